From an optimization exercise on the open Yosys and OpenROAD flow, aimed at small area and few clock cycles; shortcuts taken in it are not production practice. RTL that was checked went through simulation tests only; none was proved equivalent to the original. The runs stand in the order in which they began. Some may have run side by side, so a run need not build on the results above it, and the first need not be the original design. The series may have gaps, and a smaller design here may also do less where the tests do not look. For run 1, only the layout was checked, not whether the RTL still works. Power figures rest on the tool's default switching activity, not on a simulated workload.

$ cat flow/design.v
module cart_stream (
    input  wire        clk,
    input  wire        rst,
    input  wire        op_valid,
    output wire        op_ready,
    input  wire [1:0]  op_code,
    input  wire [31:0] op_arg,
    output wire        a_valid,
    input  wire        a_ready,
    output reg  [7:0]  a_data,
    output wire        b_valid,
    input  wire        b_ready,
    output reg  [7:0]  b_data,
    input  wire        sa_valid,
    input  wire [7:0]  sa_data,
    input  wire        sb_valid,
    input  wire [7:0]  sb_data,
    output reg         w_valid,
    output reg  [15:0] w_data
);
    localparam [1:0] OP_SETUP   = 2'd0;    
    localparam [1:0] OP_RESET   = 2'd1;    
    localparam [1:0] OP_SETADDR = 2'd2;    
    localparam [1:0] OP_READROM = 2'd3;    
    localparam [7:0] A_SET_LO  = 8'h80;
    localparam [7:0] A_SET_HI  = 8'h82;
    localparam [7:0] A_READ_HI = 8'h83;
    localparam [7:0] A_SET_DIV = 8'h86;
    localparam [7:0] A_WAIT_HI = 8'h88;
    localparam [7:0] A_WAIT_L  = 8'h8F;
    localparam [7:0] CS_A      = 8'h08;
    localparam [7:0] RD_A      = 8'h10;
    localparam [7:0] ALEL_A    = 8'h20;
    localparam [7:0] ALEH_A    = 8'h40;
    localparam [7:0] RST_A     = 8'h80;
    localparam [7:0] IDLE_A    = 8'h98;
    localparam [7:0] DIR_A     = 8'hF8;
    localparam [7:0] RD_B      = 8'h10;
    localparam [7:0] IDLE_B    = 8'h10;
    localparam [7:0] DIR_B     = 8'h10;
    localparam [15:0] DIV_CART = 16'd2;
    localparam [15:0] WL_SETTLE = 16'd2;      
    localparam [15:0] WL_RESET  = 16'd2500;   
    reg        busy_a, busy_b;
    reg [1:0]  op;
    reg [31:0] arg;
    assign op_ready = !busy_a && !busy_b;
    wire   op_take  = op_valid && op_ready;
    reg [4:0] step_a;
    reg [7:0] rep_a;
    reg       last_a;      
    reg       final_a;     
    wire       half_a = rep_a[0];                        
    wire [7:0] ale_a  = half_a ? ALEL_A : ALEH_A;
    wire [7:0] lo_v   = half_a ? arg[7:0] : arg[23:16];
    always @* begin
        a_data  = 8'h00;
        last_a  = 1'b0;
        final_a = 1'b0;
        case (op)
            OP_SETUP: begin
                final_a = 1'b1;
                case (step_a)
                    5'd0: a_data = A_SET_DIV;
                    5'd1: a_data = DIV_CART[7:0];
                    5'd2: a_data = DIV_CART[15:8];
                    5'd3: a_data = A_SET_LO;
                    5'd4: a_data = IDLE_A;
                    5'd5: a_data = DIR_A;
                    5'd6: a_data = A_SET_HI;
                    5'd7: a_data = 8'h00;
                    default: begin a_data = 8'h00; last_a = 1'b1; end
                endcase
            end
            OP_RESET: begin
                final_a = 1'b1;
                case (step_a)
                    5'd0: a_data = A_SET_LO;
                    5'd1: a_data = IDLE_A ^ RST_A;
                    5'd2: a_data = DIR_A;
                    5'd3: a_data = A_WAIT_L;
                    5'd4: a_data = WL_RESET[7:0];
                    5'd5: a_data = WL_RESET[15:8];
                    5'd6: a_data = A_SET_LO;
                    5'd7: a_data = IDLE_A;
                    default: begin a_data = DIR_A; last_a = 1'b1; end
                endcase
            end
            OP_SETADDR: begin
                if (rep_a == 8'd2) begin
                    final_a = 1'b1;
                    case (step_a)
                        5'd0: a_data = A_SET_HI;
                        5'd1: a_data = 8'h00;
                        default: begin a_data = 8'h00; last_a = 1'b1; end
                    endcase
                end else begin
                    case (step_a)
                        5'd0:  a_data = A_SET_LO;
                        5'd1:  a_data = IDLE_A ^ CS_A;
                        5'd2:  a_data = DIR_A;
                        5'd3:  a_data = A_SET_HI;
                        5'd4:  a_data = lo_v;
                        5'd5:  a_data = 8'hFF;
                        5'd6:  a_data = A_SET_LO;
                        5'd7:  a_data = IDLE_A;
                        5'd8:  a_data = DIR_A;
                        5'd9:  a_data = A_SET_LO;
                        5'd10: a_data = IDLE_A ^ ale_a ^ CS_A;
                        5'd11: a_data = DIR_A;
                        5'd12: a_data = A_SET_LO;
                        5'd13: a_data = IDLE_A ^ ale_a;
                        5'd14: a_data = DIR_A;
                        5'd15: a_data = A_SET_LO;
                        5'd16: a_data = IDLE_A ^ ale_a ^ CS_A;
                        5'd17: a_data = DIR_A;
                        5'd18: a_data = A_WAIT_L;
                        5'd19: a_data = WL_SETTLE[7:0];
                        5'd20: a_data = WL_SETTLE[15:8];
                        5'd21: a_data = A_SET_LO;
                        5'd22: a_data = IDLE_A ^ ale_a;
                        5'd23: a_data = DIR_A;
                        5'd24: a_data = A_SET_LO;
                        5'd25: a_data = IDLE_A ^ CS_A;
                        5'd26: a_data = DIR_A;
                        5'd27: a_data = A_SET_LO;
                        5'd28: a_data = IDLE_A;
                        default: begin a_data = DIR_A; last_a = 1'b1; end
                    endcase
                end
            end
            default: begin  
                final_a = (rep_a == 8'd255);
                case (step_a)
                    5'd0:  a_data = A_SET_LO;
                    5'd1:  a_data = IDLE_A ^ CS_A;
                    5'd2:  a_data = DIR_A;
                    5'd3:  a_data = A_SET_LO;
                    5'd4:  a_data = IDLE_A ^ CS_A ^ RD_A;
                    5'd5:  a_data = DIR_A;
                    5'd6:  a_data = A_WAIT_L;
                    5'd7:  a_data = WL_SETTLE[7:0];
                    5'd8:  a_data = WL_SETTLE[15:8];
                    5'd9:  a_data = A_READ_HI;
                    5'd10: a_data = A_SET_LO;
                    5'd11: a_data = IDLE_A ^ CS_A;
                    5'd12: a_data = DIR_A;
                    5'd13: a_data = A_SET_LO;
                    5'd14: a_data = IDLE_A;
                    default: begin a_data = DIR_A; last_a = 1'b1; end
                endcase
            end
        endcase
    end
    assign a_valid = busy_a;
    reg [4:0] step_b;
    reg [7:0] rep_b;
    reg       last_b;
    reg       final_b;
    wire [7:0] hi_v = rep_b[0] ? arg[15:8] : arg[31:24];
    always @* begin
        b_data  = 8'h00;
        last_b  = 1'b0;
        final_b = 1'b0;
        case (op)
            OP_SETUP: begin
                final_b = 1'b1;
                case (step_b)
                    5'd0: b_data = A_SET_DIV;
                    5'd1: b_data = DIV_CART[7:0];
                    5'd2: b_data = DIV_CART[15:8];
                    5'd3: b_data = A_SET_LO;
                    5'd4: b_data = IDLE_B;
                    5'd5: b_data = DIR_B;
                    5'd6: b_data = A_SET_HI;
                    5'd7: b_data = 8'h00;
                    default: begin b_data = 8'h00; last_b = 1'b1; end
                endcase
            end
            OP_SETADDR: begin
                if (rep_b == 8'd2) begin
                    final_b = 1'b1;
                    case (step_b)
                        5'd0: b_data = A_SET_HI;
                        5'd1: b_data = 8'h00;
                        default: begin b_data = 8'h00; last_b = 1'b1; end
                    endcase
                end else begin
                    case (step_b)
                        5'd0: b_data = A_WAIT_HI;           
                        5'd1: b_data = A_SET_HI;
                        5'd2: b_data = hi_v;
                        5'd3: b_data = 8'hFF;
                        5'd4: b_data = A_WAIT_HI;           
                        5'd5: b_data = A_WAIT_HI;           
                        5'd6: b_data = A_WAIT_L;
                        5'd7: b_data = WL_SETTLE[7:0];
                        5'd8: b_data = WL_SETTLE[15:8];
                        default: begin b_data = A_WAIT_HI; last_b = 1'b1; end   
                    endcase
                end
            end
            default: begin  
                final_b = (rep_b == 8'd255);
                case (step_b)
                    5'd0: b_data = A_WAIT_HI;
                    5'd1: b_data = A_SET_LO;
                    5'd2: b_data = IDLE_B ^ RD_B;
                    5'd3: b_data = DIR_B;
                    5'd4: b_data = A_WAIT_L;
                    5'd5: b_data = WL_SETTLE[7:0];
                    5'd6: b_data = WL_SETTLE[15:8];
                    5'd7: b_data = A_READ_HI;
                    5'd8: b_data = A_SET_LO;
                    5'd9: b_data = IDLE_B;
                    default: begin b_data = DIR_B; last_b = 1'b1; end
                endcase
            end
        endcase
    end
    assign b_valid = busy_b;
    always @(posedge clk) begin
        if (rst) begin
            busy_a <= 1'b0;
            busy_b <= 1'b0;
            op     <= 2'd0;
            arg    <= 32'd0;
            step_a <= 5'd0;
            rep_a  <= 8'd0;
            step_b <= 5'd0;
            rep_b  <= 8'd0;
        end else begin
            if (op_take) begin
                op     <= op_code;
                arg    <= op_arg;
                busy_a <= 1'b1;
                busy_b <= (op_code != OP_RESET);
                step_a <= 5'd0;
                rep_a  <= 8'd0;
                step_b <= 5'd0;
                rep_b  <= 8'd0;
            end
            if (busy_a && a_ready) begin
                if (!last_a) begin
                    step_a <= step_a + 5'd1;
                end else begin
                    step_a <= 5'd0;
                    rep_a  <= rep_a + 8'd1;
                    if (final_a) busy_a <= 1'b0;
                end
            end
            if (busy_b && b_ready) begin
                if (!last_b) begin
                    step_b <= step_b + 5'd1;
                end else begin
                    step_b <= 5'd0;
                    rep_b  <= rep_b + 8'd1;
                    if (final_b) busy_b <= 1'b0;
                end
            end
        end
    end
    reg [7:0] fifo_a [0:255];
    reg [7:0] fifo_b [0:255];
    reg [7:0] wr_a, rd_a, wr_b, rd_b;
    reg [8:0] cnt_a, cnt_b;
    wire       have_a = (cnt_a != 9'd0) || sa_valid;
    wire       have_b = (cnt_b != 9'd0) || sb_valid;
    wire       pair   = have_a && have_b;
    wire [7:0] head_a = (cnt_a != 9'd0) ? fifo_a[rd_a] : sa_data;
    wire [7:0] head_b = (cnt_b != 9'd0) ? fifo_b[rd_b] : sb_data;
    wire push_a = sa_valid && !(pair && cnt_a == 9'd0);
    wire push_b = sb_valid && !(pair && cnt_b == 9'd0);
    wire pop_a  = pair && (cnt_a != 9'd0);
    wire pop_b  = pair && (cnt_b != 9'd0);
    always @(posedge clk) begin
        if (push_a) fifo_a[wr_a] <= sa_data;
        if (push_b) fifo_b[wr_b] <= sb_data;
    end
    always @(posedge clk) begin
        if (rst) begin
            wr_a    <= 8'd0;
            rd_a    <= 8'd0;
            cnt_a   <= 9'd0;
            wr_b    <= 8'd0;
            rd_b    <= 8'd0;
            cnt_b   <= 9'd0;
            w_valid <= 1'b0;
            w_data  <= 16'd0;
        end else begin
            if (push_a) wr_a <= wr_a + 8'd1;
            if (pop_a)  rd_a <= rd_a + 8'd1;
            cnt_a <= cnt_a + {8'd0, push_a} - {8'd0, pop_a};
            if (push_b) wr_b <= wr_b + 8'd1;
            if (pop_b)  rd_b <= rd_b + 8'd1;
            cnt_b <= cnt_b + {8'd0, push_b} - {8'd0, pop_b};
            w_valid <= pair;
            if (pair) w_data <= {head_b, head_a};
        end
    end
endmodule
$ cat flow/run.sh
#!/bin/bash
# synth_recipe.tcl (not shown) runs the flow's synth.tcl, then flattens the netlist and writes it again
# the make line also repeats each setting of config.mk as NAME=value (left out here)
make -C /OpenROAD-flow-scripts/flow DESIGN_CONFIG=/design/flow/config.mk WORK_HOME=/design/flow/orfs CLKGATE_MAP_FILE= SYNTH_SCRIPT=/design/flow/synth_recipe.tcl finish
$ cat flow/config.mk
export PLATFORM = sky130hd
export DESIGN_NAME = cart_stream
export DESIGN_NICKNAME = cart_stream
export VERILOG_FILES = /design/flow/design.v
export SDC_FILE = /design/flow/constraint.sdc
export NUM_CORES = 4
export LEC_CHECK = 0
export CAP_MARGIN = 20
export CORE_MARGIN = 2
export CORE_UTILIZATION = 40
export SLEW_MARGIN = 20
$ cat flow/constraint.sdc
create_clock -name core_clock -period 8.0 [get_ports {clk}]
set_input_delay 1.6000 -clock core_clock [delete_from_list [all_inputs] [get_ports {clk}]]
set_output_delay 1.6000 -clock core_clock [all_outputs]
set_load 0.01 [all_outputs]
==> run notes, run 1 <==
- Run status: complete, no violations
- Number of global-route vias before repair: 85380
- Final period util: 0.8341
- Post-synth EDFFs: 4096
- Clock Path Buffers: 4
- PD cells: 304.1 nW/um^2
- Via density: 5.927
- Cts hold-fix bufs: 0
- Final hold vios: 0
- Relative slew margins: 0.1481
- Initial antenna violation count: 10
- Max Cap Viol: 0
- Met1 Track Usage GR: 0.2953
- Final setup viols: 0
- PnR worst setup slack: 1.327 ns
- Crit Path Max Fanout: 21
- Post-Route Setup TNS: 0 ns
- Clk_skew: 0.1073 ns
- Post-Syn Area: 167800 sq um
- Root Driver: clkbuf_16
- Starting Density: 0.4023
- GRT Util Overall: 0.2090
- Detail Placement HPWL: 275600 um
- Largest net degree at the start of global routing: 174
- Max Clk Rate: 149.9 MHz
- # IOs: 93
- RSZ-0062 raised after global routing: no
- Ys Warns: 1
- Critical path's slowest cell: dfxtp_1
- Layout Nets: 8617
- Final WL: 452200 um
- Post-synthesis cell count: 8286
- Worst Path Arrival: 5.07 ns
- Placed Cells: 13570
- DP Area: 174700 sq um
- Critical-path cell list: clkinv_1, ha_1, nor4_1, nor4b_1, o21bai_1, o21ai_0, a31oi_1, clkdlybuf4s50_1
- Synthesized area per cell: 20.26 sq um
- Minimum clock period: 6.673 ns
- Non-filler instance count after layout: 14370
- Routing usage on met2: 0.3225
- Detailed Route Iter0 Violations: 11800
- Flop2flop setup slack: 3.46 ns
- Worst-path clk slew: 0.06 ns
- Hold Crit Class: register to register
- Grt peak-use layer: met2
- GRT overflow: 0
- Slew Viols, Final: 0
- Latest clock arrival within the worst-skew pair: 1.01 ns
- GP Congestion: 0.9036
- Area growth, synth to finish: 12.58%
- CTS tree: done
- Cell family with most CP delay: buffers and inverters
- Met3 track demand over resource: 0.04456
- Core Footprint: 417200 sq um
- Synth Flop Type: edfxtp_1
- Post-CTS setup buffers: 0
- Sequential element share of the synthesized area: 0.7540
- Worst vdd rail ir drop: 0.2337 mV
- Share of cells above drive strength 1: 0.2221
- Req. time, crit path: 6.40 ns
- Setup crit end kind: primary output
- Die height: 651.8 um
- Fill count: 34350
- DR vias: 85150
- Rows: 237
- Pre-Repair DR Iteration Count: 8
- Antenna violation net count after detailed routing: 0
- Routed wire per std cell: 31.47 um
- I/O Buffers: 92
- FFs w/ async S/R, synth: 0
- Pre-CTS setup slack: 2.211 ns
- Total CTS buffers: 427
- Post-synthesis net count: 8404
- Die area: 424800 sq um
- Critical path class: register to primary output
- Final Instance Area: 188900 sq um
- Die span in x: 651.8 um
- # DRC: 0
- Actual slew at the worst max-slew pin: 1.246 ns
- Leakage power: 57.25 nW
- Post-synthesis register bit count: 4273
- Clock sinks: 4273
- Critical Path Source Type: register
- H-tree levels: 5
- Bufs and invs on worst path: 2
- First-pass GRT wire length: 645500 um
- CTS resizes: 0
- Count of unique library cells instantiated by Yosys: 94
- Critical path's largest stage delay: 0.76 ns
[cells in the final DEF, fill, tap and decap left out, types with 28 or more instances in the layout]
cell type           n
a211oi_1           42
a21oi_1           181
a22o_1             29
a22oi_1           108
and2_1             36
and3_1             28
buf_4             145
bufinv_16          46
clkbuf_1           83
clkbuf_16         429
clkbuf_8           29
clkdlybuf4s50_1    75
clkinv_1           83
clkinv_2           76
dfxtp_1           166
edfxtp_1         4096
ha_1               59
inv_1              49
mux2_2             44
mux2i_1           203
mux4_2           1047
nand2_1           275
nand3_1            80
nor2_1            668
nor2b_1            49
nor3_1             56
o21ai_0            76
o22ai_1            71
[registers in the layout, indices dropped and copies added (netlist names), 9 cells and up, named ones only]
name and count:
fifo_a 2048, fifo_b 2048, arg 32, w_data 16
cnt_a 9, cnt_b 9
[cells by family after synthesis]
group,synth area share
buffers and inverters,0.01721
DFF,0.7540
muxes,0.1567
adders and majority gates,0.004637
and+or+nand+nor,0.03613
AOI/OAI and AO/OA,0.02905
xor gates and xnor gates,0.002348
[where the power goes]
group | internal, mW | switching, mW | total (mW)
Combinational | 5.51 | 6.58 | 12.1
Sequential | 24.7 | 0.454 | 25.1
Clock | 11.5 | 8.71 | 20.3
Total | 41.7 | 15.7 | 57.5
[metrics by stage]
stage	hold WS (ns)	util	total power, mW
after floorplan	0.4329	-	34.04
after global placement	0.4439	0.4187	37.68
after detailed placement	0.4445	0.4188	37.72
after CTS	0.4552	0.4528	57.81
after global routing	0.4786	0.4528	59.20
final	0.4544	0.4529	57.46
[routing by layer]
layer  up-vias  routed length (um)
met5         -                   0
met4         0               16790
met3       790               44760
li1      34580                   -
met1     44800              181500
met2      4979              209100
[worst register-to-register path, cell delays in order, from the launching register on]
cell     delay [ns]
dfxtp_1        0.32
inv_1          0.08
ha_1           0.15
nor4b_1        0.47
nor3b_2        0.30
o21a_2         0.35
inv_1          0.23
nor3_1         0.46
nand2_1        0.59
buf_4          0.51
nor2_1         0.63
[path summary, 6_finish.rpt]
check             from             end  cells after the start
min             arg[0]          arg[0]                      2
max          step_a[4]       a_data[6]                      8
min reg2reg     arg[0]          arg[0]                      2
max reg2reg   cnt_a[2]  fifo_b[208][7]                     10
[cells in the mapped netlist (29+ instances only)]
cell | instances | area [sq um]
edfxtp_1 | 4096 | 123000
mux4_2 | 1047 | 23580
nor2_1 | 672 | 2522
nand2_1 | 276 | 1036
mux2i_1 | 203 | 2032
clkbuf_1 | 187 | 701.9
a21oi_1 | 181 | 905.9
dfxtp_1 | 177 | 3543
buf_2 | 122 | 610.6
a22oi_1 | 108 | 810.8
buf_4 | 82 | 615.6
nand3_1 | 82 | 410.4
o21ai_0 | 77 | 385.4
o22ai_1 | 71 | 444.2
ha_1 | 59 | 738.2
nor3_1 | 56 | 280.3
nor2b_1 | 53 | 331.6
inv_1 | 49 | 183.9
buf_6 | 47 | 529.3
mux2_2 | 44 | 495.5
a211oi_1 | 43 | 322.8
and2_1 | 37 | 231.5
buf_1 | 35 | 131.4
a22o_1 | 29 | 254.0
[area by class of cell]
class | count | area, sq um | area share
tap | 5497 | 6878 | 0.03640
clock inverter | 262 | 2917 | 0.01544
antenna | 7 | 17.52 | 0.00009271
timing repair buffer | 264 | 2619 | 0.01386
multi-input combinational | 3480 | 38480 | 0.2037
sequential | 4273 | 126600 | 0.6699
clock buffer | 530 | 11260 | 0.05958
inverter | 53 | 202.7 | 0.001073
==> inputs of run 2 (changes only) <==
==> flow/design.v (replaced) <==
module cart_stream (
    input  wire        clk,
    input  wire        rst,
    input  wire        op_valid,
    output wire        op_ready,
    input  wire [1:0]  op_code,
    input  wire [31:0] op_arg,
    output wire        a_valid,
    input  wire        a_ready,
    output reg  [7:0]  a_data,
    output wire        b_valid,
    input  wire        b_ready,
    output reg  [7:0]  b_data,
    input  wire        sa_valid,
    input  wire [7:0]  sa_data,
    input  wire        sb_valid,
    input  wire [7:0]  sb_data,
    output reg         w_valid,
    output reg  [15:0] w_data
);
    localparam [1:0] OP_SETUP   = 2'd0;
    localparam [1:0] OP_RESET   = 2'd1;
    localparam [1:0] OP_SETADDR = 2'd2;
    localparam [1:0] OP_READROM = 2'd3;
    reg        busy_a, busy_b;
    reg [1:0]  op;
    reg [31:0] arg;
    reg [11:0] ca;           
    reg [11:0] cb;           
    reg        fin_a, fin_b;   
    wire xfer_a = busy_a && a_ready;
    wire xfer_b = busy_b && b_ready;
    wire done_a = !busy_a || (a_ready && fin_a);
    wire done_b = !busy_b || (b_ready && fin_b);
    assign op_ready = done_a && done_b;
    wire   op_take  = op_valid && op_ready;
    assign a_valid = busy_a;
    assign b_valid = busy_b;
    wire       hi_a  = (ca[5:0] >= 6'd30);                
    wire [4:0] sa_s  = hi_a ? (ca[4:0] - 5'd30) : ca[4:0];
    wire [7:0] ale_a = hi_a ? 8'h20 : 8'h40;
    wire [7:0] lo_v  = hi_a ? arg[7:0] : arg[23:16];
    always @* begin
        a_data = 8'h00;
        fin_a  = 1'b0;
        case (op)
            OP_SETUP: begin
                fin_a = (ca[3:0] == 4'd8);
                case (ca[3:0])
                    4'd0: a_data = 8'h86;
                    4'd1: a_data = 8'h02;
                    4'd3: a_data = 8'h80;
                    4'd4: a_data = 8'h98;
                    4'd5: a_data = 8'hF8;
                    4'd6: a_data = 8'h82;
                    default: a_data = 8'h00;
                endcase
            end
            OP_RESET: begin
                fin_a = (ca[3:0] == 4'd8);
                case (ca[3:0])
                    4'd0: a_data = 8'h80;
                    4'd1: a_data = 8'h18;
                    4'd2: a_data = 8'hF8;
                    4'd3: a_data = 8'h8F;
                    4'd4: a_data = 8'hC4;
                    4'd5: a_data = 8'h09;
                    4'd6: a_data = 8'h80;
                    4'd7: a_data = 8'h98;
                    default: a_data = 8'hF8;
                endcase
            end
            OP_SETADDR: begin
                fin_a = (ca[5:0] == 6'd62);
                if (ca[5:0] >= 6'd60) begin
                    a_data = (ca[5:0] == 6'd60) ? 8'h82 : 8'h00;
                end else begin
                    case (sa_s)
                        5'd0:  a_data = 8'h80;
                        5'd1:  a_data = 8'h90;
                        5'd2:  a_data = 8'hF8;
                        5'd3:  a_data = 8'h82;
                        5'd4:  a_data = lo_v;
                        5'd5:  a_data = 8'hFF;
                        5'd6:  a_data = 8'h80;
                        5'd7:  a_data = 8'h98;
                        5'd8:  a_data = 8'hF8;
                        5'd9:  a_data = 8'h80;
                        5'd10: a_data = 8'h90 ^ ale_a;
                        5'd11: a_data = 8'hF8;
                        5'd12: a_data = 8'h80;
                        5'd13: a_data = 8'h98 ^ ale_a;
                        5'd14: a_data = 8'hF8;
                        5'd15: a_data = 8'h80;
                        5'd16: a_data = 8'h90 ^ ale_a;
                        5'd17: a_data = 8'hF8;
                        5'd18: a_data = 8'h8F;
                        5'd19: a_data = 8'h02;
                        5'd20: a_data = 8'h00;
                        5'd21: a_data = 8'h80;
                        5'd22: a_data = 8'h98 ^ ale_a;
                        5'd23: a_data = 8'hF8;
                        5'd24: a_data = 8'h80;
                        5'd25: a_data = 8'h90;
                        5'd26: a_data = 8'hF8;
                        5'd27: a_data = 8'h80;
                        5'd28: a_data = 8'h98;
                        default: a_data = 8'hF8;
                    endcase
                end
            end
            default: begin  
                fin_a = (ca == 12'hFFF);
                case (ca[3:0])
                    4'd0:  a_data = 8'h80;
                    4'd1:  a_data = 8'h90;
                    4'd2:  a_data = 8'hF8;
                    4'd3:  a_data = 8'h80;
                    4'd4:  a_data = 8'h80;
                    4'd5:  a_data = 8'hF8;
                    4'd6:  a_data = 8'h8F;
                    4'd7:  a_data = 8'h02;
                    4'd8:  a_data = 8'h00;
                    4'd9:  a_data = 8'h83;
                    4'd10: a_data = 8'h80;
                    4'd11: a_data = 8'h90;
                    4'd12: a_data = 8'hF8;
                    4'd13: a_data = 8'h80;
                    4'd14: a_data = 8'h98;
                    default: a_data = 8'hF8;
                endcase
            end
        endcase
    end
    wire       hi_b = (cb[4:0] >= 5'd10);                 
    wire [3:0] sb_s = hi_b ? (cb[3:0] - 4'd10) : cb[3:0];
    wire [7:0] hi_v = hi_b ? arg[15:8] : arg[31:24];
    wire       rom_b_wrap = (cb[3:0] == 4'd10);
    always @* begin
        b_data = 8'h00;
        fin_b  = 1'b0;
        case (op)
            OP_SETADDR: begin
                fin_b = (cb[4:0] == 5'd22);
                if (cb[4:0] >= 5'd20) begin
                    b_data = (cb[4:0] == 5'd20) ? 8'h82 : 8'h00;
                end else begin
                    case (sb_s)
                        4'd1: b_data = 8'h82;
                        4'd2: b_data = hi_v;
                        4'd3: b_data = 8'hFF;
                        4'd6: b_data = 8'h8F;
                        4'd7: b_data = 8'h02;
                        4'd8: b_data = 8'h00;
                        default: b_data = 8'h88;
                    endcase
                end
            end
            OP_READROM: begin  
                fin_b = rom_b_wrap && (cb[11:4] == 8'hFF);
                case (cb[3:0])
                    4'd0:  b_data = 8'h88;
                    4'd1:  b_data = 8'h80;
                    4'd2:  b_data = 8'h00;
                    4'd3:  b_data = 8'h10;
                    4'd4:  b_data = 8'h8F;
                    4'd5:  b_data = 8'h02;
                    4'd6:  b_data = 8'h00;
                    4'd7:  b_data = 8'h83;
                    4'd8:  b_data = 8'h80;
                    4'd9:  b_data = 8'h10;
                    default: b_data = 8'h10;
                endcase
            end
            default: begin  
                fin_b = (cb[3:0] == 4'd8);
                case (cb[3:0])
                    4'd0: b_data = 8'h86;
                    4'd1: b_data = 8'h02;
                    4'd3: b_data = 8'h80;
                    4'd4: b_data = 8'h10;
                    4'd5: b_data = 8'h10;
                    4'd6: b_data = 8'h82;
                    default: b_data = 8'h00;
                endcase
            end
        endcase
    end
    always @(posedge clk) begin
        if (rst) begin
            busy_a <= 1'b0;
            busy_b <= 1'b0;
        end else begin
            if (xfer_a && fin_a) busy_a <= 1'b0;
            if (xfer_b && fin_b) busy_b <= 1'b0;
            if (op_take) begin
                busy_a <= 1'b1;
                busy_b <= (op_code != OP_RESET);
            end
        end
    end
    always @(posedge clk) begin
        if (op_take) begin
            op <= op_code;
            arg <= op_arg;
        end
    end
    always @(posedge clk) begin
        if (op_take) begin
            ca <= 12'd0;
        end else if (xfer_a) begin
            ca <= ca + 12'd1;
        end
    end
    always @(posedge clk) begin
        if (op_take) begin
            cb <= 12'd0;
        end else if (xfer_b) begin
            if (op == OP_READROM && rom_b_wrap)
                cb <= {cb[11:4] + 8'd1, 4'd0};
            else
                cb <= cb + 12'd1;
        end
    end
    reg          nonempty;
    reg          ahead_a;
    reg  [7:0]   rp;
    reg  [2047:0] sh;
    wire va = sa_valid;
    wire vb = sb_valid;
    wire from_a = nonempty ? ahead_a : va;       
    wire push = nonempty ? (ahead_a ? va : vb) : (va ^ vb);
    wire pop  = nonempty && (ahead_a ? vb : va);
    wire [7:0] din = from_a ? sa_data : sb_data;
    always @(posedge clk) begin
        if (push) sh <= {sh[2039:0], din};
    end
    wire [15:0] sel_hi = 16'd1 << rp[7:4];
    wire [15:0] sel_lo = 16'd1 << rp[3:0];
    reg  [7:0]  head;
    reg  [7:0]  grp [0:15];
    integer i, j;
    always @* begin
        head = 8'h00;
        for (i = 0; i < 16; i = i + 1) begin
            grp[i] = 8'h00;
            for (j = 0; j < 16; j = j + 1)
                grp[i] = grp[i] | ({8{sel_lo[j]}} & sh[8*(16*i+j) +: 8]);
            head = head | ({8{sel_hi[i]}} & grp[i]);
        end
    end
    always @* begin
        w_valid = nonempty ? pop : (va && vb);
        w_data[7:0]  = (nonempty &&  ahead_a) ? head : sa_data;
        w_data[15:8] = (nonempty && !ahead_a) ? head : sb_data;
    end
    always @(posedge clk) begin
        if (rst) begin
            nonempty <= 1'b0;
        end else begin
            if (push && !pop) begin
                nonempty <= 1'b1;
                if (!nonempty) begin
                    ahead_a <= va;
                    rp <= 8'd0;
                end else begin
                    rp <= rp + 8'd1;
                end
            end else if (pop && !push) begin
                if (rp == 8'd0) nonempty <= 1'b0;
                else rp <= rp - 8'd1;
            end
        end
    end
endmodule
--- a/flow/config.mk
+++ b/flow/config.mk
@@ -7,2 +7,3 @@
 export LEC_CHECK = 0
+export ABC_AREA = 1
 export CAP_MARGIN = 20
==> run 2 against run 1 <==
Compared with the run above:
- still clean on timing, DRC and antenna
- critical path depth increased by 8
- final area decreased by 51%
- global-route usage decreased by 0.78 points
- synthesized cell count decreased by 29%
- first-iteration DRC count decreased by 46%
- routed wire length decreased by 52%
- cell count decreased by 38%
- fmax decreased by 4.2%
- worst setup slack got worse by 0.29 ns
- die area decreased by 51%
- critical endpoint is now w_data[15]
- largest power group unchanged
==> run notes, run 2 <==
- Internal: 23.56 mW (-44%)
- PD cells: 359.8 nW/um^2 (+18%)
- Rows: 166 (-30%)
- Clock Power Share: 0.289 (-0.063)
- Total CTS buffers: 211 (-51%)
- Cts hold-fix bufs: 0 (unchanged)
- Latest clock arrival within the worst-skew pair: 0.86 ns (-0.15 ns)
- Synthesized area per cell: 13.86 sq um (-32%)
- Sw power: 9.773 mW (-38%)
- Hold_ws: 0.4300 ns (-0.02440 ns)
- Top flop regs: sh x2048, arg x32
- Critical path's largest stage delay: 0.66 ns (-0.10 ns)
- Detailed Route Iter0 Violations: 6414 (-46%)
- Number of global-route vias before repair: 48150 (-44%)
- Sw Ratio: 0.2932 (+0.01919)
- Leakage power: 32.76 nW (-43%)
- Area growth, synth to finish: 13.16%
- Sequential element share of the synthesized area: 0.7787 (+0.02474)
- Max Clk Rate: 143.6 MHz (-4.2%)
- CTS tree: done
- Most Frequent Cell on Critical Path: nor2_1
- Combinational share of power: 0.139 (-0.071)
- Die area: 208300 sq um (-51%)
- Clk_skew: 0.03019 ns (-0.07715 ns)
- # IOs: 93 (unchanged)
- Leading area contributor after synthesis: edfxtp_1
- Final WL: 215700 um (-52%)
- Core Footprint: 204000 sq um (-51%)
- CTS resizes: 0 (unchanged)
- Initial antenna violation count: 2 (-8)
- GRT Util Overall: 0.2012 (-0.007837)
- GP Congestion: 0.8267 (-8.5%)
- Hold Crit Class: register to register
- Root Driver: clkbuf_16
- Final Instance Area: 92640 sq um (-51%)
- Req. time, crit path: 6.40 ns (about the same)
- Post-Route Setup TNS: 0 ns (unchanged)
- DP Area: 86000 sq um (-51%)
- Setup crit end kind: primary output
- Critical-path cell list: inv_8, nand3_1, inv_6, buf_4, a22o_1, nor2_1, nand3_1, nor2_1, nor2_1, nor2_1, nand2_1, nor2_1, nand2_1, nand2_1, nand2_1, clkdlybuf4s50_1
- Count of unique library cells instantiated by Yosys: 56 (-40%)
- Die height: 456.4 um (-30%)
- Layout Nets: 6142 (-29%)
- Actual slew at the worst max-slew pin: 1.152 ns (-0.09362 ns)
- Max reg flops: 2048
- Run status: complete, no violations
- Worst Path Arrival: 5.36 ns (+0.29 ns)
- Starting Density: 0.4014 (-0.0008747)
- Most frequent cells in the layout: 2091 x edfxtp_1, 1560 x nand2_1, 404 x nand3_1, 349 x nor2_1, 211 x clkbuf_16
- Via density: 5.615 (-5.3%)
- Post-synthesis register bit count: 2139 (-50%)
- Antenna violation net count after detailed routing: 0 (unchanged)
- First-pass GRT wire length: 316300 um (-51%)
- FFs w/ async S/R, synth: 0 (unchanged)
- Fill count: 17920 (-48%)
- Post-Syn Area: 81870 sq um (-51%)
- Post-synthesis cell count: 5905 (-29%)
- Bufs and invs on worst path: 4 (+2)
- Die span in x: 456.4 um (-30%)
- # DRC: 0 (unchanged)
- Synth cell count leaders: 2091 x edfxtp_1, 1561 x nand2_1, 405 x nand3_1
- Crit Path Max Fanout: 91 (+330%)
- Pre-Repair DR Iteration Count: 5 (-3)
- Post-synthesis net count: 5997 (-29%)
- Most common cell after layout, fill and taps aside: edfxtp_1
- Reg with most FFs: sh
- Critical path's slowest cell: inv_8
- Relative slew margins: 0.2320 (+0.08388)
- Final hold vios: 0 (unchanged)
- Routed wire per std cell: 24.18 um (-23%)
- H-tree levels: 4 (-1)
- I/O Buffers: 92 (unchanged)
- Final period util: 0.8706 (+0.03651)
- GRT overflow: 0 (unchanged)
- Ys Warns: 2 (+1)
- Post-CTS setup buffers: 0 (unchanged)
- Synth Flop Type: edfxtp_1
- Detail Placement HPWL: 117600 um (-57%)
- Critical Path Source Type: register
- Max Cap Viol: 0 (unchanged)
- Post-synth EDFFs: 2091 (-49%)
- Largest cells by area after synthesis: edfxtp_1 77%, nand2_1 7.2%, nand3_1 2.5%
- Most frequent cell after synthesis: edfxtp_1
- DR vias: 50070 (-41%)
- Clock Path Buffers: 3 (-1)
- Critical path class: register to primary output
- Share of cells above drive strength 1: 0.07403 (-0.1480)
- Synth top area share: 0.7670 (+0.03412)
- Largest net degree at the start of global routing: 195 (+12%)
- Minimum clock period: 6.965 ns (+0.2921 ns)
- RSZ-0062 raised after global routing: no
- Final setup viols: 0 (unchanged)
- Flop pwr share: 0.572 (+0.135)
- Slew Viols, Final: 0 (unchanged)
- Cell family with most CP delay: buffers and inverters
- Worst-path clk slew: 0.06 ns (about the same)
- Clock sinks: 2139 (-50%)
- Worst vdd rail ir drop: 0.2592 mV (+11%)
-- run 2: cell types whose count changed after synthesis, moves of 145 or more --
cell	change
edfxtp_1	-2005
nand2_1	+1285
nor2_1	-323
mux4_2	-1047
nand3_1	+323
mux2i_1	-202
nand4_1	+149
inv_1	+145
-- run 2: worst register-to-register path: cells and delay by family, from the launching register on --
kind	cells	cell delay, ns
AO/OA/AOI/OAI	1	0.97
buffers and inverters	2	0.99
flip-flops	1	0.38
AND/OR/NAND/NOR	3	0.70
adder cells (fa/ha/maj)	1	0.56
-- run 2: power groups by stage --
stage	clock [mW]	combinational, mW	sequential (mW)
finish	9.62	4.64	19.1
global route	10.2	5.04	19.4
CTS	9.80	4.67	19.0
detailed placement	0	4.67	19.1
global placement	0	4.62	19.0
floorplan	0	0.848	16.0
-- run 2: cells by family (layout without fill, tap and decap cells) --
group / after synthesis / in the layout / synth area share
XOR/XNOR: 18 / 18 / 0.001926
multiplexers: 9 / 9 / 0.001223
AO/OA/AOI/OAI: 633 / 633 / 0.05358
buffers and inverters: 474 / 796 / 0.02555
adder cells (fa/ha/maj): 35 / 35 / 0.005349
flip-flops: 2139 / 2139 / 0.7787
other: 0 / 2 / 0
AND/OR/NAND/NOR: 2597 / 2597 / 0.1337
-- run 2: worst paths after layout --
path | startpoint | end | slack (ns) | depth (start not counted)
setup / recovery | rp[3] | w_data[15] | 1.04 | 16
setup reg to reg | ahead_a | rp[5] | 4.04 | 7
hold / removal | sh[1364] | sh[1372] | 0.43 | 0
hold reg to reg | sh[1364] | sh[1372] | 0.43 | 0
-- run 2: final cells by class --
cell class / count / area (sq um) / area share
repair buffers: 183 / 1892 / 0.02042
diodes: 2 / 5.005 / 0.00005402
well taps: 2688 / 3363 / 0.03630
inverters: 223 / 914.6 / 0.009873
multi-input cells: 3292 / 16080 / 0.1736
flip-flops and latches: 2139 / 63750 / 0.6881
clock buffers: 262 / 5510 / 0.05948
clock inverters: 128 / 1129 / 0.01218
-- run 2: layer usage --
metal	track usage	vias up	wire length, um
met5	0	-	0
met4	0.06389	0	6052
met3	0.03197	351	18490
met2	0.3111	2445	97990
met1	0.2918	25310	93120
li1	-	21960	-
-- run 2: per-stage QoR --
stage / cells / total power, mW / utilization / setup WS (ns)
floorplan: 5905 / 16.88 / - / -100.26
global route: 8915 / 34.63 / 0.4542 / 0.7454
detailed placement: 8525 / 23.78 / 0.4217 / 1.887
CTS: 8915 / 33.46 / 0.4542 / 0.9417
global placement: 8525 / 23.65 / 0.4216 / 1.921
finish: 8917 / 33.33 / 0.4542 / 1.035
Testbench counts for the RTL of run 2, summed over its fixed seeds: cycles 133,240.
==> inputs of run 3 (changes only) <==
==> flow/design.v (replaced) <==
module cart_stream (
    input  wire        clk,
    input  wire        rst,
    input  wire        op_valid,
    output wire        op_ready,
    input  wire [1:0]  op_code,
    input  wire [31:0] op_arg,
    output wire        a_valid,
    input  wire        a_ready,
    output reg  [7:0]  a_data,
    output wire        b_valid,
    input  wire        b_ready,
    output reg  [7:0]  b_data,
    input  wire        sa_valid,
    input  wire [7:0]  sa_data,
    input  wire        sb_valid,
    input  wire [7:0]  sb_data,
    output reg         w_valid,
    output reg  [15:0] w_data
);
    localparam [1:0] OP_SETUP   = 2'd0;
    localparam [1:0] OP_RESET   = 2'd1;
    localparam [1:0] OP_SETADDR = 2'd2;
    localparam [1:0] OP_READROM = 2'd3;
    reg        busy_a, busy_b;
    reg [1:0]  op;
    reg [31:0] arg;
    reg [11:0] ca;           
    reg [11:0] cb;           
    reg        fin_a, fin_b;   
    wire xfer_a = busy_a && a_ready;
    wire xfer_b = busy_b && b_ready;
    wire done_a = !busy_a || (a_ready && fin_a);
    wire done_b = !busy_b || (b_ready && fin_b);
    assign op_ready = done_a && done_b;
    wire   op_take  = op_valid && op_ready;
    assign a_valid = busy_a;
    assign b_valid = busy_b;
    wire [7:0] lo_v = ca[5] ? arg[7:0] : arg[23:16];
    reg  [7:0] a_tab;
    always @* begin
        case ({op, ca[5:0]})
            8'd0: a_tab = 8'h86;
            8'd1: a_tab = 8'h02;
            8'd2: a_tab = 8'h00;
            8'd3: a_tab = 8'h80;
            8'd4: a_tab = 8'h98;
            8'd5: a_tab = 8'hF8;
            8'd6: a_tab = 8'h82;
            8'd7: a_tab = 8'h00;
            8'd8: a_tab = 8'h00;
            8'd64: a_tab = 8'h80;
            8'd65: a_tab = 8'h18;
            8'd66: a_tab = 8'hF8;
            8'd67: a_tab = 8'h8F;
            8'd68: a_tab = 8'hC4;
            8'd69: a_tab = 8'h09;
            8'd70: a_tab = 8'h80;
            8'd71: a_tab = 8'h98;
            8'd72: a_tab = 8'hF8;
            8'd128: a_tab = 8'h80;
            8'd129: a_tab = 8'h90;
            8'd130: a_tab = 8'hF8;
            8'd131: a_tab = 8'h82;
            8'd132: a_tab = lo_v;
            8'd133: a_tab = 8'hFF;
            8'd134: a_tab = 8'h80;
            8'd135: a_tab = 8'h98;
            8'd136: a_tab = 8'hF8;
            8'd137: a_tab = 8'h80;
            8'd138: a_tab = 8'hD0;
            8'd139: a_tab = 8'hF8;
            8'd140: a_tab = 8'h80;
            8'd141: a_tab = 8'hD8;
            8'd142: a_tab = 8'hF8;
            8'd143: a_tab = 8'h80;
            8'd144: a_tab = 8'hD0;
            8'd145: a_tab = 8'hF8;
            8'd146: a_tab = 8'h8F;
            8'd147: a_tab = 8'h02;
            8'd148: a_tab = 8'h00;
            8'd149: a_tab = 8'h80;
            8'd150: a_tab = 8'hD8;
            8'd151: a_tab = 8'hF8;
            8'd152: a_tab = 8'h80;
            8'd153: a_tab = 8'h90;
            8'd154: a_tab = 8'hF8;
            8'd155: a_tab = 8'h80;
            8'd156: a_tab = 8'h98;
            8'd157: a_tab = 8'hF8;
            8'd158: a_tab = 8'h80;
            8'd159: a_tab = 8'h90;
            8'd160: a_tab = 8'hF8;
            8'd161: a_tab = 8'h82;
            8'd162: a_tab = lo_v;
            8'd163: a_tab = 8'hFF;
            8'd164: a_tab = 8'h80;
            8'd165: a_tab = 8'h98;
            8'd166: a_tab = 8'hF8;
            8'd167: a_tab = 8'h80;
            8'd168: a_tab = 8'hB0;
            8'd169: a_tab = 8'hF8;
            8'd170: a_tab = 8'h80;
            8'd171: a_tab = 8'hB8;
            8'd172: a_tab = 8'hF8;
            8'd173: a_tab = 8'h80;
            8'd174: a_tab = 8'hB0;
            8'd175: a_tab = 8'hF8;
            8'd176: a_tab = 8'h8F;
            8'd177: a_tab = 8'h02;
            8'd178: a_tab = 8'h00;
            8'd179: a_tab = 8'h80;
            8'd180: a_tab = 8'hB8;
            8'd181: a_tab = 8'hF8;
            8'd182: a_tab = 8'h80;
            8'd183: a_tab = 8'h90;
            8'd184: a_tab = 8'hF8;
            8'd185: a_tab = 8'h80;
            8'd186: a_tab = 8'h98;
            8'd187: a_tab = 8'hF8;
            8'd188: a_tab = 8'h82;
            8'd189: a_tab = 8'h00;
            8'd190: a_tab = 8'h00;
            8'd192: a_tab = 8'h80;
            8'd193: a_tab = 8'h90;
            8'd194: a_tab = 8'hF8;
            8'd195: a_tab = 8'h80;
            8'd196: a_tab = 8'h80;
            8'd197: a_tab = 8'hF8;
            8'd198: a_tab = 8'h8F;
            8'd199: a_tab = 8'h02;
            8'd200: a_tab = 8'h00;
            8'd201: a_tab = 8'h83;
            8'd202: a_tab = 8'h80;
            8'd203: a_tab = 8'h90;
            8'd204: a_tab = 8'hF8;
            8'd205: a_tab = 8'h80;
            8'd206: a_tab = 8'h98;
            8'd207: a_tab = 8'hF8;
            8'd208: a_tab = 8'h80;
            8'd209: a_tab = 8'h90;
            8'd210: a_tab = 8'hF8;
            8'd211: a_tab = 8'h80;
            8'd212: a_tab = 8'h80;
            8'd213: a_tab = 8'hF8;
            8'd214: a_tab = 8'h8F;
            8'd215: a_tab = 8'h02;
            8'd216: a_tab = 8'h00;
            8'd217: a_tab = 8'h83;
            8'd218: a_tab = 8'h80;
            8'd219: a_tab = 8'h90;
            8'd220: a_tab = 8'hF8;
            8'd221: a_tab = 8'h80;
            8'd222: a_tab = 8'h98;
            8'd223: a_tab = 8'hF8;
            8'd224: a_tab = 8'h80;
            8'd225: a_tab = 8'h90;
            8'd226: a_tab = 8'hF8;
            8'd227: a_tab = 8'h80;
            8'd228: a_tab = 8'h80;
            8'd229: a_tab = 8'hF8;
            8'd230: a_tab = 8'h8F;
            8'd231: a_tab = 8'h02;
            8'd232: a_tab = 8'h00;
            8'd233: a_tab = 8'h83;
            8'd234: a_tab = 8'h80;
            8'd235: a_tab = 8'h90;
            8'd236: a_tab = 8'hF8;
            8'd237: a_tab = 8'h80;
            8'd238: a_tab = 8'h98;
            8'd239: a_tab = 8'hF8;
            8'd240: a_tab = 8'h80;
            8'd241: a_tab = 8'h90;
            8'd242: a_tab = 8'hF8;
            8'd243: a_tab = 8'h80;
            8'd244: a_tab = 8'h80;
            8'd245: a_tab = 8'hF8;
            8'd246: a_tab = 8'h8F;
            8'd247: a_tab = 8'h02;
            8'd248: a_tab = 8'h00;
            8'd249: a_tab = 8'h83;
            8'd250: a_tab = 8'h80;
            8'd251: a_tab = 8'h90;
            8'd252: a_tab = 8'hF8;
            8'd253: a_tab = 8'h80;
            8'd254: a_tab = 8'h98;
            8'd255: a_tab = 8'hF8;
            default: a_tab = 8'hxx;
        endcase
    end
    always @* begin
        a_data = a_tab;
        case (op)
            OP_SETUP, OP_RESET: fin_a = (ca[3:0] == 4'd8);
            OP_SETADDR:         fin_a = (ca[5:0] == 6'd62);
            default:            fin_a = (ca == 12'hFFF);
        endcase
    end
    wire [7:0] hi_v = cb[3] ? arg[15:8] : arg[31:24];
    wire       rom_b_wrap = (cb[3:0] == 4'd10);
    reg  [7:0] b_tab;
    always @* begin
        case ({op, cb[4:0]})
            7'd0: b_tab = 8'h86;
            7'd1: b_tab = 8'h02;
            7'd2: b_tab = 8'h00;
            7'd3: b_tab = 8'h80;
            7'd4: b_tab = 8'h10;
            7'd5: b_tab = 8'h10;
            7'd6: b_tab = 8'h82;
            7'd7: b_tab = 8'h00;
            7'd8: b_tab = 8'h00;
            7'd64: b_tab = 8'h88;
            7'd65: b_tab = 8'h82;
            7'd66: b_tab = hi_v;
            7'd67: b_tab = 8'hFF;
            7'd68: b_tab = 8'h88;
            7'd69: b_tab = 8'h88;
            7'd70: b_tab = 8'h8F;
            7'd71: b_tab = 8'h02;
            7'd72: b_tab = 8'h00;
            7'd73: b_tab = 8'h88;
            7'd74: b_tab = 8'h88;
            7'd75: b_tab = 8'h82;
            7'd76: b_tab = hi_v;
            7'd77: b_tab = 8'hFF;
            7'd78: b_tab = 8'h88;
            7'd79: b_tab = 8'h88;
            7'd80: b_tab = 8'h8F;
            7'd81: b_tab = 8'h02;
            7'd82: b_tab = 8'h00;
            7'd83: b_tab = 8'h88;
            7'd84: b_tab = 8'h82;
            7'd85: b_tab = 8'h00;
            7'd86: b_tab = 8'h00;
            7'd96: b_tab = 8'h88;
            7'd97: b_tab = 8'h80;
            7'd98: b_tab = 8'h00;
            7'd99: b_tab = 8'h10;
            7'd100: b_tab = 8'h8F;
            7'd101: b_tab = 8'h02;
            7'd102: b_tab = 8'h00;
            7'd103: b_tab = 8'h83;
            7'd104: b_tab = 8'h80;
            7'd105: b_tab = 8'h10;
            7'd106: b_tab = 8'h10;
            7'd112: b_tab = 8'h88;
            7'd113: b_tab = 8'h80;
            7'd114: b_tab = 8'h00;
            7'd115: b_tab = 8'h10;
            7'd116: b_tab = 8'h8F;
            7'd117: b_tab = 8'h02;
            7'd118: b_tab = 8'h00;
            7'd119: b_tab = 8'h83;
            7'd120: b_tab = 8'h80;
            7'd121: b_tab = 8'h10;
            7'd122: b_tab = 8'h10;
            default: b_tab = 8'hxx;
        endcase
    end
    always @* begin
        b_data = b_tab;
        case (op)
            OP_SETADDR: fin_b = (cb[4:0] == 5'd22);
            OP_READROM: fin_b = rom_b_wrap && (cb[11:4] == 8'hFF);
            default:    fin_b = (cb[3:0] == 4'd8);
        endcase
    end
    always @(posedge clk) begin
        if (rst) begin
            busy_a <= 1'b0;
            busy_b <= 1'b0;
        end else begin
            if (xfer_a && fin_a) busy_a <= 1'b0;
            if (xfer_b && fin_b) busy_b <= 1'b0;
            if (op_take) begin
                busy_a <= 1'b1;
                busy_b <= (op_code != OP_RESET);
            end
        end
    end
    always @(posedge clk) begin
        if (op_take) begin
            op <= op_code;
            arg <= op_arg;
        end
    end
    always @(posedge clk) begin
        if (op_take) begin
            ca <= 12'd0;
        end else if (xfer_a) begin
            ca <= ca + 12'd1;
        end
    end
    always @(posedge clk) begin
        if (op_take) begin
            cb <= 12'd0;
        end else if (xfer_b) begin
            if (op == OP_READROM && rom_b_wrap)
                cb <= {cb[11:4] + 8'd1, 4'd0};
            else
                cb <= cb + 12'd1;
        end
    end
    reg          nonempty;
    reg          ahead_a;
    reg  [7:0]   rp;
    reg  [2047:0] sh;
    wire va = sa_valid;
    wire vb = sb_valid;
    wire from_a = nonempty ? ahead_a : va;       
    wire push = nonempty ? (ahead_a ? va : vb) : (va ^ vb);
    wire pop  = nonempty && (ahead_a ? vb : va);
    wire [7:0] din = from_a ? sa_data : sb_data;
    always @(posedge clk) begin
        if (push) sh <= {sh[2039:0], din};
    end
    wire [15:0] sel_hi = 16'd1 << rp[7:4];
    wire [15:0] sel_lo = 16'd1 << rp[3:0];
    reg  [7:0]  head;
    reg  [7:0]  grp [0:15];
    integer i, j;
    always @* begin
        head = 8'h00;
        for (i = 0; i < 16; i = i + 1) begin
            grp[i] = 8'h00;
            for (j = 0; j < 16; j = j + 1)
                grp[i] = grp[i] | ({8{sel_lo[j]}} & sh[8*(16*i+j) +: 8]);
            head = head | ({8{sel_hi[i]}} & grp[i]);
        end
    end
    always @* begin
        w_valid = nonempty ? pop : (va && vb);
        w_data[7:0]  = (nonempty &&  ahead_a) ? head : sa_data;
        w_data[15:8] = (nonempty && !ahead_a) ? head : sb_data;
    end
    always @(posedge clk) begin
        if (rst) begin
            nonempty <= 1'b0;
        end else begin
            if (push && !pop) begin
                nonempty <= 1'b1;
                if (!nonempty) begin
                    ahead_a <= va;
                    rp <= 8'd0;
                end else begin
                    rp <= rp + 8'd1;
                end
            end else if (pop && !push) begin
                if (rp == 8'd0) nonempty <= 1'b0;
                else rp <= rp - 8'd1;
            end
        end
    end
endmodule
==> flow/flow/run.sh (new file) <==
#!/bin/bash
# Own layout flow: the standard flow's synthesis with an area-oriented abc script for
# the combinational logic, then the standard layout (standard.sh) from
# floorplan to finish. Each tool's output goes to a log file here.
set -euo pipefail
cd "$(dirname "$0")/.."
W=$(pwd)
# synthesis (make runs yosys from the ORFS flow folder; the tcl finds
# synth_recipe.tcl through the absolute path below)
sed "s|\[file join \[pwd\] synth_recipe.tcl\]|$W/synth_recipe.tcl|" flow/own_synth.tcl > own_synth.tcl
cp flow/area.abc area.abc
make -C "$FLOW_HOME" DESIGN_CONFIG="$W/config.mk" WORK_HOME="$W/orfs" CLKGATE_MAP_FILE= \
  SYNTH_SCRIPT="$W/own_synth.tcl" synth > "$W/own_synth.log" 2>&1
# the rest of the layout, the standard flow's own steps
bash standard.sh finish > "$W/standard_layout.log" 2>&1
==> flow/flow/area.abc (new file) <==
strash
ifraig
dc2
strash
&get -n
&dch -f
&nf -a
&put
==> flow/flow/own_synth.tcl (new file) <==
# The standard synthesis (synth_recipe.tcl, unchanged), except that the
# technology mapping of the combinational logic runs abc with the area
# oriented script area.abc beside this file. Registers are mapped by
# dfflibmap before abc, exactly as in the standard synthesis.
set own_abc_script [file join [file dirname [file normalize [info script]]] area.abc]
proc abc {args} {
  set i [lsearch -exact $args -script]
  if { $i >= 0 } {
    set args [lreplace $args $i [expr {$i + 1}] -script $::own_abc_script]
  }
  yosys abc {*}$args
}
source [file join [pwd] synth_recipe.tcl]
==> flow/standard.sh (new file) <==
#!/bin/bash
# synth_recipe.tcl (not shown) runs the flow's synth.tcl, then flattens the netlist and writes it again
# the make line also repeats each setting of config.mk as NAME=value (left out here)
make -C /OpenROAD-flow-scripts/flow DESIGN_CONFIG=/design/flow/config.mk WORK_HOME=/design/flow/orfs CLKGATE_MAP_FILE= SYNTH_SCRIPT=/design/flow/synth_recipe.tcl "${@:-finish}"
--- a/flow/config.mk
+++ b/flow/config.mk
@@ -10,3 +10,5 @@
 export CORE_MARGIN = 2
-export CORE_UTILIZATION = 40
+export CORE_UTILIZATION = 65
+export CTS_CLUSTER_DIAMETER = 100
+export CTS_CLUSTER_SIZE = 25
 export SLEW_MARGIN = 20
removed: flow/run.sh
==> run 3 against run 2 <==
Compared with the run above:
- still clean
- combinational power fell by 11%
- via count fell by 13%
- area after synthesis fell by 7.4%
- largest power group unchanged
==> run notes, run 3 <==
- Worst hold stages: 0 (unchanged)
- Req. time, crit path: 6.40 ns (about the same)
- Routed wire per std cell: 33.41 um (+38%)
- Synthesized area per cell: 19.85 sq um (+43%)
- Slew Viols, Final: 0 (unchanged)
- Critical-path cell list: ha_1, and2_4, buf_4, a222oi_1, nand3_1, o31a_1, nor4_1, nor3b_1, a31oi_1, clkdlybuf4s50_1
- Crit Reg-Reg Endpoint: sh[1021]
- Detail Placement HPWL: 99940 um (-15%)
- Reg with most FFs: sh
- FF-to-FF path depth: 7 (unchanged)
- Critical path class: register to primary output
- Post-CTS setup buffers: 0 (unchanged)
- Detailed Route Iter0 Violations: 9584 (+49%)
- Worst-path clk slew: 0.10 ns (+0.04 ns)
- Layout Nets: 4162 (-32%)
- DP Area: 79620 sq um (-7.4%)
- Total CTS buffers: 94 (-55%)
- Most common cell after layout, fill and taps aside: edfxtp_1
- Synth top area share: 0.8284 (+0.06144)
- Share of cells above drive strength 1: 0.05136 (-0.02267)
- Worst R2R Start: nonempty
- Fill count: 6940 (-61%)
- Sequential element share of the synthesized area: 0.8356 (+0.05684)
- Final hold vios: 0 (unchanged)
- Relative slew margins: 0.2763 (+0.04434)
- FFs w/ async S/R, synth: 0 (unchanged)
- Clock Path Buffers: 3 (unchanged)
- Hold Crit Class: register to register
- Largest cells by area after synthesis: edfxtp_1 83%, a222oi_1 6.2%, a22oi_1 2.4%
- Most frequent cells in the layout: 2091 x edfxtp_1, 469 x a222oi_1, 243 x a22oi_1, 132 x nand3_1, 123 x nand2_1
- GRT overflow: 0 (unchanged)
- Core Footprint: 115900 sq um (-43%)
- First-pass GRT wire length: 275100 um (-13%)
- Min-delay src: sh[281]
- Clk_skew: 0.04185 ns (+0.01166 ns)
- Hold_ws: 0.4454 ns (+0.01538 ns)
- Post-synthesis register bit count: 2118 (-0.98%)
- Utilization after layout: 0.7099 (+0.2556)
- Leakage power: 26.20 nW (-20%)
- Clock sinks: 2118 (-0.98%)
- Placed Cells: 5512 (-35%)
- Cell family with most CP delay: simple AND/OR/NAND/NOR gates
- Critical Path Source Type: register
- Final period util: 0.8770 (+0.006406)
- PnR worst setup slack: 0.9841 ns (-0.05125 ns)
- GRT Util Overall: 0.3092 (+0.1080)
- Synth cell count leaders: 2091 x edfxtp_1, 469 x a222oi_1, 243 x a22oi_1
- Non-filler instance count after layout: 5643 (-37%)
- Worst vdd rail ir drop: 0.3033 mV (+17%)
- Leading area contributor after synthesis: edfxtp_1
- Die height: 345.5 um (-24%)
- Max Clk Rate: 142.5 MHz (-0.73%)
- Root Driver: clkbuf_16
- Critical path's slowest cell: nor3b_1
- Flop2flop setup slack: 3.98 ns (-0.06 ns)
- Max Cap Viol: 0 (unchanged)
- Antenna violation net count after detailed routing: 0 (unchanged)
- Area growth, synth to finish: 8.539%
- I/O Buffers: 92 (unchanged)
- Worst Path Arrival: 5.42 ns (+0.06 ns)
- Actual slew at the worst max-slew pin: 1.086 ns (-0.06651 ns)
- Final WL: 188500 um (-13%)
- PD cells: 347.4 nW/um^2 (-3.4%)
- CTS tree: done
- Post-Syn Area: 75800 sq um (-7.4%)
- Largest net degree at the start of global routing: 220 (+13%)
- Setup crit end kind: primary output
- H-tree levels: 3 (-1)
- Via density: 7.699 (+37%)
- Final setup viols: 0 (unchanged)
- Ys Warns: 2 (unchanged)
- Cts hold-fix bufs: 0 (unchanged)
- Post-synthesis cell count: 3818 (-35%)
- DR vias: 43450 (-13%)
- CTS resizes: 0 (unchanged)
- Crit Path Max Fanout: 44 (-52%)
- RSZ-0062 raised after global routing: no
- Minimum clock period: 7.016 ns (+0.05125 ns)
- Post-Route Setup TNS: 0 ns (unchanged)
- Post-synthesis net count: 3893 (-35%)
- Critical path's largest stage delay: 0.85 ns (+0.19 ns)
- Bufs and invs on worst path: 2 (-2)
- Most frequent cell after synthesis: edfxtp_1
- Number of global-route vias before repair: 41950 (-13%)
- Latest clock arrival within the worst-skew pair: 0.74 ns (-0.12 ns)
- Max reg flops: 2048 (unchanged)
- Die area: 119400 sq um (-43%)
- # IOs: 93 (unchanged)
- Rows: 125 (-25%)
- Final Instance Area: 82270 sq um (-11%)
- Synth Flop Type: edfxtp_1
- Die span in x: 345.5 um (-24%)
- Post-synth EDFFs: 2091 (unchanged)
- Initial antenna violation count: 11 (+9)
- Count of unique library cells instantiated by Yosys: 59 (+5.4%)
- # DRC: 0 (unchanged)
- WHS Endpoint: sh[289]
- GP Congestion: 0.8590 (+3.9%)
- Top flop regs: sh x2048, arg x32
- Starting Density: 0.6540 (+0.2526)
- Overall power: 28.58 mW (-14%)
- Run status: complete, no violations
- Pre-Repair DR Iteration Count: 10 (+5)
- Pre-CTS setup slack: 1.856 ns (-0.03157 ns)
## run 3: cell types whose count changed after synthesis, moves of 161 or more
cell	previous run	this run
nand3_1	405	134
inv_1	194	0
nand2_1	1561	123
a22oi_1	82	243
a222oi_1	0	469
nor2_1	349	120
## run 3: worst register-to-register path, stage by stage, from the launching register on
cell and delay [ns]:
dfxtp_1 0.54, clkinv_1 0.23, nor2_2 0.17, a22oi_1 0.13, o21ai_4 0.14, buf_4 0.62
buf_4 0.87, buf_4 0.92
## run 3: kinds of logic (layout without fill, tap and decap cells)
| family | Yosys count | in the layout | share of synthesized area |
|---|---|---|---|
| other | 0 | 11 | 0 |
| buffers and inverters | 14 | 304 | 0.0006933 |
| AOI/OAI and AO/OA | 1006 | 1006 | 0.1129 |
| muxes | 19 | 19 | 0.002691 |
| and+or+nand+nor | 622 | 622 | 0.04275 |
| xor gates and xnor gates | 21 | 21 | 0.002427 |
| DFF | 2118 | 2118 | 0.8356 |
| adders and majority gates | 18 | 18 | 0.002971 |
## run 3: per-layer routing
metal	global-route usage	vias up	routed length [um]
met5	0	-	43
met4	0.08647	6	4866
met3	0.06664	314	24580
met2	0.4616	3360	86140
met1	0.4708	22160	72890
li1	-	17610	-
## run 3: layout make-up
type,instances,area [sq um],share of cell area
clock inverter,4,46.29,0.0005627
multi-input combinational,1686,12550,0.1525
antenna,11,27.53,0.0003346
inverter,14,58.81,0.0007148
clock buffer,113,2487,0.03024
sequential,2118,63330,0.7698
timing repair buffer,173,1864,0.02266
tap,1524,1907,0.02318
## run 3: worst max-delay path by stage
stage,slack [ns],start,to,cells after the start
final,0.98,rp[2],w_data[0],10
after global routing,0.77,rp[2],w_data[9],11
after CTS,1.02,rp[2],w_data[1],11
after detailed placement,1.86,rp[2],w_data[1],11
after global placement,1.94,rp[0],w_data[8],11
after floorplan,-30.57,sb_valid,rp[0],6
## run 3: report_power, final
group	switching (mW)	leakage, nW	internal, mW
clock	3.20	1.24	2.21
combinational	2.97	4.41	1.16
sequential	2.00	20.6	17.0
Testbench counts for the RTL of run 3, summed over its fixed seeds: cycles 133,240.
==> inputs of run 4 (changes only) <==
--- a/flow/flow/run.sh
+++ b/flow/flow/run.sh
@@ -13,3 +13,6 @@
   SYNTH_SCRIPT="$W/own_synth.tcl" synth > "$W/own_synth.log" 2>&1
-# the rest of the layout, the standard flow's own steps
-bash standard.sh finish > "$W/standard_layout.log" 2>&1
+# the rest of the layout, the standard flow's own steps, with the smallest buffer on the
+# ports and clock tree synthesis without dummy loads
+bash standard.sh "BUFFER_PORTS_ARGS=-buffer_cell sky130_fd_sc_hd__buf_1" \
+  "CTS_ARGS=-sink_clustering_enable -repair_clock_nets -sink_clustering_size 25 -sink_clustering_max_diameter 100 -dont_use_dummy_load" \
+  finish > "$W/standard_layout.log" 2>&1
==> flow/flow/area.abc (replaced) <==
strash
ifraig
dc2
strash
&get -n
&dch -f
&nf -p -R 1000
&put
==> run 4 against run 3 <==
Compared with the run above:
- first-iteration DRC count rose by 0.53%
- register-to-register slack barely moved
- combinational power barely moved
- highest routed layer unchanged
- still clean
==> run notes, run 4 <==
- Max Clk Rate: 139.6 MHz (-2.0%)
- Core Footprint: 115700 sq um (-0.13%)
- Synth top area share: 0.8319 (+0.003488)
- Rows: 125 (unchanged)
- Synthesized area per cell: 19.82 sq um (-0.18%)
- CTS resizes: 0 (unchanged)
- Worst Path Arrival: 5.56 ns (+0.14 ns)
- Post-CTS setup buffers: 0 (unchanged)
- Latest clock arrival within the worst-skew pair: 0.73 ns (about the same)
- Post-synthesis register bit count: 2118 (unchanged)
- Sw power: 8.093 mW (-0.97%)
- Most common cell after layout, fill and taps aside: edfxtp_1
- Detailed Route Iter0 Violations: 9635 (+0.53%)
- Synth cell count leaders: 2091 x edfxtp_1, 501 x a222oi_1, 189 x nand2_1
- Routed wire per std cell: 33.45 um (+0.12%)
- Final setup viols: 0 (unchanged)
- Die area: 118900 sq um (-0.42%)
- Worst-path clk slew: 0.10 ns (about the same)
- Area growth, synth to finish: 7.853%
- DR vias: 43160 (-0.66%)
- Cts hold-fix bufs: 0 (unchanged)
- Setup crit end kind: primary output
- Root Driver: clkbuf_16
- Most frequent cells in the layout: 2091 x edfxtp_1, 501 x a222oi_1, 189 x nand2_1, 187 x a22oi_1, 162 x nand3_1
- Reg with most FFs: sh
- FF-to-FF path depth: 7 (unchanged)
- CTS tree: done
- Ys Warns: 2 (unchanged)
- Clk_skew: 0.04560 ns (+0.003751 ns)
- Synth Flop Type: edfxtp_1
- Relative slew margins: 0.1830 (-0.09336)
- Flop2flop setup slack: 3.97 ns (about the same)
- Slew Viols, Final: 0 (unchanged)
- Final period util: 0.8952 (+0.01824)
- Flop pwr share: 0.670 (+0.004)
- Fill count: 7240 (+4.3%)
- Leakage power: 26.12 nW (-0.31%)
- GP Congestion: 0.8920 (+3.8%)
- Detail Placement HPWL: 101100 um (+1.1%)
- RSZ-0062 raised after global routing: no
- Starting Density: 0.6522 (-0.001862)
- Leading area contributor after synthesis: edfxtp_1
- Layout Nets: 4171 (+0.22%)
- GRT overflow: 0 (unchanged)
- Minimum clock period: 7.162 ns (+0.1459 ns)
- Post-synthesis net count: 3884 (-0.23%)
- Largest cells by area after synthesis: edfxtp_1 83%, a222oi_1 6.6%, a22oi_1 1.9%
- FFs w/ async S/R, synth: 0 (unchanged)
- Worst hold stages: 0 (unchanged)
- Post-Route Setup TNS: 0 ns (unchanged)
- Clock sinks: 2118 (unchanged)
- Max reg flops: 2048 (unchanged)
- Critical Path Source Type: register
- Total CTS buffers: 94 (unchanged)
- Actual slew at the worst max-slew pin: 1.216 ns (+0.1307 ns)
- Combinational share of power: 0.145 (about the same)
- Clock Path Buffers: 3 (unchanged)
- Share of cells above drive strength 1: 0.05520 (+0.003840)
- Final hold vios: 0 (unchanged)
- Max Cap Viol: 0 (unchanged)
- First-pass GRT wire length: 274000 um (-0.41%)
- Critical path class: register to primary output
- # DRC: 0 (unchanged)
- Worst vdd rail ir drop: 0.2133 mV (-30%)
- Most frequent cell after synthesis: edfxtp_1
- WHS Endpoint: sh[2003]
- Die span in x: 344.8 um (-0.21%)
- H-tree levels: 3 (unchanged)
- Via density: 7.673 (-0.35%)
- I/O Buffers: 92 (unchanged)
- Internal: 20.28 mW (-0.64%)
- Post-Syn Area: 75480 sq um (-0.42%)
- Count of unique library cells instantiated by Yosys: 52 (-12%)
- Hold Crit Class: register to register
- Overall power: 28.37 mW (-0.73%)
- Post-synthesis cell count: 3809 (-0.24%)
- Pre-Repair DR Iteration Count: 10 (unchanged)
- Non-filler instance count after layout: 5625 (-0.32%)
- Antenna violation net count after detailed routing: 0 (unchanged)
- Worst R2R Start: nonempty
- Post-synth EDFFs: 2091 (unchanged)
- PD cells: 348.6 nW/um^2 (+0.32%)
- Min-delay src: sh[1995]
- Req. time, crit path: 6.40 ns (about the same)
- Clock Power Share: 0.185 (-0.004)
- Sequential element share of the synthesized area: 0.8391 (+0.003518)
- Largest net degree at the start of global routing: 222 (+0.91%)
- Final WL: 188100 um (-0.20%)
- Placed Cells: 5523 (+0.20%)
- Die height: 344.8 um (-0.21%)
- Crit Reg-Reg Endpoint: sh[1328]
- Crit Path Max Fanout: 67 (+52%)
- Sw Ratio: 0.2852 (-0.0006850)
- GRT Util Overall: 0.3129 (+0.003690)
- Utilization after layout: 0.7034 (-0.006500)
- Number of global-route vias before repair: 41450 (-1.2%)
- Initial antenna violation count: 7 (-4)
- Top flop regs: sh x2048, arg x32
- Run status: complete, no violations
- # IOs: 93 (unchanged)
==> run 4: changes by cell type in the layout (fill, tap and decap cells not counted), sizes merged, moves of 32 or more <==
| cell | before | now |
|---|---|---|
| buf | 81 | 191 |
| a31oi | 43 | 8 |
| a22oi | 243 | 187 |
| o21ai | 31 | 114 |
| clkdlybuf4s50 | 92 | 0 |
| nor2 | 120 | 72 |
| nand2 | 123 | 189 |
| a222oi | 469 | 501 |
==> run 4: per-stage QoR <==
stage	hold WS, ns	setup WS, ns	cell area, sq um
floorplan	0.4252	-30.34	75520
global placement	0.4274	1.870	78970
detailed placement	0.4326	1.717	79000
CTS	0.4225	0.9188	81350
global route	0.4402	0.6308	81390
finish	0.4299	0.8382	81400
==> run 4: how the worst max path moves through the flow <==
stage                      end  cells past startpoint     start
global placement     w_data[6]                     14     rp[2]
CTS                 w_data[14]                     14     rp[2]
finish              w_data[14]                     14     rp[2]
global route        w_data[14]                     14     rp[2]
detailed placement  w_data[14]                     14     rp[2]
floorplan                rp[0]                      6  sb_valid
==> run 4: cells by family after synthesis <==
kind of cell,count (synthesis),share of synthesized area
multiplexers,20,0.002851
AND/OR/NAND/NOR,632,0.04121
adder cells (fa/ha/maj),18,0.002984
flip-flops,2118,0.8391
XOR/XNOR,23,0.002669
AO/OA/AOI/OAI,983,0.1105
buffers and inverters,15,0.0007459
==> run 4: critical path, cell delays in order (launching register included) <==
cell	delay, ns
edfxtp_1	0.76
clkinv_1	0.30
ha_1	0.29
and2_4	0.37
buf_12	0.34
a222oi_1	0.40
nand2_1	0.09
a221oi_1	0.21
and3_1	0.19
a21oi_1	0.06
and4b_1	0.30
nand4_1	0.13
nor3_1	1.00
o21ai_0	0.19
buf_1	0.18
==> run 4: layer usage <==
layer	routed length (um)	GRT usage
met4	5292	0.09479
met3	23030	0.05772
met2	88040	0.4832
met1	71770	0.4651
met5	13	0
==> run 4: cell type report <==
| class | count | area (sq um) | area share |
|---|---|---|---|
| multi-input cells | 1676 | 12290 | 0.1510 |
| flip-flops and latches | 2118 | 63330 | 0.7780 |
| clock buffers | 94 | 2352 | 0.02890 |
| well taps | 1524 | 1907 | 0.02342 |
| diodes | 7 | 17.52 | 0.0002152 |
| repair buffers | 191 | 1445 | 0.01775 |
| inverters | 15 | 62.56 | 0.0007685 |
==> run 4: power groups by stage <==
stage	sequential (mW)	clock, mW	combinational [mW]
final	19.0	5.24	4.12
after global routing	19.3	5.67	4.43
after CTS	18.9	5.33	4.09
after detailed placement	19.1	0	4.10
after global placement	18.9	0	3.97
after floorplan	19.8	0	2.07
==> inputs of run 5 (changes only) <==
--- a/flow/flow/run.sh
+++ b/flow/flow/run.sh
@@ -16,3 +16,3 @@
 bash standard.sh "BUFFER_PORTS_ARGS=-buffer_cell sky130_fd_sc_hd__buf_1" \
-  "CTS_ARGS=-sink_clustering_enable -repair_clock_nets -sink_clustering_size 25 -sink_clustering_max_diameter 100 -dont_use_dummy_load" \
+  "CTS_ARGS=-sink_clustering_enable -repair_clock_nets -sink_clustering_size 27 -sink_clustering_max_diameter 100 -dont_use_dummy_load" \
   finish > "$W/standard_layout.log" 2>&1
--- a/flow/config.mk
+++ b/flow/config.mk
@@ -12,3 +12,4 @@
 export CTS_CLUSTER_DIAMETER = 100
-export CTS_CLUSTER_SIZE = 25
+export CTS_CLUSTER_SIZE = 27
+export PLACE_DENSITY = 0.85
 export SLEW_MARGIN = 20
==> run 5 against run 4 <==
Compared with the run above:
- non-clock buffer count is 7 lower
- utilization is 0.28 points lower
- sequential power hardly changed
- cell count up 0.18%
- largest cell class unchanged
- largest power group unchanged
- hold slack got worse by 0.0097 ns
- clock skew is 0.0085 ns higher
- die area did not move
- combinational power down 2%
- final area decreased by 0.39%
- area after synthesis unchanged
- clock-buffer cell count is 6 lower
- routed wire length fell by 2.5%
==> run notes, run 5 <==
- Detailed Route Iter0 Violations: 10960 (+14%)
- Critical-path cell list: clkinv_1, ha_1, nor2b_4, buf_4, buf_4, a222oi_1, nand2_1, a221oi_1, nand3_1, a221o_1, a22oi_1, o2111ai_1, nor3_1, o21ai_0, buf_1
- RSZ-0062 raised after global routing: no
- Fill count: 6568 (-9.3%)
- Largest net degree at the start of global routing: 204 (-8.1%)
- Worst-path clk slew: 0.11 ns (about the same)
- Most common cell after layout, fill and taps aside: edfxtp_1
- Setup crit end kind: primary output
- Clock sinks: 2118 (unchanged)
- Largest cells by area after synthesis: edfxtp_1 83%, a222oi_1 6.6%, a22oi_1 1.9%
- Final hold vios: 0 (unchanged)
- Clk_skew: 0.05415 ns (+0.008548 ns)
- Layout Nets: 4158 (-0.31%)
- Critical Path Source Type: register
- Hold Crit Class: register to register
- Worst hold stages: 0 (unchanged)
- Critical path class: register to primary output
- DR vias: 44180 (+2.4%)
- Die height: 344.8 um (unchanged)
- Slew Viols, Final: 0 (unchanged)
- Post-Route Setup TNS: 0 ns (unchanged)
- CTS tree: done
- FF-to-FF path depth: 7 (unchanged)
- Via density: 7.841 (+2.2%)
- Latest clock arrival within the worst-skew pair: 0.72 ns (about the same)
- DP Area: 78810 sq um (-0.24%)
- Post-synth EDFFs: 2091 (unchanged)
- Detail Placement HPWL: 100400 um (-0.69%)
- Post-synthesis cell count: 3809 (unchanged)
- Pre-Repair DR Iteration Count: 14 (+4)
- Final period util: 0.8961 (+0.0009193)
- CTS resizes: 0 (unchanged)
- Req. time, crit path: 6.40 ns (about the same)
- Most frequent cells in the layout: 2091 x edfxtp_1, 501 x a222oi_1, 189 x nand2_1, 187 x a22oi_1, 162 x nand3_1
- Share of cells above drive strength 1: 0.05293 (-0.002275)
- Clock Path Buffers: 3 (unchanged)
- Max Clk Rate: 139.5 MHz (-0.10%)
- Post-CTS setup buffers: 0 (unchanged)
- Relative slew margins: 0.2006 (+0.01761)
- Critical path's slowest cell: edfxtp_1
- PD cells: 348.9 nW/um^2 (about the same)
- Leakage power: 25.96 nW (-0.58%)
- I/O Buffers: 92 (unchanged)
- Synthesized area per cell: 19.82 sq um (unchanged)
- Core Footprint: 115700 sq um (unchanged)
- Rows: 125 (unchanged)
- Root Driver: clkbuf_16
- Total CTS buffers: 88 (-6.4%)
- FFs w/ async S/R, synth: 0 (unchanged)
- Critical path's largest stage delay: 0.75 ns (-0.25 ns)
- Minimum clock period: 7.169 ns (+0.007354 ns)
- Cell family with most CP delay: compound AO/OA/AOI/OAI gates
- H-tree levels: 3 (unchanged)
- Crit Path Max Fanout: 37 (-45%)
- Run status: complete, no violations
- # DRC: 0 (unchanged)
- Final Instance Area: 81080 sq um (-0.39%)
- Routed wire per std cell: 32.56 um (-2.6%)
- Max Cap Viol: 0 (unchanged)
- Die area: 118900 sq um (unchanged)
- First-pass GRT wire length: 265300 um (-3.1%)
- # IOs: 93 (unchanged)
- GP Congestion: 0.8691 (-2.6%)
- Post-Syn Area: 75480 sq um (unchanged)
- Most Frequent Cell on Critical Path: buf_4
- Wl on met1: 63000 um (-12%)
- Worst Path Arrival: 5.57 ns (about the same)
- Critical path depth: 15 (+1)
- Post-synthesis register bit count: 2118 (unchanged)
- Number of global-route vias before repair: 41790 (+0.81%)
- Bufs and invs on worst path: 4 (+1)
- Synth Flop Type: edfxtp_1
- Routed met3 length: 30420 um (+32%)
- Antenna violation net count after detailed routing: 0 (unchanged)
- Setup crit start: rp[2]
- Leading area contributor after synthesis: edfxtp_1
- Flop2flop setup slack: 3.89 ns (-0.08 ns)
- Final WL: 183500 um (-2.5%)
- Initial antenna violation count: 12 (+5)
- GRT Util Overall: 0.3018 (-0.01108)
- Post-synthesis net count: 3884 (unchanged)
- Most frequent cell after synthesis: edfxtp_1
- Cts hold-fix bufs: 0 (unchanged)
- Starting Density: 0.6522 (unchanged)
- Worst R2R Start: nonempty
- Top flop regs: sh x2048, arg x32
- Reg with most FFs: sh
- Area growth, synth to finish: 7.427%
- Max reg flops: 2048 (unchanged)
- Final setup viols: 0 (unchanged)
- Max layer used: met4
- Min-delay src: sh[1717]
- WHS Endpoint: sh[1725]
- Actual slew at the worst max-slew pin: 1.193 ns (-0.02356 ns)
- Crit Reg-Reg Endpoint: sh[1058]
- Synth cell count leaders: 2091 x edfxtp_1, 501 x a222oi_1, 189 x nand2_1
- Die span in x: 344.8 um (unchanged)
- Worst vdd rail ir drop: 0.2851 mV (+34%)
- Count of unique library cells instantiated by Yosys: 52 (unchanged)
- GRT overflow: 0 (unchanged)
- Synth top area share: 0.8319 (unchanged)
- Ys Warns: 2 (unchanged)
- WL met2: 83750 um (-4.9%)
- Sequential element share of the synthesized area: 0.8391 (unchanged)
## run 5: logic make-up after synthesis
logic type | after synthesis | share of synthesized area
compound gates | 983 | 0.1105
fa+ha+maj | 18 | 0.002984
buf+inv | 15 | 0.0007459
xor+xnor | 23 | 0.002669
mux | 20 | 0.002851
flops | 2118 | 0.8391
simple gates | 632 | 0.04121
## run 5: layout make-up
cell class | count | area [sq um] | share of cell area
tap | 1524 | 1907 | 0.02352
antenna | 30 | 75.07 | 0.0009259
timing repair buffer | 184 | 1224 | 0.01509
sequential | 2118 | 63330 | 0.7811
inverter | 15 | 62.56 | 0.0007716
clock buffer | 88 | 2202 | 0.02716
multi-input combinational | 1676 | 12280 | 0.1515
## run 5: where the power goes
part | total, mW | leakage [nW] | switching (mW) | internal, mW
clock network | 5.08 | 1.08 | 3.10 | 1.98
logic | 4.04 | 4.32 | 2.95 | 1.10
registers | 19.2 | 20.6 | 2.11 | 17.1
total | 28.3 | 26.0 | 8.16 | 20.1
## run 5: metal layers
metal  vias to the layer above  global-route usage
met4                         0              0.1242
met2                      4643              0.4479
met3                       508             0.07608
li1                      17540                   -
met1                     21490              0.4371
met5                         -                   0
## run 5: worst register-to-register path, cell delays in order (launching register included)
cell and delay [ns]:
dfxtp_1 0.62, clkinv_1 0.34, nor2_1 0.22, a22oi_1 0.14, o21ai_4 0.11, buf_12 0.39, buf_12 0.76, buf_4 1.14
## run 5: how the worst max path moves through the flow
stage                     end  slack (ns)
floorplan               rp[0]      -30.34
detailed placement  w_data[8]        1.61
global placement    w_data[8]        1.92
global route        w_data[4]        0.54
finish              w_data[8]        0.83
CTS                 w_data[8]        0.86
## run 5: through the flow
step                      instances  power, mW  hold slack (ns)  utilization  setup WS [ns]
after floorplan                3809      21.91           0.4252            -         -30.34
after global placement         5517      22.71           0.4269       0.6809          1.919
after detailed placement       5517      23.08           0.4312       0.6809          1.612
after CTS                      5605      28.08           0.4216       0.6999         0.8641
after global routing           5607      29.08           0.4319       0.7000         0.5441
final                          5635      28.29           0.4203       0.7006         0.8309
==> inputs of run 6 (changes only) <==
--- a/flow/config.mk
+++ b/flow/config.mk
@@ -13,3 +13,2 @@
 export CTS_CLUSTER_SIZE = 27
-export PLACE_DENSITY = 0.85
 export SLEW_MARGIN = 20
==> run 6 against run 5 <==
Compared with the run above:
- via count fell by 2.5%
- flip-flop and latch count stayed put
- worst setup slack improved by 0.020 ns
- clock-buffer cell count did not move
- clock skew shrank 0.014 ns
- fmax increased by 0.28%
- combinational power is 2% higher
- critical path depth is 1 lower
- synthesized cell count did not move
- sequential power hardly changed
- total power down 0.28%
- largest cell class unchanged
==> run notes, run 6 <==
- Critical path depth: 14 (-1)
- Final hold vios: 0 (unchanged)
- I/O Buffers: 92 (unchanged)
- Area growth, synth to finish: 7.659%
- Core Footprint: 115700 sq um (unchanged)
- Leading area contributor after synthesis: edfxtp_1
- FF/Latch Area: 63330 sq um (unchanged)
- # IOs: 93 (unchanged)
- CTS tree: done
- Critical path's slowest cell: nor3_1
- Total CTS buffers: 88 (unchanged)
- Clock Path Buffers: 3 (unchanged)
- Max Clk Rate: 139.9 MHz (+0.28%)
- Minimum clock period: 7.149 ns (-0.02023 ns)
- PD cells: 347.1 nW/um^2 (-0.50%)
- Critical-path cell list: clkinv_1, ha_1, and2_4, buf_12, a222oi_1, nand2_1, a221oi_1, and3_1, a21oi_1, and4b_1, nand4_1, nor3_1, o21ai_0, buf_1
- First-pass GRT wire length: 273500 um (+3.1%)
- Layout Nets: 4166 (+0.19%)
- Post-Route Setup TNS: 0 ns (unchanged)
- Slew Viols, Final: 0 (unchanged)
- Final period util: 0.8936 (-0.002529)
- Leakage power: 26.05 nW (+0.33%)
- Cts hold-fix bufs: 0 (unchanged)
- Post-synthesis cell count: 3809 (unchanged)
- Crit Path Max Fanout: 67 (+81%)
- CTS resizes: 0 (unchanged)
- Synth Flop Type: edfxtp_1
- Final setup viols: 0 (unchanged)
- Largest net degree at the start of global routing: 222 (+8.8%)
- H-tree levels: 3 (unchanged)
- Most common cell after layout, fill and taps aside: edfxtp_1
- Wl on met1: 71410 um (+13%)
- Overall power: 28.21 mW (-0.28%)
- Latest clock arrival within the worst-skew pair: 0.73 ns (about the same)
- Worst R2R Start: nonempty
- Pre-Repair DR Iteration Count: 12 (-2)
- Cell family with most CP delay: simple AND/OR/NAND/NOR gates
- Hold Crit Class: register to register
- WL met2: 88370 um (+5.5%)
- Req. time, crit path: 6.40 ns (about the same)
- Routed wire per std cell: 33.40 um (+2.6%)
- Post-CTS setup buffers: 0 (unchanged)
- Top flop regs: sh x2048, arg x32
- Area of the multi-input gates: 12290 sq um (about the same)
- Max layer used: met5
- Actual slew at the worst max-slew pin: 1.198 ns (+0.005311 ns)
- Worst vdd rail ir drop: 0.2297 mV (-19%)
- Final WL: 187600 um (+2.3%)
- Die height: 344.8 um (unchanged)
- RSZ-0062 raised after global routing: no
- Synthesized area per cell: 19.82 sq um (unchanged)
- Count of unique library cells instantiated by Yosys: 52 (unchanged)
- Largest cells by area after synthesis: edfxtp_1 83%, a222oi_1 6.6%, a22oi_1 1.9%
- Synth top area share: 0.8319 (unchanged)
- Critical Path Source Type: register
- Via density: 7.670 (-2.2%)
- Routed met3 length: 22400 um (-26%)
- Ys Warns: 2 (unchanged)
- Rows: 125 (unchanged)
- Critical path class: register to primary output
- Max Cap Viol: 0 (unchanged)
- Die area: 118900 sq um (unchanged)
- Clk_skew: 0.03981 ns (-0.01434 ns)
- Detailed Route Iter0 Violations: 9337 (-15%)
- Reg with most FFs: sh
- Clock sinks: 2118 (unchanged)
- Antenna violation net count after detailed routing: 0 (unchanged)
- Initial antenna violation count: 7 (-5)
- Worst-path clk slew: 0.10 ns (about the same)
- Post-synthesis net count: 3884 (unchanged)
- Worst hold stages: 0 (unchanged)
- DR vias: 43080 (-2.5%)
- GRT Util Overall: 0.3124 (+0.01058)
- Die span in x: 344.8 um (unchanged)
- Detail Placement HPWL: 101100 um (+0.70%)
- Synth cell count leaders: 2091 x edfxtp_1, 501 x a222oi_1, 189 x nand2_1
- Max reg flops: 2048 (unchanged)
- GP Congestion: 0.8920 (+2.6%)
- Final Instance Area: 81260 sq um (+0.22%)
- Fill count: 7253 (+10%)
- FF-to-FF path depth: 7 (unchanged)
- Most frequent cell after synthesis: edfxtp_1
- FFs w/ async S/R, synth: 0 (unchanged)
- Bufs and invs on worst path: 3 (-1)
- Number of global-route vias before repair: 41270 (-1.2%)
- PnR worst setup slack: 0.8511 ns (+0.02023 ns)
- GRT overflow: 0 (unchanged)
- Post-synthesis register bit count: 2118 (unchanged)
- Worst Path Arrival: 5.55 ns (-0.02 ns)
- Root Driver: clkbuf_16
- Min-delay src: sh[1123]
- # DRC: 0 (unchanged)
- Share of cells above drive strength 1: 0.05405 (+0.001119)
- Relative slew margins: 0.1952 (-0.005353)
- Run status: complete, no violations
- Post-Syn Area: 75480 sq um (unchanged)
- Pre-CTS setup slack: 1.717 ns (+0.1054 ns)
- Critical path's largest stage delay: 0.99 ns (+0.24 ns)
- Crit Reg-Reg Endpoint: sh[1184]
- WHS Endpoint: sh[1131]
- Sequential element share of the synthesized area: 0.8391 (unchanged)
- Setup crit end kind: primary output
- Most frequent cells in the layout: 2091 x edfxtp_1, 501 x a222oi_1, 189 x nand2_1, 187 x a22oi_1, 162 x nand3_1
- Post-synth EDFFs: 2091 (unchanged)
- Starting Density: 0.6522 (unchanged)
- Flop2flop setup slack: 3.95 ns (+0.06 ns)
- DP Area: 79000 sq um (+0.24%)
[run 6: metal layers]
| metal | GRT usage | vias up |
|---|---|---|
| met5 | 0 | - |
| met4 | 0.08911 | 4 |
| met3 | 0.05810 | 284 |
| met2 | 0.4822 | 3247 |
| met1 | 0.4667 | 22030 |
| li1 | - | 17520 |
[run 6: worst max path at each step]
stage                     startpoint         end  slack [ns]
after global routing           rp[2]  w_data[14]        0.63
after floorplan             sb_valid       rp[0]      -30.34
after detailed placement       rp[2]  w_data[14]        1.72
after CTS                      rp[2]  w_data[14]        0.93
after global placement         rp[2]   w_data[6]        1.87
final                          rp[2]  w_data[14]        0.85
[run 6: area by class of cell]
cell class                 count  share of cell area
antenna                        4           0.0001232
inverter                      15           0.0007699
multi-input combinational   1676              0.1512
sequential                  2118              0.7794
tap                         1524             0.02347
clock buffer                  88             0.02710
timing repair buffer         192             0.01792
[run 6: metrics by stage]
step	std cells	utilization	hold WS [ns]
after floorplan	3809	-	0.4252
after CTS	5611	0.7016	0.4333
after global routing	5614	0.7020	0.4437
after detailed placement	5523	0.6826	0.4326
final	5617	0.7021	0.4363
after global placement	5522	0.6823	0.4274
[run 6: where the power goes]
| group | total (mW) | switching [mW] | internal, mW | leakage, nW |
|---|---|---|---|---|
| combinational | 4.12 | 2.97 | 1.15 | 4.41 |
| clock | 5.09 | 3.10 | 1.98 | 1.08 |
| sequential | 19.0 | 1.98 | 17.0 | 20.6 |
[run 6: cell families after synthesis]
logic type / synth area share
flops: 0.8391
fa+ha+maj: 0.002984
buf+inv: 0.0007459
compound gates: 0.1105
xor+xnor: 0.002669
mux: 0.002851
simple gates: 0.04121
[run 6: worst reg2reg max path, cell delays in order (launching register included)]
cell	delay [ns]
dfxtp_1	0.59
and2_1	0.35
buf_4	0.46
a22oi_1	0.19
o21ai_4	0.36
buf_12	0.44
buf_12	0.59
buf_16	0.55

## afterwards: timing with drivers on the ports
Ports are ideal in the flow. The routed layouts listed here were re-timed in OpenROAD.
Step 1, drivers: a clkbuf_16 drives clk and a buf_2 each remaining input, both assumed.
Step 2 times the ports against the registers' clock, not the clock port: input delays grow and output delays shrink by t, the midpoint of the rising clock arrivals with the driver on.
Slacks: ideal / step 1 / step 2; pairs: ideal / step 1.
| run | t (ns) | setup slack, ns | worst setup path after step 2 | latest minus earliest clock arrival (ns) | worst data-port slew with drivers (ns) |
|---|---|---|---|---|---|
| run 1 | 1.071 | 1.327 / 1.219 / 2.185 | input to register | 0.119 / 0.119 | 0.14 |
| run 2 | 0.932 | 1.035 / 0.951 / 1.884 | register to output | 0.037 / 0.037 | 0.05 |
| run 3 | 0.797 | 0.984 / 0.905 / 1.702 | register to output | 0.047 / 0.047 | 0.05 |
| run 4 | 0.770 | 0.838 / 0.768 / 1.538 | register to output | 0.052 / 0.053 | 0.05 |
| run 5 | 0.752 | 0.831 / 0.761 / 1.513 | register to output | 0.076 / 0.076 | 0.04 |
| run 6 | 0.767 | 0.851 / 0.777 / 1.544 | register to output | 0.070 / 0.070 | 0.05 |
After both steps every run listed still meets setup and hold.
